This is an optimization exercise on Yosys and OpenROAD, whose aim is small area, not a production implementation. At most, simulation tests tie the RTL to the original design; equivalence was not proved. Order is by start time. A run may have started before the one above it ended, and the first run may already hold edits. The series may have gaps, and a smaller design here may also do less where the tests do not look. Only the layout flow was run in run 1; the RTL was not checked for function there. Power and IR drop assume default switching activity.

==> flow/design.v <==
module ftsm_core (
    input  wire        clk,
    input  wire        rst,         
    input  wire        op_valid,
    output wire        op_ready,
    input  wire [23:0] op_word,
    output wire        eff_valid,
    input  wire        eff_ready,
    output wire [3:0]  eff_kind,
    output wire [15:0] eff_arg,
    output wire        done,
    output wire [15:0] ret_data
);
    localparam [7:0]  T_ECHO      = 8'd22;
    localparam [7:0]  T_RESP      = 8'd16;
    localparam [7:0]  T_IFT       = 8'd12;
    localparam [7:0]  T_BFT       = 8'd9;
    localparam [7:0]  T_RANDOMIZE = 8'd100;
    localparam [7:0]  T_PROG      = 8'd0;
    localparam [7:0]  BUS_FAULT_THRESHOLD = 8'd3;
    localparam [4:0] OP_NOP = 5'h00, OP_SUBMIT = 5'h01, OP_RESULT_READ = 5'h02,
                     OP_COMM_START = 5'h03, OP_COMM_ABORT = 5'h04,
                     OP_DT_GET = 5'h05, OP_DT_COUNT = 5'h06,
                     OP_TX_DONE = 5'h08, OP_RX_DONE = 5'h09, OP_RX_ERR = 5'h0A,
                     OP_RX_EDGE = 5'h0B, OP_FE_TIMEOUT = 5'h0C,
                     OP_CO_TIMEOUT = 5'h0D, OP_BUSMON_SAMPLE = 5'h0E;
    localparam [3:0] E_TX = 4'd1, E_RX = 4'd2, E_RX_STOP = 4'd3,
                     E_FE_START = 4'd4, E_FE_STOP = 4'd5,
                     E_CO_START = 4'd6, E_CO_STOP = 4'd7,
                     E_OBS = 4'd8, E_HOST_CB = 4'd9, E_FINISHED = 4'd10;
    localparam [2:0] FE_IDLE = 3'd0, FE_WTD = 3'd1, FE_WTE = 3'd2,
                     FE_WRD = 3'd3, FE_WIFT = 3'd4, FE_WBFT = 3'd5;
    localparam [3:0] CO_IDLE = 4'd0, CO_FIND = 4'd1, CO_SEND_INIT = 4'd2,
                     CO_WAIT_INIT = 4'd3, CO_SEND_RAND = 4'd4,
                     CO_WAIT_RAND = 4'd5, CO_SA_H = 4'd6, CO_SA_M = 4'd7,
                     CO_SA_L = 4'd8, CO_COMPARE = 4'd9, CO_PROG = 4'd10,
                     CO_WAIT_PROG = 4'd11, CO_WITHDRAW = 4'd12,
                     CO_TERMINATE = 4'd13, CO_ERROR = 4'd14, CO_EXIT = 4'd15;
    localparam [1:0] CL_NONE = 2'd0, CL_MAYBE = 2'd1, CL_REQUIRED = 2'd2,
                     CL_ILLEGAL = 2'd3;
    localparam [3:0] ST_OK_NONE = 4'd0, ST_OK_RESP = 4'd1, ST_OK_NORESP = 4'd2,
                     ST_TX_TIMEOUT = 4'd3, ST_NO_ECHO = 4'd4,
                     ST_ECHO_ERR = 4'd5, ST_RX_TIMEOUT = 4'd6,
                     ST_COLLISION = 4'd7, ST_ILLEGAL = 4'd8, ST_BUS_BAD = 4'd9;
    localparam [1:0] DEV_NOT_PRESENT = 2'd0, DEV_PRESENT = 2'd1,
                     DEV_COLLISION = 2'd2;
    localparam [7:0] C_TERMINATE = 8'hA1, C_INITIALISE = 8'hA5,
                     C_RANDOMISE = 8'hA7, C_COMPARE = 8'hA9,
                     C_WITHDRAW = 8'hAB, C_SEARCHADDRH = 8'hB1,
                     C_SEARCHADDRM = 8'hB3, C_SEARCHADDRL = 8'hB5,
                     C_PROGRAM_SHORT = 8'hB7, C_VERIFY_SHORT = 8'hB9,
                     C_QUERY_SHORT = 8'hBB, C_WRITE_MEM = 8'hC7,
                     C_QUERY_STATUS = 8'h90;
    localparam [2:0] P_IDLE = 3'd0, P_EXT = 3'd1, P_BEGIN = 3'd2,
                     P_EDONE = 3'd3, P_TXND = 3'd4, P_COENT = 3'd5,
                     P_DONE = 3'd6;
    reg [2:0]  fe_state;
    reg [15:0] fe_frame;
    reg [7:0]  fe_resp;
    reg [1:0]  fe_class;
    reg        fe_repeat_req, fe_repeated, fe_activity, fe_tmr_armed;
    reg [3:0]  fe_status;
    reg [7:0]  bm_count;
    reg        bm_fault;
    reg        td_state;            
    reg        td_owner;            
    reg        td_cb;
    reg        res_valid;
    reg [3:0]  res_status;
    reg [7:0]  res_resp;
    reg [3:0]  co_state;
    reg        co_full, co_abort, co_tmr_armed;
    reg [6:0]  co_index;
    reg [23:0] sw_cur, sw_min, sw_max, sw_prev;
    reg [7:0]  sw_found;
    reg        sw_special, sw_first, sw_prev_valid;
    reg [1:0]  dt [0:63];
    reg [2:0]  phase;
    reg [23:0] cur_op;              
    reg [15:0] pend_frame;          
    reg [15:0] ret_reg;
    reg [2:0]  eidx;                
    function [2:0] classify;        
        input [15:0] frame;
        reg [7:0] a, d;
        reg direct, special, bcast, is_qry, is_cfg;
        begin
            a = frame[15:8];
            d = frame[7:0];
            direct  = (a[7] == 1'b0);
            special = ((a[7:5] == 3'b101) || (a[7:5] == 3'b110)) && a[0];
            bcast   = (a[7:1] == 7'b1111111);
            is_qry  = (d >= 8'h90) && (d <= 8'hDF);
            is_cfg  = ((d >= 8'h20) && (d <= 8'h81)) ||
                      ((d >= 8'hE0) && (d <= 8'hE3));
            if (!a[0])
                classify = {CL_NONE, 1'b0};
            else if (special) begin
                if (a == C_COMPARE || a == C_WRITE_MEM)
                    classify[2:1] = CL_MAYBE;
                else if (a == C_QUERY_SHORT || a == C_VERIFY_SHORT)
                    classify[2:1] = CL_REQUIRED;
                else
                    classify[2:1] = CL_NONE;
                classify[0] = (a == C_INITIALISE) ||
                              (a == C_RANDOMISE && d == 8'h00);
            end else begin
                if (is_qry)
                    classify[2:1] = direct ? CL_REQUIRED : CL_ILLEGAL;
                else
                    classify[2:1] = CL_NONE;
                classify[0] = is_cfg && (direct || bcast);
            end
        end
    endfunction
    reg [6:0] dt_count;             
    reg [6:0] free_idx;             
    reg [6:0] coll_idx;             
    integer   k;
    always @* begin
        dt_count = 7'd0;
        free_idx = 7'd64;
        coll_idx = 7'd64;
        for (k = 63; k >= 0; k = k - 1) begin
            if (dt[k] == DEV_PRESENT)
                dt_count = dt_count + 7'd1;
            if (dt[k] == DEV_NOT_PRESENT)
                free_idx = k[6:0];
            if (dt[k] == DEV_COLLISION && k[6:0] >= co_index)
                coll_idx = k[6:0];
        end
    end
    reg [2:0]  n_eff;
    reg [19:0] e0, e1, e2, e3;      
    reg [2:0]  n_phase;
    reg [15:0] n_ret;
    reg [2:0]  n_fe_state;
    reg [15:0] n_fe_frame;
    reg [7:0]  n_fe_resp;
    reg [1:0]  n_fe_class;
    reg        n_fe_repeat_req, n_fe_repeated, n_fe_activity, n_fe_tmr_armed;
    reg [3:0]  n_fe_status;
    reg [7:0]  n_bm_count;
    reg        n_bm_fault;
    reg        n_td_state, n_td_owner, n_td_cb;
    reg        n_res_valid;
    reg [3:0]  n_res_status;
    reg [7:0]  n_res_resp;
    reg [3:0]  n_co_state;
    reg        n_co_full, n_co_abort, n_co_tmr_armed;
    reg [6:0]  n_co_index;
    reg [23:0] n_sw_cur, n_sw_min, n_sw_max, n_sw_prev;
    reg [7:0]  n_sw_found;
    reg        n_sw_special, n_sw_first, n_sw_prev_valid;
    reg [15:0] n_pend_frame;
    reg        dt_clear;            
    reg        dt_we;               
    reg [5:0]  dt_wi;
    reg [1:0]  dt_wv;
    reg [4:0]  op;
    reg        f;
    reg [15:0] p;
    reg [2:0]  cls;
    reg [3:0]  st;
    reg        answered;
    reg [7:0]  found_inc;
    reg [24:0] sum;
    reg [7:0]  sa_byte, sa_code, sa_prev;
    reg [3:0]  sa_next;
    task emit;
        input [3:0]  kind;
        input [15:0] arg;
        begin
            case (n_eff)
                3'd0: e0 = {kind, arg};
                3'd1: e1 = {kind, arg};
                3'd2: e2 = {kind, arg};
                default: e3 = {kind, arg};
            endcase
            n_eff = n_eff + 3'd1;
        end
    endtask
    task fe_goto;
        input [2:0] s;
        begin
            emit(E_OBS, {9'd0, fe_state, n_fe_status});
            n_fe_state = s;
        end
    endtask
    task fe_arm;
        input [7:0] d;
        begin
            emit(E_FE_START, {8'd0, d});
            n_fe_tmr_armed = 1'b1;
        end
    endtask
    task fe_disarm;
        begin
            if (fe_tmr_armed) emit(E_FE_STOP, 16'd0);
            n_fe_tmr_armed = 1'b0;
        end
    endtask
    task fe_finish;
        input [3:0] s;
        begin
            n_fe_status = s;
            emit(E_OBS, {9'd0, fe_state, s});
            n_fe_state = FE_IDLE;
            n_fe_tmr_armed = 1'b0;
            n_phase = P_EDONE;
        end
    endtask
    task fe_transmit;
        input [15:0] frame;
        begin
            emit(E_TX, frame);
            emit(E_RX, 16'd2);
        end
    endtask
    task co_submit;
        input [15:0] frame;
        input [3:0]  on_refuse;
        begin
            if (td_state) begin
                n_co_state = on_refuse;
                n_phase = P_COENT;
            end else begin
                n_td_owner = 1'b1;
                n_td_cb = 1'b1;
                n_fe_resp = 8'd0;
                n_td_state = 1'b1;
                n_pend_frame = frame;
                n_phase = P_BEGIN;
            end
        end
    endtask
    task co_enter;
        input [3:0] s;
        begin
            n_co_state = s;
            n_phase = P_COENT;
        end
    endtask
    always @* begin
        n_eff = 3'd0;
        e0 = 20'd0; e1 = 20'd0; e2 = 20'd0; e3 = 20'd0;
        n_phase = P_DONE;
        n_ret = ret_reg;
        n_fe_state = fe_state;       n_fe_frame = fe_frame;
        n_fe_resp = fe_resp;         n_fe_class = fe_class;
        n_fe_repeat_req = fe_repeat_req;
        n_fe_repeated = fe_repeated; n_fe_activity = fe_activity;
        n_fe_tmr_armed = fe_tmr_armed;
        n_fe_status = fe_status;
        n_bm_count = bm_count;       n_bm_fault = bm_fault;
        n_td_state = td_state;       n_td_owner = td_owner;
        n_td_cb = td_cb;
        n_res_valid = res_valid;     n_res_status = res_status;
        n_res_resp = res_resp;
        n_co_state = co_state;       n_co_full = co_full;
        n_co_abort = co_abort;       n_co_tmr_armed = co_tmr_armed;
        n_co_index = co_index;
        n_sw_cur = sw_cur;           n_sw_min = sw_min;
        n_sw_max = sw_max;           n_sw_prev = sw_prev;
        n_sw_found = sw_found;       n_sw_special = sw_special;
        n_sw_first = sw_first;       n_sw_prev_valid = sw_prev_valid;
        n_pend_frame = pend_frame;
        dt_clear = 1'b0;
        dt_we = 1'b0; dt_wi = 6'd0; dt_wv = 2'd0;
        op = cur_op[23:19];
        f  = cur_op[16];
        p  = cur_op[15:0];
        cls = 3'd0; st = 4'd0; answered = 1'b0; found_inc = 8'd0;
        sum = 25'd0;
        sa_byte = 8'd0; sa_code = 8'd0; sa_prev = 8'd0; sa_next = 4'd0;
        case (phase)
        P_EXT: begin
            n_ret = 16'd0;
            if (cur_op[18:17] == 2'b00) begin
                case (op)
                OP_SUBMIT: begin
                    if (!td_state) begin
                        n_td_owner = 1'b0;
                        n_td_cb = f;
                        n_fe_resp = 8'd0;
                        n_td_state = 1'b1;
                        n_pend_frame = p;
                        n_phase = P_BEGIN;
                        n_ret = 16'd1;
                    end
                end
                OP_RESULT_READ: begin
                    n_ret = {3'd0, res_valid, res_status, res_resp};
                    n_res_valid = 1'b0;
                end
                OP_COMM_START: begin
                    if (co_state == CO_IDLE) begin
                        n_co_full = f;
                        n_co_abort = 1'b0;
                        n_co_index = 7'd0;
                        if (f) begin
                            dt_clear = 1'b1;
                            co_enter(CO_SEND_INIT);
                        end else
                            co_enter(CO_FIND);
                        n_ret = 16'd1;
                    end
                end
                OP_COMM_ABORT: begin
                    if (co_state == CO_WAIT_RAND || co_state == CO_WAIT_PROG) begin
                        if (co_tmr_armed) emit(E_CO_STOP, 16'd0);
                        n_co_tmr_armed = 1'b0;
                        co_enter(CO_TERMINATE);
                        n_ret = 16'd1;
                    end else if (co_state != CO_IDLE && co_state != CO_TERMINATE) begin
                        n_co_abort = 1'b1;
                        n_ret = 16'd1;
                    end
                end
                OP_DT_GET: begin
                    n_ret = {14'd0, dt[p[5:0]]};
                end
                OP_DT_COUNT: begin
                    n_ret = {9'd0, dt_count};
                end
                OP_TX_DONE: begin
                    if (fe_state == FE_WTD) begin
                        fe_arm(T_ECHO);
                        fe_goto(FE_WTE);
                    end
                end
                OP_RX_DONE: begin
                    if (fe_state == FE_WTE) begin
                        fe_disarm;
                        if (p != fe_frame)
                            fe_finish(ST_ECHO_ERR);
                        else if (fe_class == CL_NONE) begin
                            n_fe_status = ST_OK_NONE;
                            fe_arm(T_IFT);
                            fe_goto(FE_WIFT);
                        end else begin
                            n_fe_activity = 1'b0;
                            emit(E_RX, 16'd1);
                            fe_arm(T_RESP);
                            fe_goto(FE_WRD);
                        end
                    end else if (fe_state == FE_WRD) begin
                        fe_disarm;
                        n_fe_resp = p[7:0];
                        n_fe_status = ST_OK_RESP;
                        fe_arm(T_BFT);
                        fe_goto(FE_WBFT);
                    end
                end
                OP_RX_ERR: begin
                    if (fe_state == FE_WTD)
                        fe_finish(ST_NO_ECHO);
                    else if (fe_state == FE_WTE) begin
                        fe_disarm;
                        fe_finish(ST_NO_ECHO);
                    end else if (fe_state == FE_WRD) begin
                        fe_disarm;
                        n_fe_status = fe_activity ? ST_COLLISION : ST_RX_TIMEOUT;
                        fe_arm(T_IFT);
                        fe_goto(FE_WIFT);
                    end
                end
                OP_RX_EDGE: begin
                    if (fe_state == FE_WRD)
                        n_fe_activity = 1'b1;
                end
                OP_FE_TIMEOUT: begin
                    if (fe_tmr_armed) begin
                        case (fe_state)
                        FE_WTE: begin
                            n_fe_tmr_armed = 1'b0;
                            emit(E_RX_STOP, 16'd0);
                            fe_finish(ST_TX_TIMEOUT);
                        end
                        FE_WRD: begin
                            n_fe_tmr_armed = 1'b0;
                            if (!fe_activity) begin
                                emit(E_RX_STOP, 16'd0);
                                fe_finish(fe_class == CL_MAYBE ? ST_OK_NORESP
                                                               : ST_RX_TIMEOUT);
                            end
                        end
                        FE_WIFT: begin
                            n_fe_tmr_armed = 1'b0;
                            if (fe_repeat_req && !fe_repeated) begin
                                n_fe_repeated = 1'b1;
                                fe_transmit(fe_frame);
                                fe_goto(FE_WTD);
                            end else
                                fe_finish(fe_status);
                        end
                        FE_WBFT: begin
                            n_fe_tmr_armed = 1'b0;
                            fe_finish(fe_status);
                        end
                        default: ;
                        endcase
                    end
                end
                OP_CO_TIMEOUT: begin
                    if (co_tmr_armed) begin
                        n_co_tmr_armed = 1'b0;
                        if (co_state == CO_WAIT_RAND)
                            co_enter(CO_SA_H);
                        else if (co_state == CO_WAIT_PROG)
                            co_enter(CO_WITHDRAW);
                    end
                end
                OP_BUSMON_SAMPLE: begin
                    if (f) begin
                        n_bm_count = (bm_count == 8'd255) ? 8'd255 : bm_count + 8'd1;
                        if (n_bm_count >= BUS_FAULT_THRESHOLD)
                            n_bm_fault = 1'b1;
                    end else begin
                        n_bm_count = 8'd0;
                        n_bm_fault = 1'b0;
                    end
                end
                default: ;       
                endcase
            end
        end
        P_BEGIN: begin
            n_fe_frame = pend_frame;
            n_fe_status = ST_OK_NONE;
            n_fe_repeated = 1'b0;
            n_fe_activity = 1'b0;
            if (bm_fault)
                fe_finish(ST_BUS_BAD);
            else begin
                cls = classify(pend_frame);
                n_fe_class = cls[2:1];
                n_fe_repeat_req = cls[0];
                if (cls[2:1] == CL_ILLEGAL)
                    fe_finish(ST_ILLEGAL);
                else begin
                    fe_transmit(pend_frame);
                    fe_goto(FE_WTD);
                end
            end
        end
        P_EDONE: begin
            n_td_state = 1'b0;
            if (td_owner)
                n_phase = P_TXND;
            else if (td_cb)
                emit(E_HOST_CB, {4'd0, fe_status, fe_resp});
            else begin
                n_res_status = fe_status;
                n_res_resp = fe_resp;
                n_res_valid = 1'b1;
            end
        end
        P_TXND: begin
            st = fe_status;
            if (co_abort && co_state != CO_TERMINATE)
                co_enter(CO_TERMINATE);
            else begin
                case (co_state)
                CO_FIND: begin
                    if (st == ST_OK_RESP || st == ST_COLLISION) begin
                        dt_we = 1'b1;
                        dt_wi = co_index[5:0];
                        dt_wv = (st == ST_OK_RESP) ? DEV_PRESENT : DEV_COLLISION;
                        if (co_index + 7'd1 < 7'd64) begin
                            n_co_index = co_index + 7'd1;
                            co_enter(CO_FIND);
                        end else begin
                            n_co_index = 7'd0;
                            co_enter(CO_SEND_INIT);
                        end
                    end else
                        co_enter(CO_ERROR);
                end
                CO_WAIT_INIT: begin
                    if (st != ST_OK_NONE)
                        co_enter(CO_ERROR);
                    else if (co_full)
                        co_enter(CO_SEND_RAND);
                    else begin
                        n_co_index = co_index + 7'd1;
                        co_enter(CO_SEND_INIT);
                    end
                end
                CO_SEND_RAND: begin
                    if (st != ST_OK_NONE) co_enter(CO_ERROR);
                    else                  co_enter(CO_WAIT_RAND);
                end
                CO_SA_H: begin
                    if (st != ST_OK_NONE) co_enter(CO_ERROR);
                    else                  co_enter(CO_SA_M);
                end
                CO_SA_M: begin
                    if (st != ST_OK_NONE) co_enter(CO_ERROR);
                    else                  co_enter(CO_SA_L);
                end
                CO_SA_L: begin
                    if (st != ST_OK_NONE) co_enter(CO_ERROR);
                    else                  co_enter(CO_COMPARE);
                end
                CO_COMPARE: begin
                    answered = (st == ST_OK_RESP) || (st == ST_COLLISION);
                    if (!answered && st != ST_OK_NORESP)
                        co_enter(CO_ERROR);
                    else begin
                        found_inc = sw_found;
                        if (answered && sw_found != 8'd255)
                            found_inc = sw_found + 8'd1;
                        n_sw_found = found_inc;
                        if (sw_min == sw_max) begin
                            if (sw_first && found_inc == 8'd0 && !sw_special) begin
                                n_sw_cur = sw_cur + 24'd1;
                                n_sw_special = 1'b1;
                                co_enter(CO_SA_H);
                            end else if (found_inc == 8'd1)
                                co_enter(CO_PROG);
                            else
                                co_enter(CO_TERMINATE);
                        end else begin
                            if (answered)
                                n_sw_max = sw_cur;
                            else
                                n_sw_min = sw_cur + 24'd1;
                            sum = {1'b0, n_sw_min} + {1'b0, n_sw_max};
                            n_sw_cur = sum[24:1];
                            n_sw_found = 8'd0;
                            co_enter(CO_SA_H);
                        end
                    end
                end
                CO_PROG: begin
                    if (st != ST_OK_NONE) co_enter(CO_ERROR);
                    else                  co_enter(CO_WAIT_PROG);
                end
                CO_WITHDRAW: begin
                    if (st != ST_OK_NONE)
                        co_enter(CO_ERROR);
                    else begin
                        n_sw_min = sw_cur;
                        n_sw_max = 24'hFFFFFF;
                        sum = {1'b0, sw_cur} + 25'h0FFFFFF;
                        n_sw_cur = sum[24:1];
                        n_sw_found = 8'd0;
                        n_sw_special = 1'b0;
                        n_sw_first = 1'b0;
                        co_enter(CO_SA_H);
                    end
                end
                CO_TERMINATE: co_enter(CO_EXIT);
                default: ;
                endcase
            end
        end
        P_COENT: begin
            case (co_state)
            CO_FIND:
                co_submit({1'b0, co_index[5:0], 1'b1, C_QUERY_STATUS}, CO_ERROR);
            CO_SEND_INIT: begin
                if (co_full) begin
                    n_co_state = CO_WAIT_INIT;
                    co_submit({C_INITIALISE, 8'h00}, CO_ERROR);
                end else if (coll_idx == 7'd64)
                    co_enter(CO_SEND_RAND);
                else begin
                    n_co_index = coll_idx;
                    n_co_state = CO_WAIT_INIT;
                    co_submit({C_INITIALISE, 1'b0, coll_idx[5:0], 1'b1}, CO_ERROR);
                end
            end
            CO_SEND_RAND: begin
                n_sw_min = 24'h000000;
                n_sw_max = 24'hFFFFFF;
                n_sw_cur = 24'h7FFFFF;
                n_sw_found = 8'd0;
                n_sw_special = 1'b0;
                n_sw_first = 1'b1;
                n_sw_prev_valid = 1'b0;
                co_submit({C_RANDOMISE, 8'h00}, CO_ERROR);
            end
            CO_WAIT_RAND: begin
                emit(E_CO_START, {8'd0, T_RANDOMIZE});
                n_co_tmr_armed = 1'b1;
            end
            CO_SA_H, CO_SA_M, CO_SA_L: begin
                case (co_state)
                CO_SA_H: begin
                    sa_code = C_SEARCHADDRH; sa_byte = sw_cur[23:16];
                    sa_prev = sw_prev[23:16]; sa_next = CO_SA_M;
                end
                CO_SA_M: begin
                    sa_code = C_SEARCHADDRM; sa_byte = sw_cur[15:8];
                    sa_prev = sw_prev[15:8]; sa_next = CO_SA_L;
                end
                default: begin
                    sa_code = C_SEARCHADDRL; sa_byte = sw_cur[7:0];
                    sa_prev = sw_prev[7:0]; sa_next = CO_COMPARE;
                end
                endcase
                if (!sw_prev_valid || sa_byte != sa_prev)
                    co_submit({sa_code, sa_byte}, CO_ERROR);
                else
                    co_enter(sa_next);
            end
            CO_COMPARE: begin
                n_sw_prev = sw_cur;
                n_sw_prev_valid = 1'b1;
                co_submit({C_COMPARE, 8'h00}, CO_ERROR);
            end
            CO_PROG: begin
                if (free_idx == 7'd64)
                    co_enter(CO_TERMINATE);
                else begin
                    dt_we = 1'b1;
                    dt_wi = free_idx[5:0];
                    dt_wv = DEV_PRESENT;
                    n_co_index = free_idx;
                    co_submit({C_PROGRAM_SHORT, 1'b0, free_idx[5:0], 1'b1}, CO_ERROR);
                end
            end
            CO_WAIT_PROG: begin
                if (T_PROG == 8'd0)
                    co_enter(CO_WITHDRAW);
                else begin
                    emit(E_CO_START, {8'd0, T_PROG});
                    n_co_tmr_armed = 1'b1;
                end
            end
            CO_WITHDRAW:
                co_submit({C_WITHDRAW, 8'h00}, CO_ERROR);
            CO_TERMINATE: begin
                n_co_abort = 1'b0;
                co_submit({C_TERMINATE, 8'h00}, CO_EXIT);
            end
            CO_ERROR:
                co_enter(CO_EXIT);
            CO_EXIT: begin
                if (co_tmr_armed) emit(E_CO_STOP, 16'd0);
                n_co_tmr_armed = 1'b0;
                emit(E_FINISHED, 16'd0);
                n_co_state = CO_IDLE;
            end
            default: ;
            endcase
        end
        default: ;
        endcase
    end
    wire       busy_step = (phase != P_IDLE) && (phase != P_DONE);
    wire [19:0] cur_eff = (eidx == 3'd0) ? e0 :
                          (eidx == 3'd1) ? e1 :
                          (eidx == 3'd2) ? e2 : e3;
    wire       emitting = busy_step && (eidx < n_eff);
    wire       commit   = busy_step && (eidx == n_eff ||
                          (eidx + 3'd1 == n_eff && eff_ready));
    assign eff_valid = emitting;
    assign eff_kind  = emitting ? cur_eff[19:16] : 4'd0;
    assign eff_arg   = emitting ? cur_eff[15:0] : 16'd0;
    assign op_ready  = (phase == P_IDLE);
    assign done      = (phase == P_DONE);
    assign ret_data  = (phase == P_DONE) ? ret_reg : 16'd0;
    integer i;
    always @(posedge clk) begin
        if (rst) begin
            phase <= P_IDLE;
            cur_op <= 24'd0;
            pend_frame <= 16'd0;
            ret_reg <= 16'd0;
            eidx <= 3'd0;
            fe_state <= FE_IDLE;     fe_frame <= 16'd0;
            fe_resp <= 8'd0;         fe_class <= CL_NONE;
            fe_repeat_req <= 1'b0;   fe_repeated <= 1'b0;
            fe_activity <= 1'b0;     fe_tmr_armed <= 1'b0;
            fe_status <= 4'd0;
            bm_count <= 8'd0;        bm_fault <= 1'b0;
            td_state <= 1'b0;        td_owner <= 1'b0;
            td_cb <= 1'b0;
            res_valid <= 1'b0;       res_status <= 4'd0;
            res_resp <= 8'd0;
            co_state <= CO_IDLE;     co_full <= 1'b0;
            co_abort <= 1'b0;        co_tmr_armed <= 1'b0;
            co_index <= 7'd0;
            sw_cur <= 24'd0;         sw_min <= 24'd0;
            sw_max <= 24'd0;         sw_prev <= 24'd0;
            sw_found <= 8'd0;        sw_special <= 1'b0;
            sw_first <= 1'b0;        sw_prev_valid <= 1'b0;
            for (i = 0; i < 64; i = i + 1)
                dt[i] <= DEV_NOT_PRESENT;
        end else begin
            case (phase)
            P_IDLE: begin
                if (op_valid) begin
                    cur_op <= op_word;
                    phase <= P_EXT;
                end
            end
            P_DONE: phase <= P_IDLE;
            default: begin
                if (emitting && eff_ready)
                    eidx <= eidx + 3'd1;
                if (commit) begin
                    eidx <= 3'd0;
                    phase <= n_phase;
                    ret_reg <= n_ret;
                    fe_state <= n_fe_state;       fe_frame <= n_fe_frame;
                    fe_resp <= n_fe_resp;         fe_class <= n_fe_class;
                    fe_repeat_req <= n_fe_repeat_req;
                    fe_repeated <= n_fe_repeated; fe_activity <= n_fe_activity;
                    fe_tmr_armed <= n_fe_tmr_armed;
                    fe_status <= n_fe_status;
                    bm_count <= n_bm_count;       bm_fault <= n_bm_fault;
                    td_state <= n_td_state;       td_owner <= n_td_owner;
                    td_cb <= n_td_cb;
                    res_valid <= n_res_valid;     res_status <= n_res_status;
                    res_resp <= n_res_resp;
                    co_state <= n_co_state;       co_full <= n_co_full;
                    co_abort <= n_co_abort;       co_tmr_armed <= n_co_tmr_armed;
                    co_index <= n_co_index;
                    sw_cur <= n_sw_cur;           sw_min <= n_sw_min;
                    sw_max <= n_sw_max;           sw_prev <= n_sw_prev;
                    sw_found <= n_sw_found;       sw_special <= n_sw_special;
                    sw_first <= n_sw_first;       sw_prev_valid <= n_sw_prev_valid;
                    pend_frame <= n_pend_frame;
                    if (dt_clear) begin
                        for (i = 0; i < 64; i = i + 1)
                            dt[i] <= DEV_NOT_PRESENT;
                    end else if (dt_we)
                        dt[dt_wi] <= dt_wv;
                end
            end
            endcase
        end
    end
endmodule
==> flow/run.sh <==
#!/bin/bash
# synth_recipe.tcl (not shown) runs the flow's synth.tcl, then flattens the netlist and writes it again
# the make line also repeats each setting of config.mk as NAME=value (left out here)
make -C /OpenROAD-flow-scripts/flow DESIGN_CONFIG=/design/flow/config.mk WORK_HOME=/design/flow/orfs CLKGATE_MAP_FILE= SYNTH_SCRIPT=/design/flow/synth_recipe.tcl finish
==> flow/config.mk <==
export PLATFORM = sky130hd
export DESIGN_NAME = ftsm_core
export DESIGN_NICKNAME = ftsm_core
export VERILOG_FILES = /design/flow/design.v
export SDC_FILE = /design/flow/constraint.sdc
export NUM_CORES = 4
export LEC_CHECK = 0
export CAP_MARGIN = 20
export CORE_MARGIN = 2
export CORE_UTILIZATION = 40
export PLACE_DENSITY = 0.6
export SLEW_MARGIN = 20
==> flow/constraint.sdc <==
create_clock -name core_clock -period 45.0 [get_ports {clk}]
set_input_delay 9.0000 -clock core_clock [delete_from_list [all_inputs] [get_ports {clk}]]
set_output_delay 9.0000 -clock core_clock [all_outputs]
set_load 0.01 [all_outputs]
==> out/results.ini, run 1 <==
[run_status]
status=finished clean

[setup_path]
rr_endpoint=ret_reg[6]
slowest_delay_ns=0.67
cp_common_cell=ha_1
crit_path_end=ret_reg[6]
end_kind=flop
cp_num_cells=192
r2r_slack_ns=5.11
arrival_ns=40.34
rr_startpoint=dt[63][0]
cp_data_required_time_ns=45.45
critical_path_buf_inv_count=12
reg2reg_depth=192
cpLargestDelayFamily=compound AO/OA/AOI/OAI gates
startpoint=dt[63][0]
crit_fanout=7
critPathKind=reg2reg
slowest_stage=o41ai_1
startpoint_type=flop

[global_route]
grt_pass1_wl_um=202000
grt_max_degree=82
overflow=0
track_usage_pct=25.0
grt_pass1_vias=36013
antenna_found_initial=0

[drt]
drt_iter0_markers=4024
routed_via_density=5.98
postRouteAntennaNets=0
wl_um=128000
wl_per_cell_um=19.9
drc=0
drt_first_pass_iters=6
dr_total_vias=38427

[floorplan]
core_um2=96300
start_util_pct=40.2
die_w_um=315
rows=114
dieArea_um2=99200
die_h_um=315
io_pins=67

[yosys]
synth_edf_count=128
yosysTopAreaCell=dfxtp_1
netlist-cell-type-count=101
ys.flop_type=dfxtp_1
avgSynthCellArea_um2=7.33
synthArstFlopShare_pct=0
yosysWarnings=1
synth.top_cell.area_share_pct=12.8
synthCells=5279
synth_area_um2=38700
netlist_top_cells_area=dfxtp_1 (13%), edfxtp_1 (9.9%), nor2_1 (7.1%)
yosys_register_bits=376
synth_seq_area_share_pct=22.8

[place]
gp_congestion=0.994
place_ws_ns=5.71
port_buffers=63
hpwl_um=94100

[sta]
hold_viol_final=0
setup_viol=0
maxSlewHeadroom_pct=25.3
fin_crit_ns=39.89
setup_ws_ns=5.11
fmax_mhz=25.1
grt_setup_unrepaired=no
tns_ns=0
skew_ns=0.0282
maxSlewViolCount=0
hold_ws_ns=0.454
tightest_slew_ns=1.11
period_share_pct=88.6

[clocking]
cts_htree_levels=2
ctsResizeCount=0
cts_buffer_depth=3
cts_tree=built
clkLatencyLatePin_ns=0.61
clkTransAtPathRegs_ns=0.06
numCtsBuffers=47
cts_hold_buf=0
clockRootBuffer=clkbuf_16
clkSinkCount=376
post_cts_buffers=0

[finish]
final_common_cell=nor2_1
diodes=0
postLayoutCoreUtil_pct=43.3
largest_reg_flops=128
regMostFlops=dt
area_growth_pct=7.66
fin_nets=5249
drive_gt1_share_pct=6.76
layout_common_cells=nor2_1 (725), nand2_1 (622), a21oi_1 (431)

[flow_run]
max-cap-violations=0

[worst_hold_path]
hold_class=reg2reg

-- worst min path at each step --
stage	startpoint	end	slack [ns]	cells after the start
2_1_floorplan	sw_first	sw_first	0.43	2
3_3_place_gp	sw_prev[4]	sw_prev[4]	0.44	2
3_5_place_dp	sw_prev[17]	sw_prev[17]	0.45	2
4_1_cts	sw_prev[17]	sw_prev[17]	0.45	2
5_1_grt	sw_prev[17]	sw_prev[17]	0.47	2
6_report	sw_prev[12]	sw_prev[12]	0.45	2
-- kinds of logic (layout without fill, tap and decap cells) --
logic type	Yosys count	in the layout	synth area share, %
xor+xnor	494	494	13.7
compound gates	1378	1378	22.0
fa+ha+maj	114	114	3.67
simple gates	2303	2303	28.1
mux	142	142	5.09
buf+inv	471	337	4.68
flops	376	376	22.8
other cells	1	3	0.00969
-- Yosys cell counts, types with 65 or more instances --
cell      count
nand2b_1    104
inv_1       129
nor2b_1     102
a21oi_1     433
nand3_1     138
o21ai_0     350
xor2_1      118
edfxtp_1    128
ha_1        107
xnor2_1     296
or2_2        65
mux2i_1      87
dfxtp_1     248
clkbuf_1    299
a31oi_1      88
nor3_1      192
nand2_1     624
nor2_1      727
-- worst register-to-register path: cells and delay by family, from the launching register on --
family	cells	cell delay [ns]
AO/OA/AOI/OAI	72	15.71
adder cells (fa/ha/maj)	30	9.03
AND/OR/NAND/NOR	48	7.51
buffers and inverters	12	1.16
XOR/XNOR	24	4.59
multiplexers	6	1.31
flip-flops	1	0.43
-- routing by layer --
layer	up-vias	wire (µm)	track usage, %
li1	18572	-	-
met3	215	8750	2.73
met5	-	0	0
met1	18175	57000	34.5
met2	1465	59200	41.3
met4	0	3090	6.59
-- metrics by stage --
stage          cells  cell area, µm²
4_1_cts         6422           41600
3_5_place_dp    6339           40100
5_1_grt         6423           41700
2_1_floorplan   5281           38700
6_report        6423           41700
3_3_place_gp    6339           40100
-- final cells by class --
cell class              instances  area (µm²)
fillers                      9957       54600
multi-input cells            4434       28200
flip-flops and latches        376        8810
well taps                    1276        1600
clock buffers                  60        1270
repair buffers                120        1080
inverters                     134         503
clock inverters                23         200
Power of run 1 is not shown: default switching activity piles up to over one toggle a cycle in this logic, so the estimate is an artifact.
==> run 2, diff against run 1 <==
==> flow/design.v (replaced) <==
module ftsm_core (
    input  wire        clk,
    input  wire        rst,         
    input  wire        op_valid,
    output wire        op_ready,
    input  wire [23:0] op_word,
    output wire        eff_valid,
    input  wire        eff_ready,
    output wire [3:0]  eff_kind,
    output wire [15:0] eff_arg,
    output wire        done,
    output wire [15:0] ret_data
);
    localparam [2:0] PH_IDLE = 3'd0, PH_EXT = 3'd1, PH_BEGIN = 3'd2,
                     PH_EDONE = 3'd3, PH_TXND = 3'd4, PH_COENT = 3'd5,
                     PH_DONE = 3'd6, PH_RST = 3'd7;
    localparam [3:0] O_SUBMIT = 4'd1, O_RREAD = 4'd2, O_CSTART = 4'd3,
                     O_CABORT = 4'd4, O_DTGET = 4'd5, O_DTCNT = 4'd6,
                     O_TXD = 4'd8, O_RXD = 4'd9, O_RXE = 4'd10,
                     O_EDGE = 4'd11, O_FETO = 4'd12, O_COTO = 4'd13,
                     O_BM = 4'd14;
    localparam [2:0] FE_IDLE = 3'd0, FE_WTD = 3'd1, FE_WTE = 3'd2,
                     FE_WRD = 3'd3, FE_WIFT = 3'd4, FE_WBFT = 3'd5;
    localparam [3:0] CO_IDLE = 4'd0, CO_FIND = 4'd1, CO_SEND_INIT = 4'd2,
                     CO_WAIT_INIT = 4'd3, CO_SEND_RAND = 4'd4,
                     CO_WAIT_RAND = 4'd5, CO_SA_H = 4'd6, CO_SA_M = 4'd7,
                     CO_SA_L = 4'd8, CO_COMPARE = 4'd9, CO_PROG = 4'd10,
                     CO_WITHDRAW = 4'd12, CO_TERMINATE = 4'd13,
                     CO_ERROR = 4'd14, CO_EXIT = 4'd15;
    localparam [1:0] CL_NONE = 2'd0, CL_MAYBE = 2'd1, CL_ILLEGAL = 2'd3;
    localparam [3:0] PM_NONE = 4'd0, PM_CLR = 4'd1, PM_WR = 4'd2,
                     PM_GET = 4'd3, PM_CNT = 4'd4, PM_FREE = 4'd5,
                     PM_COLL = 4'd6,
                     PM_INIT = 4'd8, PM_CMPA = 4'd9, PM_CMPN = 4'd10,
                     PM_SPEC = 4'd11, PM_WD = 4'd12, PM_SA = 4'd13;
    reg [2:0]  phase, slot;
    reg [3:0]  opc;
    reg [6:0]  ret;                
    reg        pf;                 
    reg        run;                
    reg        c1, c2;             
    reg [2:0]  fe_state;
    reg [15:0] fe_frame;
    reg [7:0]  fe_resp;
    reg        fe_repeated, fe_activity, fe_wrd_armed;
    reg [3:0]  fe_status;
    reg [1:0]  bm_count;
    reg        td_state, td_owner, td_cb;
    reg        res_valid;
    reg [3:0]  res_status;
    reg [7:0]  res_resp;
    reg [3:0]  co_state;
    reg        co_full, co_abort;
    reg [6:0]  co_index;
    reg [1:0]  sw_found;           
    reg        sw_special, sw_first, mm_eq;
    reg [2:0]  sdiff;              
    reg [23:0] cur, mn, mx;        
    reg [31:0] dE1, dE0, dO1, dO0;  
    reg [4:0]  dpos, spos;
    wire       f        = ret[0];
    wire       bm_fault = (bm_count == 2'd3);
    function [2:0] classify;        
        input [15:0] frame;
        reg [7:0] a, d;
        reg direct, special, bcast, is_qry, is_cfg;
        begin
            a = frame[15:8];
            d = frame[7:0];
            direct  = (a[7] == 1'b0);
            special = ((a[7:5] == 3'b101) || (a[7:5] == 3'b110)) && a[0];
            bcast   = (a[7:1] == 7'b1111111);
            is_qry  = (d >= 8'h90) && (d <= 8'hDF);
            is_cfg  = ((d >= 8'h20) && (d <= 8'h81)) ||
                      ((d >= 8'hE0) && (d <= 8'hE3));
            if (!a[0])
                classify = 3'b000;
            else if (special) begin
                if (a == 8'hA9 || a == 8'hC7)
                    classify[2:1] = CL_MAYBE;
                else if (a == 8'hBB || a == 8'hB9)
                    classify[2:1] = 2'd2;
                else
                    classify[2:1] = CL_NONE;
                classify[0] = (a == 8'hA5) || (a == 8'hA7 && d == 8'h00);
            end else begin
                if (is_qry)
                    classify[2:1] = direct ? 2'd2 : CL_ILLEGAL;
                else
                    classify[2:1] = CL_NONE;
                classify[0] = is_cfg && (direct || bcast);
            end
        end
    endfunction
    wire [2:0] cls = classify(fe_frame);
    reg        e_stop, e_tx, e_rx, e_st, e_last;
    reg [1:0]  stop_k;             
    reg        rx_one, st_co;
    reg [7:0]  st_t;
    reg [1:0]  last_k;             
    reg [3:0]  pmode;
    reg [2:0]  n_phase;
    reg [6:0]  n_ret;
    reg [2:0]  n_fe_state;
    reg [15:0] n_fe_frame;
    reg [7:0]  n_fe_resp;
    reg        n_fe_repeated, n_fe_activity, n_fe_wrd_armed;
    reg [3:0]  n_fe_status;
    reg [1:0]  n_bm_count;
    reg        n_td_state, n_td_owner, n_td_cb;
    reg        n_res_valid;
    reg [3:0]  n_res_status;
    reg [7:0]  n_res_resp;
    reg [3:0]  n_co_state;
    reg        n_co_full, n_co_abort;
    reg [6:0]  n_co_index;
    reg [1:0]  n_sw_found, found_inc;
    reg        n_sw_special, n_sw_first, n_mm_eq;
    reg [2:0]  n_sdiff;
    reg        answered;
    task fin;
        input [3:0] s;
        begin
            n_fe_status = s;
            e_last = 1'b1;
            n_fe_state = FE_IDLE;
            n_phase = PH_EDONE;
        end
    endtask
    task co_enter;
        input [3:0] s;
        begin
            n_co_state = s;
            n_phase = PH_COENT;
        end
    endtask
    task submit;
        input [15:0] frame;
        input [3:0]  on_refuse;
        begin
            if (td_state)
                co_enter(on_refuse);
            else begin
                n_td_owner = 1'b1;
                n_td_cb = 1'b1;
                n_fe_resp = 8'd0;
                n_td_state = 1'b1;
                n_fe_frame = frame;
                n_phase = PH_BEGIN;
            end
        end
    endtask
    always @* begin
        e_stop = 1'b0; e_tx = 1'b0; e_rx = 1'b0; e_st = 1'b0; e_last = 1'b0;
        stop_k = 2'd0; rx_one = 1'b0; st_co = 1'b0; st_t = 8'd0; last_k = 2'd0;
        pmode = PM_NONE;
        n_phase = PH_DONE;
        n_ret = ret;
        n_fe_state = fe_state;       n_fe_frame = fe_frame;
        n_fe_resp = fe_resp;
        n_fe_repeated = fe_repeated; n_fe_activity = fe_activity;
        n_fe_wrd_armed = fe_wrd_armed;
        n_fe_status = fe_status;
        n_bm_count = bm_count;
        n_td_state = td_state;       n_td_owner = td_owner;
        n_td_cb = td_cb;
        n_res_valid = res_valid;     n_res_status = res_status;
        n_res_resp = res_resp;
        n_co_state = co_state;       n_co_full = co_full;
        n_co_abort = co_abort;       n_co_index = co_index;
        n_sw_found = sw_found;       n_sw_special = sw_special;
        n_sw_first = sw_first;       n_mm_eq = mm_eq;
        n_sdiff = sdiff;
        answered = 1'b0;
        found_inc = sw_found;
        case (phase)
        PH_RST: begin
            pmode = PM_CLR;
            n_phase = PH_IDLE;
        end
        PH_EXT: begin
            n_ret = 7'd0;
            case (opc)
            O_SUBMIT: begin
                if (!td_state) begin
                    n_td_owner = 1'b0;
                    n_td_cb = f;
                    n_fe_resp = 8'd0;
                    n_td_state = 1'b1;
                    n_phase = PH_BEGIN;
                    n_ret = 7'd1;
                end
            end
            O_CSTART: begin
                if (co_state == CO_IDLE) begin
                    n_co_full = f;
                    n_co_abort = 1'b0;
                    n_co_index = 7'd0;
                    if (f) begin
                        pmode = PM_CLR;
                        co_enter(CO_SEND_INIT);
                    end else
                        co_enter(CO_FIND);
                    n_ret = 7'd1;
                end
            end
            O_CABORT: begin
                if (co_state == CO_WAIT_RAND) begin
                    e_stop = 1'b1; stop_k = 2'd2;
                    co_enter(CO_TERMINATE);
                    n_ret = 7'd1;
                end else if (co_state != CO_IDLE && co_state != CO_TERMINATE) begin
                    n_co_abort = 1'b1;
                    n_ret = 7'd1;
                end
            end
            O_DTGET: begin
                pmode = PM_GET;
                n_ret = ret;
            end
            O_DTCNT: begin
                pmode = PM_CNT;
                n_ret = ret;
            end
            O_TXD: begin
                if (fe_state == FE_WTD) begin
                    e_st = 1'b1; st_t = 8'd22;
                    e_last = 1'b1;
                    n_fe_state = FE_WTE;
                end
            end
            O_RXD: begin
                if (fe_state == FE_WTE) begin
                    e_stop = 1'b1; stop_k = 2'd1;
                    if (!pf)
                        fin(4'd5);
                    else if (cls[2:1] == CL_NONE) begin
                        n_fe_status = 4'd0;
                        e_st = 1'b1; st_t = 8'd12;
                        e_last = 1'b1;
                        n_fe_state = FE_WIFT;
                    end else begin
                        n_fe_activity = 1'b0;
                        e_rx = 1'b1; rx_one = 1'b1;
                        e_st = 1'b1; st_t = 8'd16;
                        e_last = 1'b1;
                        n_fe_state = FE_WRD;
                        n_fe_wrd_armed = 1'b1;
                    end
                end else if (fe_state == FE_WRD) begin
                    e_stop = fe_wrd_armed; stop_k = 2'd1;
                    n_fe_status = 4'd1;
                    e_st = 1'b1; st_t = 8'd9;
                    e_last = 1'b1;
                    n_fe_state = FE_WBFT;
                end
            end
            O_RXE: begin
                if (fe_state == FE_WTD)
                    fin(4'd4);
                else if (fe_state == FE_WTE) begin
                    e_stop = 1'b1; stop_k = 2'd1;
                    fin(4'd4);
                end else if (fe_state == FE_WRD) begin
                    e_stop = fe_wrd_armed; stop_k = 2'd1;
                    n_fe_status = fe_activity ? 4'd7 : 4'd6;
                    e_st = 1'b1; st_t = 8'd12;
                    e_last = 1'b1;
                    n_fe_state = FE_WIFT;
                end
            end
            O_EDGE: begin
                if (fe_state == FE_WRD)
                    n_fe_activity = 1'b1;
            end
            O_FETO: begin
                case (fe_state)
                FE_WTE: begin
                    e_stop = 1'b1; stop_k = 2'd0;
                    fin(4'd3);
                end
                FE_WRD: begin
                    if (fe_wrd_armed) begin
                        n_fe_wrd_armed = 1'b0;
                        if (!fe_activity) begin
                            e_stop = 1'b1; stop_k = 2'd0;
                            fin(cls[2:1] == CL_MAYBE ? 4'd2 : 4'd6);
                        end
                    end
                end
                FE_WIFT: begin
                    if (cls[0] && !fe_repeated) begin
                        n_fe_repeated = 1'b1;
                        e_tx = 1'b1; e_rx = 1'b1;
                        e_last = 1'b1;
                        n_fe_state = FE_WTD;
                    end else
                        fin(fe_status);
                end
                FE_WBFT:
                    fin(fe_status);
                default: ;
                endcase
            end
            O_COTO: begin
                if (co_state == CO_WAIT_RAND)
                    co_enter(CO_SA_H);
            end
            O_BM: begin
                if (f)
                    n_bm_count = bm_fault ? 2'd3 : bm_count + 2'd1;
                else
                    n_bm_count = 2'd0;
            end
            default: ;
            endcase
        end
        PH_BEGIN: begin
            n_fe_status = 4'd0;
            n_fe_repeated = 1'b0;
            n_fe_activity = 1'b0;
            if (bm_fault)
                fin(4'd9);
            else if (cls[2:1] == CL_ILLEGAL)
                fin(4'd8);
            else begin
                e_tx = 1'b1; e_rx = 1'b1;
                e_last = 1'b1;
                n_fe_state = FE_WTD;
            end
        end
        PH_EDONE: begin
            n_td_state = 1'b0;
            if (td_owner)
                n_phase = PH_TXND;
            else if (td_cb) begin
                e_last = 1'b1; last_k = 2'd1;
            end else begin
                n_res_status = fe_status;
                n_res_resp = fe_resp;
                n_res_valid = 1'b1;
            end
        end
        PH_TXND: begin
            if (co_abort && co_state != CO_TERMINATE)
                co_enter(CO_TERMINATE);
            else begin
                case (co_state)
                CO_FIND: begin
                    if (fe_status == 4'd1 || fe_status == 4'd7) begin
                        pmode = PM_WR;
                        if (co_index[5:0] != 6'd63) begin
                            n_co_index = co_index + 7'd1;
                            co_enter(CO_FIND);
                        end else begin
                            n_co_index = 7'd0;
                            co_enter(CO_SEND_INIT);
                        end
                    end else
                        co_enter(CO_ERROR);
                end
                CO_WAIT_INIT: begin
                    if (fe_status != 4'd0)
                        co_enter(CO_ERROR);
                    else if (co_full)
                        co_enter(CO_SEND_RAND);
                    else begin
                        n_co_index = co_index + 7'd1;
                        co_enter(CO_SEND_INIT);
                    end
                end
                CO_SEND_RAND: begin
                    if (fe_status != 4'd0) co_enter(CO_ERROR);
                    else                   co_enter(CO_WAIT_RAND);
                end
                CO_SA_H: begin
                    if (fe_status != 4'd0) co_enter(CO_ERROR);
                    else                   co_enter(CO_SA_M);
                end
                CO_SA_M: begin
                    if (fe_status != 4'd0) co_enter(CO_ERROR);
                    else                   co_enter(CO_SA_L);
                end
                CO_SA_L: begin
                    if (fe_status != 4'd0) co_enter(CO_ERROR);
                    else                   co_enter(CO_COMPARE);
                end
                CO_COMPARE: begin
                    answered = (fe_status == 4'd1) || (fe_status == 4'd7);
                    if (!answered && fe_status != 4'd2)
                        co_enter(CO_ERROR);
                    else begin
                        if (answered && sw_found != 2'd2)
                            found_inc = sw_found + 2'd1;
                        n_sw_found = found_inc;
                        if (mm_eq) begin
                            if (sw_first && found_inc == 2'd0 && !sw_special) begin
                                pmode = PM_SPEC;
                                n_sw_special = 1'b1;
                                n_mm_eq = pf;
                                co_enter(CO_SA_H);
                            end else if (found_inc == 2'd1)
                                co_enter(CO_PROG);
                            else
                                co_enter(CO_TERMINATE);
                        end else begin
                            pmode = answered ? PM_CMPA : PM_CMPN;
                            n_mm_eq = pf;
                            n_sw_found = 2'd0;
                            co_enter(CO_SA_H);
                        end
                    end
                end
                CO_PROG: begin
                    if (fe_status != 4'd0) co_enter(CO_ERROR);
                    else                   co_enter(CO_WITHDRAW);
                end
                CO_WITHDRAW: begin
                    if (fe_status != 4'd0)
                        co_enter(CO_ERROR);
                    else begin
                        pmode = PM_WD;
                        n_mm_eq = pf;
                        n_sw_found = 2'd0;
                        n_sw_special = 1'b0;
                        n_sw_first = 1'b0;
                        co_enter(CO_SA_H);
                    end
                end
                CO_TERMINATE: co_enter(CO_EXIT);
                default: ;
                endcase
            end
        end
        PH_COENT: begin
            case (co_state)
            CO_FIND:
                submit({1'b0, co_index[5:0], 1'b1, 8'h90}, CO_ERROR);
            CO_SEND_INIT: begin
                if (co_full) begin
                    n_co_state = CO_WAIT_INIT;
                    submit(16'hA500, CO_ERROR);
                end else begin
                    pmode = PM_COLL;
                    if (!pf)
                        co_enter(CO_SEND_RAND);
                    else begin
                        n_co_state = CO_WAIT_INIT;
                        submit({8'hA5, 1'b0, co_index[5:0], 1'b1}, CO_ERROR);
                    end
                end
            end
            CO_SEND_RAND: begin
                pmode = PM_INIT;
                n_mm_eq = 1'b0;
                n_sw_found = 2'd0;
                n_sw_special = 1'b0;
                n_sw_first = 1'b1;
                submit(16'hA700, CO_ERROR);
            end
            CO_WAIT_RAND: begin
                e_st = 1'b1; st_co = 1'b1; st_t = 8'd100;
            end
            CO_SA_H, CO_SA_M, CO_SA_L: begin
                if (sdiff[{co_state[1] & ~co_state[0], co_state[0]}]) begin
                    if (!td_state) pmode = PM_SA;
                    submit({co_state == CO_SA_H ? 8'hB1 :
                            co_state == CO_SA_M ? 8'hB3 : 8'hB5, fe_frame[7:0]},
                           CO_ERROR);
                end else
                    co_enter(co_state + 4'd1);
            end
            CO_COMPARE: begin
                n_sdiff = 3'b000;
                submit(16'hA900, CO_ERROR);
            end
            CO_PROG: begin
                pmode = PM_FREE;
                if (!pf)
                    co_enter(CO_TERMINATE);
                else
                    submit({8'hB7, 1'b0, co_index[5:0], 1'b1}, CO_ERROR);
            end
            CO_WITHDRAW:
                submit(16'hAB00, CO_ERROR);
            CO_TERMINATE: begin
                n_co_abort = 1'b0;
                submit(16'hA100, CO_EXIT);
            end
            CO_ERROR:
                co_enter(CO_EXIT);
            CO_EXIT: begin
                e_last = 1'b1; last_k = 2'd2;
                n_co_state = CO_IDLE;
            end
            default: ;
            endcase
        end
        default: ;
        endcase
    end
    reg        cur_en;
    reg [3:0]  k_out;
    reg [15:0] a_out;
    always @* begin
        cur_en = 1'b0;
        k_out = 4'd8;
        a_out = 16'd0;
        case (slot)
        3'd0: begin
            cur_en = e_stop;
            k_out = {1'b0, stop_k[1] | stop_k[0], ~stop_k[0], 1'b1};
        end
        3'd1: begin
            cur_en = e_tx;
            k_out = 4'd1;
            a_out = fe_frame;
        end
        3'd2: begin
            cur_en = e_rx;
            k_out = 4'd2;
            a_out = {14'd0, ~rx_one, rx_one};
        end
        3'd3: begin
            cur_en = e_st;
            k_out = {2'b01, st_co, 1'b0};
            a_out = {8'd0, st_t};
        end
        3'd4: begin
            cur_en = e_last;
            k_out = {2'b10, last_k[1], last_k[0]};
            a_out = last_k == 2'd0 ? {9'd0, fe_state, n_fe_status} :
                    last_k == 2'd1 ? {4'd0, fe_status, fe_resp} : 16'd0;
        end
        default: ;
        endcase
    end
    assign eff_valid = cur_en;
    assign eff_kind  = k_out;
    assign eff_arg   = a_out;
    assign op_ready  = (phase == PH_IDLE);
    assign done      = (phase == PH_DONE);
    assign ret_data  = (opc == O_RREAD) ? {3'd0, res_valid, res_status, res_resp}
                                        : {9'd0, ret};
    wire       is_sw   = pmode[3];
    wire       is_dt   = !pmode[3] && (pmode != PM_NONE);
    wire       single  = (pmode == PM_WR) || (pmode == PM_GET) || (pmode == PM_SA);
    wire [4:0] dstart  = (pmode == PM_GET) ? ret[5:1] :
                         (pmode == PM_WR || pmode == PM_COLL) ? co_index[5:1] : 5'd0;
    wire [1:0] sabyte  = {co_state[1] & ~co_state[0], co_state[0]};      
    wire [4:0] sstart  = (pmode == PM_SA) ? {sabyte, 3'd0} : 5'd0;
    wire       in_pass = (slot == 3'd5) && (pmode != PM_NONE);
    wire       step    = in_pass && (run || (is_dt ? (dpos == dstart) : (spos == sstart)));
    wire       last    = step && (single || (is_dt ? (dpos == 5'd31) : (spos == 5'd23)));
    wire       step_dt = step && is_dt;
    wire       step_sw = step && is_sw;
    wire [1:0] ev = {dE1[0], dE0[0]};
    wire [1:0] ov = {dO1[0], dO0[0]};
    wire [1:0] wv = (fe_status == 4'd1) ? 2'd1 : 2'd2;
    reg [1:0]  ne, no;
    reg        cur_in, mn_in, mx_in;
    reg        p_pf, p_c1, p_c2;
    reg [6:0]  p_ret, p_ci;
    reg [2:0]  p_sdiff;
    reg        pf_e, c1_e, c2_e;
    reg        x0, x1, y1, cn, sum1, inc;
    reg        qe, qo;
    always @* begin
        ne = ev; no = ov;
        cur_in = cur[0]; mn_in = mn[0]; mx_in = mx[0];
        pf_e = run ? pf : is_sw;
        c1_e = run ? c1 : (pmode == PM_CMPN || pmode == PM_SPEC);
        c2_e = run ? c2 : (pmode == PM_CMPN);
        p_pf = pf_e; p_c1 = c1; p_c2 = c2;
        p_ret = ret; p_ci = co_index;
        p_sdiff = sdiff;
        qe = 1'b0; qo = 1'b0;
        x0 = (pmode == PM_CMPA) ? mn[0] : (pmode == PM_CMPN) ? mx[0] : 1'b1;
        x1 = (spos == 5'd23) ? 1'b0 :
             (pmode == PM_CMPA) ? mn[1] : (pmode == PM_CMPN) ? mx[1] : 1'b1;
        y1 = (spos == 5'd23) ? 1'b0 : cur[1];
        cn = (x0 & cur[0]) | (x0 & c2_e) | (cur[0] & c2_e);
        sum1 = x1 ^ y1 ^ cn;
        inc = cur[0] ^ c1_e;
        if (step_dt) begin
            case (pmode)
            PM_CLR: begin ne = 2'd0; no = 2'd0; end
            PM_WR: begin
                if (co_index[0]) no = wv;
                else             ne = wv;
            end
            PM_GET: p_ret = {5'd0, ret[0] ? ov : ev};
            PM_CNT: p_ret = (run ? ret : 7'd0) + {6'd0, ev == 2'd1} + {6'd0, ov == 2'd1};
            PM_FREE: begin
                if (!pf_e) begin
                    if (ev == 2'd0) begin
                        ne = 2'd1; p_ci = {1'b0, dpos, 1'b0}; p_pf = 1'b1;
                    end else if (ov == 2'd0) begin
                        no = 2'd1; p_ci = {1'b0, dpos, 1'b1}; p_pf = 1'b1;
                    end
                end
            end
            PM_COLL: begin
                qe = (ev == 2'd2) && (run || !co_index[0]) && !co_index[6];
                qo = (ov == 2'd2) && !co_index[6];
                if (!pf_e) begin
                    if (qe) begin
                        p_ci = {1'b0, dpos, 1'b0}; p_pf = 1'b1;
                    end else if (qo) begin
                        p_ci = {1'b0, dpos, 1'b1}; p_pf = 1'b1;
                    end
                end
            end
            default: ;
            endcase
        end
        if (step_sw && pmode != PM_SA) begin
            case (pmode)
            PM_INIT: begin
                cur_in = (spos != 5'd23); mn_in = 1'b0; mx_in = 1'b1;
            end
            PM_CMPA: begin
                mx_in = cur[0]; cur_in = sum1;
            end
            PM_CMPN: begin
                mn_in = inc; cur_in = sum1;
            end
            PM_SPEC:
                cur_in = inc;
            default: begin      
                mn_in = cur[0]; mx_in = 1'b1; cur_in = sum1;
            end
            endcase
            p_c1 = c1_e & cur[0];
            p_c2 = cn;
            p_pf = pf_e & ~(mn_in ^ mx_in);
            if (!run)
                p_sdiff = 3'b000;
            if (pmode == PM_INIT)
                p_sdiff = 3'b111;
            else if (cur_in ^ cur[0])
                p_sdiff[spos[4:3]] = 1'b1;
        end
    end
    always @(posedge clk) begin
        dE1 <= {ne[1], dE1[31:1]};
        dE0 <= {ne[0], dE0[31:1]};
        dO1 <= {no[1], dO1[31:1]};
        dO0 <= {no[0], dO0[31:1]};
        cur <= {cur_in, cur[23:1]};
        mn  <= {mn_in, mn[23:1]};
        mx  <= {mx_in, mx[23:1]};
    end
    wire commit = (slot == 3'd6) || (slot == 3'd5 && pmode == PM_NONE);
    always @(posedge clk) begin
        if (rst) begin
            dpos <= 5'd0;
            spos <= 5'd0;
        end else begin
            dpos <= dpos + 5'd1;
            spos <= (spos == 5'd23) ? 5'd0 : spos + 5'd1;
        end
    end
    always @(posedge clk) begin
        if (rst) begin
            phase <= PH_RST;
            slot <= 3'd5;
            run <= 1'b0;
            opc <= 4'd0;
            ret <= 7'd0;
            pf <= 1'b0;
            fe_state <= FE_IDLE;
            fe_repeated <= 1'b0;     fe_activity <= 1'b0;
            fe_wrd_armed <= 1'b0;    fe_status <= 4'd0;
            fe_resp <= 8'd0;
            bm_count <= 2'd0;
            td_state <= 1'b0;        td_owner <= 1'b0;
            td_cb <= 1'b0;
            res_valid <= 1'b0;       res_status <= 4'd0;
            res_resp <= 8'd0;
            co_state <= CO_IDLE;     co_full <= 1'b0;
            co_abort <= 1'b0;        co_index <= 7'd0;
            sw_found <= 2'd0;        sw_special <= 1'b0;
            sw_first <= 1'b0;        mm_eq <= 1'b0;
            sdiff <= 3'b000;
        end else begin
            case (phase)
            PH_IDLE: begin
                if (op_valid) begin
                    phase <= PH_EXT;
                    slot <= 3'd0;
                    opc <= (op_word[23] == 1'b0 && op_word[18:17] == 2'b00) ?
                           op_word[22:19] : 4'd0;
                    ret <= (op_word[23:17] == {1'b0, O_DTGET, 2'b00}) ?
                           {1'b0, op_word[5:0]} : {6'd0, op_word[16]};
                    pf <= (op_word[15:0] == fe_frame);
                    if (op_word[23:17] == {1'b0, O_SUBMIT, 2'b00} && !td_state)
                        fe_frame <= op_word[15:0];
                    if (op_word[23:17] == {1'b0, O_RXD, 2'b00} && fe_state == FE_WRD)
                        fe_resp <= op_word[7:0];
                end
            end
            PH_DONE: begin
                phase <= PH_IDLE;
                if (opc == O_RREAD)
                    res_valid <= 1'b0;
            end
            default: begin
                if (slot[2:1] != 2'b11 && slot != 3'd5) begin
                    if (!cur_en || eff_ready)
                        slot <= slot + 3'd1;
                end else if (commit) begin
                    slot <= 3'd0;
                    phase <= n_phase;
                    ret <= n_ret;
                    fe_state <= n_fe_state;       fe_frame <= n_fe_frame;
                    fe_resp <= n_fe_resp;
                    fe_repeated <= n_fe_repeated; fe_activity <= n_fe_activity;
                    fe_wrd_armed <= n_fe_wrd_armed;
                    fe_status <= n_fe_status;
                    bm_count <= n_bm_count;
                    td_state <= n_td_state;       td_owner <= n_td_owner;
                    td_cb <= n_td_cb;
                    res_valid <= n_res_valid;     res_status <= n_res_status;
                    res_resp <= n_res_resp;
                    co_state <= n_co_state;       co_full <= n_co_full;
                    co_abort <= n_co_abort;       co_index <= n_co_index;
                    sw_found <= n_sw_found;       sw_special <= n_sw_special;
                    sw_first <= n_sw_first;       mm_eq <= n_mm_eq;
                    sdiff <= n_sdiff;
                end else if (step) begin
                    run <= !last;
                    if (last) slot <= 3'd6;
                    pf <= p_pf;
                    c1 <= p_c1;
                    c2 <= p_c2;
                    ret <= p_ret;
                    co_index <= p_ci;
                    sdiff <= p_sdiff;
                    if (pmode == PM_SA)
                        fe_frame[7:0] <= cur[7:0];
                end
            end
            endcase
        end
    end
endmodule
==> out/results.ini, run 2 <==
[run_status]
status=finished clean

[sta]
fmax_mhz=72.5
tightest_slew_ns=1.04
maxSlewViolCount=0
hold_ws_ns=0.318
fin_crit_ns=13.80
setup_viol=0
tns_ns=0
period_share_pct=30.7
setup_ws_ns=31.20
hold_viol_final=0
grt_setup_unrepaired=no
maxSlewHeadroom_pct=30.4
skew_ns=0.0165

[place]
dpl_cell_area_um2=14500
placedCellCount=1998
hpwl_um=32700
port_buffers=63
place_ws_ns=31.87
gp_congestion=0.968

[yosys]
synth_area_um2=13500
synth.top_cell.area_share_pct=42.3
netlist-cell-type-count=93
synth_edf_count=18
ys.flop_type=dfxtp_1
netlist_top_cells_area=dfxtp_1 (42%), nand2_1 (4.3%), nor2_1 (4.2%)
synthArstFlopShare_pct=0
avgSynthCellArea_um2=8.65
yosysWarnings=1
synthTopCellsByCount=dfxtp_1 (286), nand2_1 (157), nor2_1 (152)
yosys_register_bits=304
synth_most_common_cell=dfxtp_1
synthCells=1567
synth_seq_area_share_pct=46.3
yosysTopAreaCell=dfxtp_1

[setup_path]
arrival_ns=4.80
slowest_delay_ns=0.73
crit_fanout=19
end_kind=primary output
cp_data_required_time_ns=36.00
slowest_stage=nor2b_1
cp_cell_sequence=nor2b_1 > nand2_1 > nor2_1 > nand3_1 > o211ai_1 > o21ai_0 > a21oi_1 > a211oi_1 > a211oi_1 > nor2_1 > a211o_1 > o21ai_0 > clkdlybuf4s50_1
r2r_slack_ns=38.54
critPathKind=reg2out
startpoint_type=flop

[drt]
drt_iter0_markers=1225
wl_met1_um=19300
routed_via_density=5.82
highest_layer=met4
dr_total_vias=11939
wl_um=44300
drt_first_pass_iters=6
wl_per_cell_um=21.6
drc=0
wl_met3_um=3230
met2WireLength_um=19700
postRouteAntennaNets=0

[floorplan]
die_w_um=188
core_um2=33400
die_h_um=188
start_util_pct=40.5
rows=67
dieArea_um2=35400
io_pins=67

[finish]
postLayoutCoreUtil_pct=46.5
regArea_um2=6270
drive_gt1_share_pct=7.04
design_area_um2=15600
final_common_cell=dfxtp_1
layout_common_cells=dfxtp_1 (286), nand2_1 (157), nor2_1 (152)
nFillCells=3259
stdcell_count=2053
area_growth_pct=14.8
fin_nets=1629
multi_input_area_um2=6680

[global_route]
antenna_found_initial=1
grt_pass1_vias=11238
track_usage_pct=24.5
overflow=0
grt_pass1_wl_um=67500
grt_max_degree=56

[clocking]
cts_hold_buf=0
clockRootBuffer=clkbuf_16
clkSinkCount=304
post_cts_buffers=0
numCtsBuffers=30
cts_tree=built
cts_buffer_depth=3
ctsResizeCount=0
clkLatencyLatePin_ns=0.58
clkTransAtPathRegs_ns=0.07
cts_htree_levels=1

[pwr]
power.leakage_nw=5.64
irDropWorstVdd_uv=42.9
power_mw=0.747
p_per_area_nw_per_um2=48.0

[flow_run]
max-cap-violations=0

[worst_hold_path]
hold_class=reg2reg

-- run 2: changes by cell type after synthesis, moves of 82 or more --
cell,change
a21oi_1,-323
clkbuf_1,-219
edfxtp_1,-110
ha_1,-89
inv_1,-82
nand2_1,-467
nor2_1,-575
nor3_1,-136
o21ai_0,-251
xnor2_1,-273
xor2_1,-107
-- run 2: report_power, final --
part	internal [mW]	switching, mW	total (mW)
clock	0.160	0.108	0.269
combinational	0.0595	0.124	0.183
sequential	0.278	0.0172	0.295
-- run 2: final cells by class --
type / instances / share of cell area (%)
multi-input combinational: 1113 / 42.9
clock buffer: 39 / 5.36
antenna: 1 / 0.0161
timing repair buffer: 85 / 5.08
inverter: 48 / 1.16
sequential: 304 / 40.3
tap: 448 / 3.60
clock inverter: 15 / 1.58
-- run 2: cells by family (layout without fill, tap and decap cells) --
group                      after synthesis  after routing  share of synthesized area, %
buffers and inverters                  152            187                          4.57
xor gates and xnor gates                35             35                          2.32
AOI/OAI and AO/OA                      421            421                          20.9
and+or+nand+nor                        599            599                          21.4
DFF                                    304            304                          46.3
other                                    1              4                        0.0277
muxes                                   36             36                          2.76
adders and majority gates               19             19                          1.81
-- run 2: routing by layer --
metal / vias to the layer above / global-route usage, %
met4: 0 / 10.4
met1: 5629 / 33.1
li1: 5675 / -
met3: 112 / 4.10
met2: 523 / 38.8
met5: - / 0
-- run 2: path summary, 6_finish.rpt --
| check | from | to | cells past startpoint |
|---|---|---|---|
| hold reg to reg | mx[5] | mx[4] | 0 |
| setup reg to reg | co_state[0] | fe_resp[4] | 14 |
| setup / recovery | opc[1] | eff_arg[0] | 13 |
| hold / removal | mx[5] | mx[4] | 0 |
-- run 2: worst max-delay path, delay by kind of cell, from the launching register on --
kind / cells / cell delay (ns)
AND/OR/NAND/NOR: 5 / 1.78
AO/OA/AOI/OAI: 7 / 1.18
flip-flops: 1 / 0.70
buffers and inverters: 1 / 0.57
==> run 3, diff against run 2 <==
--- a/flow/design.v
+++ b/flow/design.v
@@ -668,19 +668,7 @@
             run <= 1'b0;
-            opc <= 4'd0;
-            ret <= 7'd0;
-            pf <= 1'b0;
             fe_state <= FE_IDLE;
-            fe_repeated <= 1'b0;     fe_activity <= 1'b0;
-            fe_wrd_armed <= 1'b0;    fe_status <= 4'd0;
-            fe_resp <= 8'd0;
             bm_count <= 2'd0;
-            td_state <= 1'b0;        td_owner <= 1'b0;
-            td_cb <= 1'b0;
-            res_valid <= 1'b0;       res_status <= 4'd0;
-            res_resp <= 8'd0;
-            co_state <= CO_IDLE;     co_full <= 1'b0;
-            co_abort <= 1'b0;        co_index <= 7'd0;
-            sw_found <= 2'd0;        sw_special <= 1'b0;
-            sw_first <= 1'b0;        mm_eq <= 1'b0;
-            sdiff <= 3'b000;
+            td_state <= 1'b0;
+            res_valid <= 1'b0;
+            co_state <= CO_IDLE;
         end else begin
--- a/flow/config.mk
+++ b/flow/config.mk
@@ -7,6 +7,7 @@
 export LEC_CHECK = 0
+export ABC_AREA = 1
 export CAP_MARGIN = 20
 export CORE_MARGIN = 2
-export CORE_UTILIZATION = 40
-export PLACE_DENSITY = 0.6
+export CORE_UTILIZATION = 55
+export PLACE_DENSITY = 0.7
 export SLEW_MARGIN = 20
==> out/results.ini, run 3 <==
[setup_path]
arrival_ns=4.23
critical_path_buf_inv_count=4
cpLargestDelayFamily=simple AND/OR/NAND/NOR gates
crit_fanout=8
slowest_stage=clkdlybuf4s50_1
r2r_slack_ns=40.17
cp_cell_sequence=inv_1 > nor2_1 > inv_1 > nor2_1 > inv_1 > nor2_1 > nand2_1 > nand2_1 > nand3_1 > nand4_1 > o21ai_0 > o22ai_1 > a22oi_1 > o21ai_0 > clkdlybuf4s50_1
end_kind=primary output
cp_data_required_time_ns=36.00
critPathKind=reg2out
startpoint_type=flop
slowest_delay_ns=0.58

[global_route]
overflow=0
globalRouteMet2Util_pct=48.2
grt_pass1_wl_um=58700
antenna_found_initial=1
busiest_layer=met2
grt_pass1_vias=10248
met1_usage_pct=44.5
globalRouteMet3Util_pct=5.31
track_usage_pct=31.2
grt_max_degree=28

[yosys]
netlist_top_cells_area=dfxtp_1 (35%), edfxtp_1 (18%), nand2_1 (6.9%)
ys.flop_type=dfxtp_1
synth_seq_area_share_pct=52.7
synth_xor_area_share_pct=1.35
synthArstFlopShare_pct=0
synthAdderAreaFrac_pct=1.79
avgSynthCellArea_um2=8.60
yosys_register_bits=304
netlist-cell-type-count=64
synthTopCellsByCount=nand2_1 (238), dfxtp_1 (228), inv_1 (190)
synthCells=1511
synth.top_cell.area_share_pct=35.1
synth_edf_count=76
synth-compound-area-share_pct=14.4
yosysTopAreaCell=dfxtp_1
yosysWarnings=1
muxShareOfSynthArea_pct=0.520
yosys.area_share.simple_pct=22.0
synth_comb_area_leader=simple AND/OR/NAND/NOR gates
synth_area_um2=13000
synth_most_common_cell=nand2_1

[sta]
tns_ns=0
grt_setup_unrepaired=no
setup_viol=0
tightest_slew_ns=0.927
skew_ns=0.0220
fmax_mhz=75.6
fin_crit_ns=13.23
maxSlewViolCount=0
hold_ws_ns=0.325
maxSlewHeadroom_pct=38.0
period_share_pct=29.4
hold_viol_final=0

[worst_hold_path]
hold_class=reg2reg

[floorplan]
core_um2=23300
io_pins=67
dieArea_um2=24900
die_w_um=158
start_util_pct=55.7
die_h_um=158
rows=56

[clocking]
cts_buffer_depth=3
post_cts_buffers=0
clockRootBuffer=clkbuf_16
cts_htree_levels=1
cts_hold_buf=0
clkTransAtPathRegs_ns=0.06
ctsResizeCount=0
clkLatencyLatePin_ns=0.58
numCtsBuffers=30
cts_tree=built
clkSinkCount=304

[finish]
layout_common_cells=nand2_1 (238), dfxtp_1 (228), inv_1 (190)
fin_nets=1637
drive_gt1_share_pct=9.91
final_common_cell=nand2_1
diodes=0
design_area_um2=15000
area_growth_pct=15.6

[drt]
postRouteAntennaNets=0
routed_via_density=5.79
drt_first_pass_iters=6
dr_total_vias=11197
drt_iter0_markers=1341
drc=0
wl_um=38800
wl_per_cell_um=20.1

[place]
hpwl_um=29800
port_buffers=63
gp_congestion=1.02
dpl_cell_area_um2=14000

[pwr]
irDropWorstVdd_uv=41.3
power.leakage_nw=6.11
p_per_area_nw_per_um2=51.5

[flow_run]
max-cap-violations=0

[run_status]
status=finished clean

run 3: cell types whose count changed in the layout (fill, tap and decap cells not counted), sizes merged, moves of 23 or more:
cell,before,now
mux2i,25,0
a21oi,110,75
inv,49,225
nor2b,29,0
and3,33,0
nand2b,23,0
dfxtp,286,228
nor2,152,194
edfxtp,18,76
nand2,159,262
nand3,58,89
run 3: where the power goes:
| group | switching (mW) | internal [mW] |
|---|---|---|
| clock network | 0.111 | 0.140 |
| logic | 0.135 | 0.0609 |
| registers | 0.0175 | 0.309 |
| total | 0.264 | 0.510 |
run 3: worst reg2reg max path: stages (launching register included):
cell and delay [ns]:
dfxtp_1 0.50, inv_2 0.14, ha_1 0.30, nand3_1 0.18, nand2_1 0.12, inv_1 0.10
nand2_2 0.14, nand3_2 0.17, a21oi_1 0.11, a211oi_1 0.26, nand2_2 0.20, inv_4 0.15
nand3_4 0.12, o21ai_4 0.50, nor2_1 0.38, inv_2 0.21, o2111ai_1 0.12, a21oi_1 0.74
run 3: area by class of cell:
class | count | area (µm²)
clock inverters | 18 | 161
fillers | 1965 | 8320
clock buffers | 38 | 863
repair buffers | 71 | 691
multi-input cells | 967 | 5230
flip-flops and latches | 304 | 6850
inverters | 217 | 820
well taps | 319 | 399
run 3: path summary, 6_finish.rpt:
kind          startpoint          end  cells past startpoint
max          fe_state[1]   eff_arg[1]                     15
min              dO0[14]      dO0[13]                      0
max reg2reg  co_state[0]  fe_frame[1]                     17
min reg2reg      dO0[14]      dO0[13]                      0
run 3: cells by family (layout without fill, tap and decap cells):
kind of cell	after synthesis	after routing
AND/OR/NAND/NOR	620	620
flip-flops	304	304
AO/OA/AOI/OAI	300	300
buffers and inverters	242	344
XOR/XNOR	20	20
adder cells (fa/ha/maj)	18	18
multiplexers	6	6
other	1	3
run 3: per-stage QoR:
stage / std cells / total power, mW / setup slack [ns] / util [%]
after floorplan: 1513 / 0.455 / 33.44 / -
after global placement: 1878 / 0.521 / 32.57 / 59.9
final: 1934 / 0.774 / 31.77 / 64.4
after CTS: 1934 / 0.772 / 31.90 / 64.3
after detailed placement: 1878 / 0.521 / 32.53 / 59.9
after global routing: 1934 / 0.808 / 31.51 / 64.4
run 3: routing by layer:
layer / vias to the layer above / share of wire (%)
met5: - / 0
met1: 5252 / 42
met4: 0 / 3.8
met2: 578 / 44
li1: 5275 / -
met3: 92 / 9.6
==> run 4, diff against run 3 <==
--- a/flow/config.mk
+++ b/flow/config.mk
@@ -10,4 +10,6 @@
 export CORE_MARGIN = 2
-export CORE_UTILIZATION = 55
-export PLACE_DENSITY = 0.7
+export CORE_UTILIZATION = 40
+export CTS_BUF_LIST = sky130_fd_sc_hd__clkbuf_4 sky130_fd_sc_hd__clkbuf_8
+export CTS_CLUSTER_SIZE = 24
+export PLACE_DENSITY = 0.6
 export SLEW_MARGIN = 20
==> out/results.ini, run 4 <==
[global_route]
antenna_found_initial=0
track_usage_pct=23.6
met1_usage_pct=32.9
grt_pass1_wl_um=60800
busiest_layer=met2
grt_max_degree=28
globalRouteMet2Util_pct=37.5
overflow=0
grt_pass1_vias=10558
globalRouteMet3Util_pct=3.66

[setup_path]
end_kind=primary output
cp_data_required_time_ns=36.00
rr_startpoint=co_state[0]
startpoint_type=flop
r2r_slack_ns=40.18
reg2reg_depth=17
critical_path_buf_inv_count=4
cpLargestDelayFamily=simple AND/OR/NAND/NOR gates
arrival_ns=4.15
cp_num_cells=15
critPathKind=reg2out
cp_cell_sequence=inv_1 > nor2_1 > inv_1 > nor2_1 > inv_1 > nor2_1 > nand2_1 > nand2_1 > nand3_1 > nand4_1 > o21ai_0 > o22ai_1 > a22oi_1 > o21ai_0 > clkdlybuf4s50_1
slowest_delay_ns=0.60
crit_fanout=8
slowest_stage=clkdlybuf4s50_1
startpoint=fe_state[1]

[clocking]
post_cts_buffers=0
clockRootBuffer=clkbuf_8
clkSinkCount=304
ctsResizeCount=0
cts_buffer_depth=3
numCtsBuffers=49
cts_hold_buf=0
clkTransAtPathRegs_ns=0.06
cts_htree_levels=2
clkLatencyLatePin_ns=0.58
cts_tree=built

[sta]
hold_viol_final=0
fmax_mhz=76.1
skew_ns=0.0261
grt_setup_unrepaired=no
period_share_pct=29.2
maxSlewHeadroom_pct=23.9
maxSlewViolCount=0
setup_viol=0
tns_ns=0
tightest_slew_ns=1.13
fin_crit_ns=13.15

[worst_hold_path]
hp-start=dO0[12]
hold_class=reg2reg
hold-path-cell-count=0

[place]
hpwl_um=30800
placedCellCount=1993
port_buffers=63
gp_congestion=0.969

[finish]
layout_common_cells=nand2_1 (238), dfxtp_1 (228), inv_1 (190)
area_growth_pct=16.7
fin_nets=1655
diodes=0
drive_gt1_share_pct=11.6
final_common_cell=nand2_1
stdcell_count=2080

[floorplan]
io_pins=67
core_um2=31800
dieArea_um2=33900
die_w_um=184
die_h_um=184
rows=65
start_util_pct=40.8

[yosys]
yosysTopAreaCell=dfxtp_1
synth_edf_count=76
yosys_register_bits=304
synthArstFlopShare_pct=0
netlist-cell-type-count=64
synth_seq_area_share_pct=52.7
synthTopCellsByCount=nand2_1 (238), dfxtp_1 (228), inv_1 (190)
synth.top_cell.area_share_pct=35.1
synth_area_um2=13000
synth_most_common_cell=nand2_1
ys.flop_type=dfxtp_1
netlist_top_cells_area=dfxtp_1 (35%), edfxtp_1 (18%), nand2_1 (6.9%)
synthCells=1511
avgSynthCellArea_um2=8.60
yosysWarnings=1

[pwr]
power.internal_mw=0.508
power.leakage_nw=6.16
p_sw_mw=0.261
sw_frac_of_total_pct=34.0
power_frac_comb_pct=25.7
p_per_area_nw_per_um2=50.7
irDropWorstVdd_uv=34.8
pwr-share-seq_pct=42.4
p_clk_share_pct=31.9

[drt]
dr_total_vias=11144
postRouteAntennaNets=0
routed_via_density=5.36
drt_first_pass_iters=6
drt_iter0_markers=1293
drc=0
wl_um=40100
wl_per_cell_um=19.3

[run_status]
status=finished clean

[flow_run]
max-cap-violations=0

==> run 4: changes by cell type in the layout (fill, tap and decap cells not counted), sizes merged <==
cell    delta
bufinv     +1
buf        -1
inv        -9
clkinv     +4
clkbuf    +35
==> run 4: kinds of logic (layout without fill, tap and decap cells) <==
group | Yosys count | count (layout) | synth area share (%)
xor gates and xnor gates | 20 | 20 | 1.35
muxes | 6 | 6 | 0.520
buffers and inverters | 242 | 374 | 7.19
and+or+nand+nor | 620 | 620 | 22.0
DFF | 304 | 304 | 52.7
AOI/OAI and AO/OA | 300 | 300 | 14.4
other | 1 | 3 | 0.0289
adders and majority gates | 18 | 18 | 1.79
==> run 4: worst register-to-register path: cells and delay by family, from the launching register on <==
kind | cells | cell delay, ns
buf+inv | 3 | 0.43
simple gates | 8 | 1.54
fa+ha+maj | 1 | 0.31
compound gates | 5 | 1.68
flops | 1 | 0.49
==> run 4: worst paths after layout <==
check                                   end
worst max-delay path             eff_arg[1]
worst min-delay path                dO0[11]
worst max register to register  fe_frame[3]
worst min register to register      dO0[11]
==> run 4: final cells by class <==
cell class                 instances  area [µm²]
inverter                         217         820
multi-input combinational        967        5240
clock buffer                      73         923
timing repair buffer              70         683
fill                            3066       16600
clock inverter                    14         108
sequential                       304        6850
tap                              435         544
==> run 4: metrics by stage <==
step | setup WS (ns) | hold WS [ns] | power, mW | instance area (µm²) | utilization (%)
floorplan | 33.44 | 0.310 | 0.455 | 13000 | -
global placement | 32.42 | 0.310 | 0.525 | 14100 | 44.4
detailed placement | 32.57 | 0.312 | 0.525 | 14100 | 44.4
CTS | 31.97 | 0.323 | 0.771 | 15200 | 47.7
global route | 31.59 | 0.325 | 0.806 | 15200 | 47.7
finish | 31.85 | 0.313 | 0.769 | 15200 | 47.7
==> run 4: layer usage <==
metal	vias to the layer above	routed length (µm)
met5	-	0
met4	0	1130
met3	77	2810
met2	449	18100
met1	5307	18000
li1	5311	-
==> run 4: power by group through the flow <==
stage,Clock [mW],Combinational (mW),Sequential [mW]
after global routing,0.262,0.215,0.329
after global placement,0,0.194,0.331
final,0.245,0.198,0.326
after detailed placement,0,0.193,0.331
after CTS,0.251,0.194,0.326
after floorplan,0,0.132,0.323
==> run 5, diff against run 4 <==
==> flow/flow/run.sh (new file) <==
#!/bin/bash
# Standard ORFS layout (standard.sh, unchanged synthesis), with two
# placement/CTS arguments changed:
#  - port buffers use the smallest buffer cell (buf_1) instead of the
#    default pick; every port still gets its own buffer;
#  - CTS uses clkbuf_4/clkbuf_8 with larger sink clusters and no dummy loads.
set -euo pipefail
export BUFFER_PORTS_ARGS="-buffer_cell sky130_fd_sc_hd__buf_1"
export CTS_ARGS="-sink_clustering_enable -repair_clock_nets -dont_use_dummy_load -buf_list {sky130_fd_sc_hd__clkbuf_4 sky130_fd_sc_hd__clkbuf_8} -sink_clustering_size 24"
bash standard.sh > flow_make.log 2>&1
==> flow/standard.sh (new file) <==
#!/bin/bash
# synth_recipe.tcl (not shown) runs the flow's synth.tcl, then flattens the netlist and writes it again
# the make line also repeats each setting of config.mk as NAME=value (left out here)
make -C /OpenROAD-flow-scripts/flow DESIGN_CONFIG=/design/flow/config.mk WORK_HOME=/design/flow/orfs CLKGATE_MAP_FILE= SYNTH_SCRIPT=/design/flow/synth_recipe.tcl "${@:-finish}"
--- a/flow/config.mk
+++ b/flow/config.mk
@@ -11,4 +11,2 @@
 export CORE_UTILIZATION = 40
-export CTS_BUF_LIST = sky130_fd_sc_hd__clkbuf_4 sky130_fd_sc_hd__clkbuf_8
-export CTS_CLUSTER_SIZE = 24
 export PLACE_DENSITY = 0.6
removed: flow/run.sh
==> out/results.ini, run 5 <==
[yosys]
yosysTopAreaCell=dfxtp_1
synth_edf_count=76
synth.top_cell.area_share_pct=35.1
ys.flop_type=dfxtp_1
synthTopCellsByCount=nand2_1 (238), dfxtp_1 (228), inv_1 (190)
avgSynthCellArea_um2=8.60
yosysWarnings=1
synth_most_common_cell=nand2_1
synthCells=1511
synth_seq_area_share_pct=52.7
synth_area_um2=13000
netlist_top_cells_area=dfxtp_1 (35%), edfxtp_1 (18%), nand2_1 (6.9%)
netlist-cell-type-count=64
yosys_register_bits=304
synthArstFlopShare_pct=0

[clocking]
numCtsBuffers=50
post_cts_buffers=0
cts_buffer_depth=3
clkTransAtPathRegs_ns=0.06
ctsResizeCount=0
clkLatencyLatePin_ns=0.56
clockRootBuffer=clkbuf_8
clkSinkCount=304
cts_htree_levels=2
cts_hold_buf=0
cts_tree=built

[sta]
hold_viol_final=0
fin_crit_ns=12.76
setup_viol=0
skew_ns=0.0560
period_share_pct=28.4
tns_ns=0
maxSlewViolCount=0
hold_ws_ns=0.293
setup_ws_ns=32.24
tightest_slew_ns=1.15
grt_setup_unrepaired=no
fmax_mhz=78.4
maxSlewHeadroom_pct=22.6

[pwr]
power.leakage_nw=5.80
power_mw=0.708
irDropWorstVdd_uv=37.0
p_per_area_nw_per_um2=49.1

[place]
place_ws_ns=32.87
hpwl_um=30600
placedCellCount=1994
dpl_cell_area_um2=13700
gp_congestion=0.949
port_buffers=63

[finish]
layout_common_cells=nand2_1 (238), dfxtp_1 (228), inv_1 (190)
multi_input_area_um2=5230
diodes=0
final_common_cell=nand2_1
stdcell_count=2044
nFillCells=3199
fin_nets=1657
regArea_um2=6850
design_area_um2=14400
area_growth_pct=11.0
drive_gt1_share_pct=9.63
postLayoutCoreUtil_pct=45.4

[setup_path]
crit_fanout=6
end_kind=primary output
startpoint_type=flop
critPathKind=reg2out
cp_data_required_time_ns=36.00
r2r_slack_ns=40.20
arrival_ns=3.76

[drt]
drt_iter0_markers=1209
drc=0
wl_per_cell_um=19.5
dr_total_vias=11071
drt_first_pass_iters=5
postRouteAntennaNets=0
wl_um=39800
routed_via_density=5.42

[global_route]
antenna_found_initial=0
overflow=0
grt_max_degree=28
grt_pass1_vias=10434
track_usage_pct=23.4
grt_pass1_wl_um=60400

[run_status]
status=finished clean

[floorplan]
dieArea_um2=33900
start_util_pct=40.8
die_w_um=184
rows=65
io_pins=67
core_um2=31800
die_h_um=184

[worst_hold_path]
hold_class=reg2reg

[flow_run]
max-cap-violations=0

==> run 5: changes by cell type in the layout (fill, tap and decap cells not counted), moves of 2 or more <==
cell	change
buf_1	+63
clkbuf_4	-13
clkbuf_8	-10
clkdlybuf4s50_1	-63
clkinv_2	-11
inv_8	-2
==> run 5: final timing paths <==
path,cells past startpoint,start,endpoint
max,13,fe_frame[8],eff_arg[3]
max reg2reg,18,phase[0],fe_frame[5]
min reg2reg,0,dE0[28],dE0[27]
min,0,dE0[28],dE0[27]
==> run 5: area by class of cell <==
cell class,count,share of cell area [%]
Multi-Input combinational cell,967,36.3
Tap cell,435,3.77
Inverter,217,5.68
Clock buffer,50,4.77
Sequential cell,304,47.5
Timing Repair Buffer,71,2.06
==> run 5: logic make-up after synthesis <==
family          after synthesis  share of synthesized area (%)
compound gates              300                           14.4
other cells                   1                         0.0289
simple gates                620                           22.0
flops                       304                           52.7
mux                           6                          0.520
fa+ha+maj                    18                           1.79
buf+inv                     242                           7.19
xor+xnor                     20                           1.35
==> run 5: layer usage <==
metal	share of wire [%]	routed length, µm	vias up	track usage (%)
met1	44	17600	5264	32.5
met3	7.8	3090	88	4.47
met2	44	17600	459	36.1
li1	-	-	5260	-
met5	0	0	-	0
met4	3.8	1520	0	9.09
==> run 5: worst max-delay path, cell delays in order (launching register included) <==
cell,delay (ns)
edfxtp_1,0.40
inv_1,0.14
nor3_1,0.50
nand3_1,0.14
nand2_1,0.15
nor2_1,0.07
nor2_1,0.08
o21ai_0,0.11
o21ai_0,0.55
nand2_1,0.30
a31oi_1,0.35
o221ai_1,0.15
o211ai_1,0.13
buf_1,0.19
==> run 5: power by group <==
part	leakage, nW	switching, mW	internal, mW	total (mW)
clock	0.359	0.0940	0.0974	0.191
combinational	2.90	0.138	0.0522	0.190
sequential	2.54	0.0166	0.309	0.326
total	5.80	0.249	0.459	0.708
==> run 6, diff against run 5 <==
==> flow/flow/run.sh (replaced) <==
#!/bin/bash
# Standard ORFS layout (standard.sh), with:
#  1. the standard synthesis, unchanged, then its combinational logic
#     re-mapped by ABC with a stronger area script (reopt.ys); every
#     flip-flop instance, its cell type and its nets are kept as they are;
#  2. port buffers of the smallest buffer cell (buf_1), one per port as before;
#  3. CTS with clkbuf_4/clkbuf_8, larger sink clusters and no dummy loads.
# Each tool's output goes to a log of its own in this folder.
set -euo pipefail
here=$(pwd)
res=$here/orfs/results/$FLOW_PLATFORM/ftsm_core/base
export BUFFER_PORTS_ARGS="-buffer_cell sky130_fd_sc_hd__buf_1"
export CTS_ARGS="-sink_clustering_enable -repair_clock_nets -dont_use_dummy_load -buf_list {sky130_fd_sc_hd__clkbuf_4 sky130_fd_sc_hd__clkbuf_8} -sink_clustering_size 24"

# 1. standard synthesis up to the Yosys netlist
bash standard.sh "$res/1_2_yosys.v" > make_synth.log 2>&1
cp "$res/1_2_yosys.v" "$here/std_1_2_yosys.v"

# re-map the combinational logic
lib=$FLOW_HOME/platforms/$FLOW_PLATFORM/lib/sky130_fd_sc_hd__tt_025C_1v80.lib
dontuse=""
for c in $(cat flow/dont_use.txt); do dontuse="$dontuse -dont_use $c"; done
sed -e "s#@LIB@#$lib#g" -e "s#@DONTUSE@#$dontuse#g" -e "s#@IN@#$here/std_1_2_yosys.v#g" \
    -e "s#@OUT@#$here/reopt_1_2_yosys.v#g" -e "s#@SCRIPT@#$here/flow/area.abc#g" \
    flow/reopt.ys > reopt.ys
${YOSYS_EXE:-yosys} -s reopt.ys > reopt.log 2>&1
cp "$here/reopt_1_2_yosys.v" "$res/1_2_yosys.v"
touch "$res/1_2_yosys.v"

# 2./3. the rest of the standard layout
bash standard.sh > make_layout.log 2>&1
==> flow/flow/area.abc (new file) <==
strash
&get -n
&deepsyn -T 90
&put
dch -f
map -a
topo
dnsize -c
==> flow/flow/dont_use.txt (new file) <==
sky130_fd_sc_hd__probe_p_8 sky130_fd_sc_hd__probec_p_8 sky130_fd_sc_hd__lpflow_bleeder_1 sky130_fd_sc_hd__lpflow_clkbufkapwr_1 sky130_fd_sc_hd__lpflow_clkbufkapwr_16 sky130_fd_sc_hd__lpflow_clkbufkapwr_2 sky130_fd_sc_hd__lpflow_clkbufkapwr_4 sky130_fd_sc_hd__lpflow_clkbufkapwr_8 sky130_fd_sc_hd__lpflow_clkinvkapwr_1 sky130_fd_sc_hd__lpflow_clkinvkapwr_16 sky130_fd_sc_hd__lpflow_clkinvkapwr_2 sky130_fd_sc_hd__lpflow_clkinvkapwr_4 sky130_fd_sc_hd__lpflow_clkinvkapwr_8 sky130_fd_sc_hd__lpflow_decapkapwr_12 sky130_fd_sc_hd__lpflow_decapkapwr_3 sky130_fd_sc_hd__lpflow_decapkapwr_4 sky130_fd_sc_hd__lpflow_decapkapwr_6 sky130_fd_sc_hd__lpflow_decapkapwr_8 sky130_fd_sc_hd__lpflow_inputiso0n_1 sky130_fd_sc_hd__lpflow_inputiso0p_1 sky130_fd_sc_hd__lpflow_inputiso1n_1 sky130_fd_sc_hd__lpflow_inputiso1p_1 sky130_fd_sc_hd__lpflow_inputisolatch_1 sky130_fd_sc_hd__lpflow_isobufsrc_1 sky130_fd_sc_hd__lpflow_isobufsrc_16 sky130_fd_sc_hd__lpflow_isobufsrc_2 sky130_fd_sc_hd__lpflow_isobufsrc_4 sky130_fd_sc_hd__lpflow_isobufsrc_8 sky130_fd_sc_hd__lpflow_isobufsrckapwr_16 sky130_fd_sc_hd__lpflow_lsbuf_lh_hl_isowell_tap_1 sky130_fd_sc_hd__lpflow_lsbuf_lh_hl_isowell_tap_2 sky130_fd_sc_hd__lpflow_lsbuf_lh_hl_isowell_tap_4 sky130_fd_sc_hd__lpflow_lsbuf_lh_isowell_4 sky130_fd_sc_hd__lpflow_lsbuf_lh_isowell_tap_1 sky130_fd_sc_hd__lpflow_lsbuf_lh_isowell_tap_2 sky130_fd_sc_hd__lpflow_lsbuf_lh_isowell_tap_4
==> flow/flow/reopt.ys (new file) <==
read_liberty -ignore_miss_func @LIB@
blackbox sky130_fd_sc_hd__*df* sky130_fd_sc_hd__*dl* sky130_fd_sc_hd__conb_1
read_verilog @IN@
hierarchy -check -top ftsm_core
flatten
opt -purge
tee -o reopt_before.stat stat -liberty @LIB@
abc -script @SCRIPT@ -liberty @LIB@ @DONTUSE@
opt_clean -purge
hilomap -singleton -hicell sky130_fd_sc_hd__conb_1 HI -locell sky130_fd_sc_hd__conb_1 LO
insbuf -buf sky130_fd_sc_hd__buf_4 A X
opt_clean -purge
tee -o reopt_after.stat stat -liberty @LIB@
check
write_verilog -noattr -nohex -nodec @OUT@
==> out/results.ini, run 6 <==
[flow_run]
max-cap-violations=0

[sta]
hold_viol_final=0
tightest_slew_ns=0.998
maxSlewHeadroom_pct=33.2
period_share_pct=32.5
fin_crit_ns=14.63
fmax_mhz=68.3
tns_ns=0
maxSlewViolCount=0
grt_setup_unrepaired=no
setup_viol=0
skew_ns=0.0709

[setup_path]
critical_path_buf_inv_count=8
cp_cell_sequence=clkinv_1 > nor2_1 > clkinv_1 > nor2_1 > clkinv_1 > nor2_1 > clkinv_1 > nor2_1 > clkinv_1 > nor3_1 > clkinv_1 > nand3_1 > clkinv_1 > a31oi_1 > o21ai_0 > nand2_1 > o211ai_1 > buf_1
slowest_delay_ns=0.62
crit_fanout=11
critPathKind=reg2out
arrival_ns=5.63
cpLargestDelayFamily=simple AND/OR/NAND/NOR gates
cp_data_required_time_ns=36.00
slowest_stage=nor2_1
reg2reg_depth=22
rr_endpoint=fe_frame[1]
r2r_slack_ns=38.03
rr_startpoint=fe_status[2]
startpoint_type=flop
cp_num_cells=18
end_kind=primary output
cp_common_cell=clkinv_1

[clocking]
clkLatencyLatePin_ns=0.59
cts_tree=built
clkTransAtPathRegs_ns=0.06
ctsResizeCount=0
clkSinkCount=304
numCtsBuffers=48
cts_buffer_depth=3
cts_htree_levels=2
clockRootBuffer=clkbuf_8
post_cts_buffers=0
cts_hold_buf=0

[pwr]
power_mw=0.646
p_per_area_nw_per_um2=51.5
irDropWorstVdd_uv=25.2
power.leakage_nw=4.41

[place]
port_buffers=63
hpwl_um=26300
gp_congestion=0.925

[drt]
drt_first_pass_iters=5
wl_um=34300
drt_iter0_markers=841
drc=0
wl_per_cell_um=20.3
routed_via_density=5.41
dr_total_vias=9133
postRouteAntennaNets=0

[finish]
layout_common_cells=dfxtp_1 (228), nor2_1 (195), clkinv_1 (191)
fin_nets=1339
area_growth_pct=12.9
diodes=0
nFillCells=2802
drive_gt1_share_pct=5.12
final_common_cell=dfxtp_1

[worst_hold_path]
worstHoldEndpoint=dE0[7]
hold-path-cell-count=0
hp-start=dE0[8]
hold_class=reg2reg

[yosys]
synthCells=1191
yosysWarnings=1
avgSynthCellArea_um2=9.33
synth_area_um2=11100

[run_status]
status=finished clean

[global_route]
track_usage_pct=23.9
overflow=0
antenna_found_initial=0
grt_pass1_vias=8833
grt_max_degree=26
grt_pass1_wl_um=52400

[floorplan]
die_w_um=171
dieArea_um2=29100
io_pins=67
die_h_um=171
rows=61
core_um2=27600
start_util_pct=40.3

-- run 6: cell count changes in the layout (fill, tap and decap cells not counted), sizes merged, moves of 6 or more --
| cell | delta |
|---|---|
| o21ai | -34 |
| nand4 | -13 |
| ha | -17 |
| clkinv | +188 |
| a21oi | -16 |
| a22oi | +9 |
| nor3 | +6 |
| a221oi | +10 |
| xor2 | -8 |
| nand3 | -55 |
| nand2 | -149 |
| inv | -214 |
-- run 6: worst max-delay path by stage --
stage / start / to / slack [ns]
floorplan: phase[0] / eff_arg[1] / 32.69
global placement: phase[0] / eff_arg[1] / 31.17
detailed placement: phase[0] / eff_arg[1] / 30.97
CTS: phase[0] / eff_arg[1] / 30.44
global route: phase[0] / eff_arg[1] / 29.91
finish: phase[0] / eff_arg[1] / 30.37
-- run 6: through the flow --
stage                     cell area, µm²  util, %  instances  hold WS [ns]  setup WS (ns)
after floorplan                    11100        -       1193         0.310          32.69
after global placement             11900     43.1       1639         0.310          31.17
after detailed placement           11900     43.1       1639         0.312          30.97
after CTS                          12500     45.5       1687         0.257          30.44
after global routing               12500     45.5       1687         0.263          29.91
final                              12500     45.5       1687         0.264          30.37
-- run 6: routing by layer --
layer	global-route usage (%)	vias to the layer above	wire length, µm
li1	-	4337	-
met1	31.9	4319	14900
met2	38.5	392	15600
met3	3.86	85	2510
met4	9.92	0	1300
met5	0	-	0
-- run 6: layout make-up --
cell class / count / area (µm²) / area share, %
Clock buffer: 48 / 661 / 5.26
Inverter: 191 / 717 / 5.71
Multi-Input combinational cell: 694 / 3550 / 28.3
Sequential cell: 304 / 6850 / 54.6
Tap cell: 378 / 473 / 3.77
Timing Repair Buffer: 72 / 304 / 2.42
-- run 6: report_power, final --
part / leakage, nW / switching, mW / internal (mW)
Clock: 0.345 / 0.0917 / 0.0936
Sequential: 2.54 / 0.0157 / 0.300
Combinational: 1.52 / 0.107 / 0.0373
Total: 4.41 / 0.214 / 0.431
==> run 7, diff against run 6 <==
--- a/flow/design.v
+++ b/flow/design.v
@@ -40,3 +40,5 @@
     reg        run;                
-    reg        c1, c2;             
+    reg        c1, c2, k1;         
+    reg        dly;                
+    reg        sb;                 
     reg [2:0]  fe_state;
@@ -57,3 +59,3 @@
     reg [2:0]  sdiff;              
-    reg [23:0] cur, mn, mx;        
+    reg [23:0] cur, mx;            
     reg [31:0] dE1, dE0, dO1, dO0;  
@@ -560,4 +562,6 @@
     reg [1:0]  ne, no;
-    reg        cur_in, mn_in, mx_in;
-    reg        p_pf, p_c1, p_c2;
+    reg        cur_in, mx_in, mnv, mxc;
+    reg        p_pf, p_c1, p_c2, p_k1, p_sb;
+    reg [2:0]  s3;
+    reg        d_e, u1, nm1;
     reg [6:0]  p_ret, p_ci;
@@ -569,7 +573,7 @@
         ne = ev; no = ov;
-        cur_in = cur[0]; mn_in = mn[0]; mx_in = mx[0];
+        cur_in = cur[0]; mx_in = mx[0];
         pf_e = run ? pf : is_sw;
-        c1_e = run ? c1 : (pmode == PM_CMPN || pmode == PM_SPEC);
+        c1_e = run ? c1 : (pmode == PM_CMPA) ? sb : (pmode == PM_CMPN || pmode == PM_SPEC);
         c2_e = run ? c2 : (pmode == PM_CMPN);
-        p_pf = pf_e; p_c1 = c1; p_c2 = c2;
+        p_pf = pf_e; p_c1 = c1; p_c2 = c2; p_k1 = k1; p_sb = sb;
         p_ret = ret; p_ci = co_index;
@@ -577,5 +581,4 @@
         qe = 1'b0; qo = 1'b0;
-        x0 = (pmode == PM_CMPA) ? mn[0] : (pmode == PM_CMPN) ? mx[0] : 1'b1;
-        x1 = (spos == 5'd23) ? 1'b0 :
-             (pmode == PM_CMPA) ? mn[1] : (pmode == PM_CMPN) ? mx[1] : 1'b1;
+        x0 = (pmode == PM_CMPN) ? mx[0] : 1'b1;
+        x1 = (spos == 5'd23) ? 1'b0 : (pmode == PM_CMPN) ? mx[1] : 1'b1;
         y1 = (spos == 5'd23) ? 1'b0 : cur[1];
@@ -584,2 +587,7 @@
         inc = cur[0] ^ c1_e;
+        d_e = run ? dly : 1'b0;
+        s3 = {2'b00, cur[0]} + {2'b00, d_e} + {2'b00, ~mx[0]} +
+             (run ? {1'b0, k1, c2} : {1'b0, sb, ~sb});
+        nm1 = (spos == 5'd23) ? 1'b1 : ~mx[1];
+        u1 = y1 ^ cur[0] ^ nm1 ^ s3[1];
         if (step_dt) begin
@@ -617,11 +625,18 @@
         if (step_sw && pmode != PM_SA) begin
+            mnv = mx[0]; mxc = mx[0];
             case (pmode)
             PM_INIT: begin
-                cur_in = (spos != 5'd23); mn_in = 1'b0; mx_in = 1'b1;
+                cur_in = (spos != 5'd23); mx_in = 1'b1;
+                mnv = 1'b0; mxc = 1'b1;
+                p_sb = 1'b1;
             end
             PM_CMPA: begin
-                mx_in = cur[0]; cur_in = sum1;
+                mx_in = cur[0]; cur_in = u1;
+                mnv = inc;                       
+                if (!run) p_sb = cur[0] ^ mx[0] ^ sb;
             end
             PM_CMPN: begin
-                mn_in = inc; cur_in = sum1;
+                cur_in = sum1;
+                mnv = inc;
+                if (!run) p_sb = ~(cur[0] ^ mx[0]);
             end
@@ -630,3 +645,5 @@
             default: begin      
-                mn_in = cur[0]; mx_in = 1'b1; cur_in = sum1;
+                mx_in = 1'b1; cur_in = sum1;
+                mnv = cur[0]; mxc = 1'b1;
+                if (!run) p_sb = ~cur[0];
             end
@@ -634,4 +651,5 @@
             p_c1 = c1_e & cur[0];
-            p_c2 = cn;
-            p_pf = pf_e & ~(mn_in ^ mx_in);
+            p_c2 = (pmode == PM_CMPA) ? s3[1] : cn;
+            p_k1 = s3[2];
+            p_pf = pf_e & ~(mnv ^ mxc);
             if (!run)
@@ -650,3 +668,3 @@
         cur <= {cur_in, cur[23:1]};
-        mn  <= {mn_in, mn[23:1]};
+        dly <= cur[0];
         mx  <= {mx_in, mx[23:1]};
@@ -724,2 +742,4 @@
                     c2 <= p_c2;
+                    k1 <= p_k1;
+                    sb <= p_sb;
                     ret <= p_ret;
--- a/flow/flow/run.sh
+++ b/flow/flow/run.sh
@@ -6,3 +6,3 @@
 #  2. port buffers of the smallest buffer cell (buf_1), one per port as before;
-#  3. CTS with clkbuf_4/clkbuf_8, larger sink clusters and no dummy loads.
+#  3. CTS with clkbuf_16 only, sink clusters of up to 28 and no dummy loads.
 # Each tool's output goes to a log of its own in this folder.
@@ -12,3 +12,3 @@
 export BUFFER_PORTS_ARGS="-buffer_cell sky130_fd_sc_hd__buf_1"
-export CTS_ARGS="-sink_clustering_enable -repair_clock_nets -dont_use_dummy_load -buf_list {sky130_fd_sc_hd__clkbuf_4 sky130_fd_sc_hd__clkbuf_8} -sink_clustering_size 24"
+export CTS_ARGS="-sink_clustering_enable -repair_clock_nets -dont_use_dummy_load -buf_list {sky130_fd_sc_hd__clkbuf_16} -sink_clustering_size 28 -sink_clustering_max_diameter 100"
 
==> out/results.ini, run 7 <==
[global_route]
grt_pass1_wl_um=48700
grt_pass1_vias=8341
grt_max_degree=29
overflow=0
antenna_found_initial=0
track_usage_pct=22.5

[drt]
routed_via_density=5.54
drt_first_pass_iters=7
wl_um=32200
wl_per_cell_um=20.0
dr_total_vias=8911
drc=0
postRouteAntennaNets=0
drt_iter0_markers=1038

[setup_path]
end_kind=primary output
r2r_slack_ns=37.32
cp_num_cells=11
cp_cell_sequence=clkinv_1 > nor2_1 > nand2_1 > nor3_1 > clkinv_1 > nor2_1 > clkinv_1 > nor3_1 > clkinv_1 > o311ai_0 > buf_1
startpoint=phase[0]
arrival_ns=3.70
slowest_delay_ns=0.49
crit_path_end=eff_arg[2]
rr_endpoint=res_status[2]
crit_fanout=11
cp_common_cell=clkinv_1
critical_path_buf_inv_count=5
cpLargestDelayFamily=simple AND/OR/NAND/NOR gates
cp_data_required_time_ns=36.00
critPathKind=reg2out
slowest_stage=dfxtp_1
startpoint_type=flop
rr_startpoint=fe_status[1]
reg2reg_depth=20

[finish]
area_growth_pct=10.2
final_common_cell=dfxtp_1
design_area_um2=11800
drive_gt1_share_pct=2.35
multi_input_area_um2=3580
diodes=0
fin_nets=1304
nFillCells=2606
layout_common_cells=dfxtp_1 (205), clkinv_1 (181), nor2_1 (173)
regArea_um2=6450

[sta]
fmax_mhz=78.8
fin_crit_ns=12.70
setup_ws_ns=32.30
tns_ns=0
maxSlewHeadroom_pct=40.7
skew_ns=0.0639
hold_viol_final=0
period_share_pct=28.2
grt_setup_unrepaired=no
hold_ws_ns=0.281
setup_viol=0
maxSlewViolCount=0
tightest_slew_ns=0.881

[yosys]
synthCells=1189
avgSynthCellArea_um2=9.01
yosysWarnings=1
synth_area_um2=10700

[clocking]
clkLatencyLatePin_ns=0.51
cts_hold_buf=0
ctsResizeCount=0
cts_tree=built
cts_buffer_depth=3
clkSinkCount=283
cts_htree_levels=1
clkTransAtPathRegs_ns=0.11
clockRootBuffer=clkbuf_16
numCtsBuffers=15
post_cts_buffers=0

[run_status]
status=finished clean

[flow_run]
max-cap-violations=0

[place]
place_ws_ns=32.86
hpwl_um=24800
gp_congestion=1.01
dpl_cell_area_um2=11400
port_buffers=63

[floorplan]
die_w_um=168
core_um2=26200
io_pins=67
dieArea_um2=28100
die_h_um=168
rows=59
start_util_pct=40.9

[pwr]
power_mw=0.565
p_per_area_nw_per_um2=47.9
irDropWorstVdd_uv=28.6
power.leakage_nw=4.17

[worst_hold_path]
hold-path-cell-count=0
hold_class=reg2reg

## run 7: where the power goes
group	internal (mW)	total, mW	switching (mW)
Sequential	0.277	0.292	0.0149
Combinational	0.0362	0.137	0.101
Clock	0.0600	0.136	0.0764
Total	0.373	0.565	0.192
## run 7: area by class of cell
| class | instances | area share, % |
|---|---|---|
| Clock buffer | 15 | 3.18 |
| Inverter | 181 | 5.75 |
| Sequential cell | 283 | 54.6 |
| Timing Repair Buffer | 72 | 2.61 |
| Multi-Input combinational cell | 723 | 30.3 |
| Tap cell | 335 | 3.55 |
## run 7: per-layer routing
layer,up-vias,part of all wire [%],GRT usage (%)
met5,-,0,0
met4,0,4.1,8.51
met3,79,9.6,4.92
met2,463,43,35.0
met1,4145,44,30.8
li1,4224,-,-
## run 7: worst min path at each step
stage,from,end
after detailed placement,dE1[22],dE1[21]
after floorplan,cur[11],cur[10]
after global placement,dE0[24],dE0[23]
after CTS,dO1[23],dO1[22]
final,dO1[23],dO1[22]
after global routing,dO1[16],dO1[15]
## run 7: metrics by stage
stage	instances	util, %
final	1609	45.1
after global routing	1609	45.1
after CTS	1608	45.0
after detailed placement	1593	43.6
after global placement	1593	43.6
after floorplan	1191	-
==> run 8, diff against run 7 <==
==> flow/flow/area.abc (replaced) <==
strash
&get -n
&deepsyn -T 90
&put
dch -f
amap
strash
dch -f
amap
topo
dnsize -c
--- a/flow/flow/reopt.ys
+++ b/flow/flow/reopt.ys
@@ -5,2 +5,3 @@
 flatten
+rename -hide w:*.*
 opt -purge
==> out/results.ini, run 8 <==
[drt]
dr_total_vias=8712
wl_um=32800
postRouteAntennaNets=0
highest_layer=met4
wl_met3_um=2240
drc=0
wl_per_cell_um=21.4
wl_met1_um=14900
routed_via_density=5.69
drt_iter0_markers=805
met2WireLength_um=14600
drt_first_pass_iters=6

[flow_run]
max-cap-violations=0

[setup_path]
arrival_ns=4.46
slowest_stage=nor4_1
cpLargestDelayFamily=simple AND/OR/NAND/NOR gates
startpoint_type=flop
cp_cell_sequence=clkinv_1 > nand2_1 > nor3_1 > a31oi_1 > nor4_1 > nor2_1 > nor3_1 > clkinv_1 > nor2_1 > o21ai_0 > o21ai_0 > clkinv_1 > nand2_1 > o41ai_1 > o21ai_0 > o21ai_0 > clkinv_1 > o221ai_1 > buf_1
crit_fanout=5
end_kind=primary output
cp_data_required_time_ns=36.00
critical_path_buf_inv_count=5
critPathKind=reg2out
slowest_delay_ns=0.65
r2r_slack_ns=37.63

[pwr]
p_per_area_nw_per_um2=49.2
irDropWorstVdd_uv=32.9
power.leakage_nw=3.94

[finish]
nFillCells=2564
drive_gt1_share_pct=2.17
fin_nets=1226
final_common_cell=dfxtp_1
diodes=0
design_area_um2=11700
stdcell_count=1531
layout_common_cells=dfxtp_1 (205), nor2_1 (173), clkinv_1 (150)
area_growth_pct=10.2

[clocking]
cts_htree_levels=1
clkSinkCount=283
clkTransAtPathRegs_ns=0.09
cts_hold_buf=0
numCtsBuffers=14
cts_tree=built
ctsResizeCount=0
clockRootBuffer=clkbuf_16
cts_buffer_depth=3
post_cts_buffers=0
clkLatencyLatePin_ns=0.51

[sta]
tightest_slew_ns=1.04
fin_crit_ns=13.47
grt_setup_unrepaired=no
maxSlewHeadroom_pct=30.7
maxSlewViolCount=0
hold_viol_final=0
tns_ns=0
skew_ns=0.0490
period_share_pct=29.9
setup_viol=0
fmax_mhz=74.3

[place]
placedCellCount=1517
gp_congestion=0.985
port_buffers=63
hpwl_um=25500
dpl_cell_area_um2=11300

[worst_hold_path]
hold_class=reg2reg

[global_route]
grt_pass1_vias=8424
grt_max_degree=29
antenna_found_initial=0
track_usage_pct=23.5
grt_pass1_wl_um=50800
overflow=0

[yosys]
synthCells=1110
yosysWarnings=1
synth_area_um2=10600
avgSynthCellArea_um2=9.53

[floorplan]
core_um2=26000
rows=59
io_pins=67
die_h_um=167
die_w_um=167
dieArea_um2=27800
start_util_pct=40.7

[run_status]
status=finished clean

[run 8: layout make-up]
class | count | area, µm² | share of cell area [%]
repair buffers | 74 | 319 | 2.74
clock buffers | 14 | 350 | 3.01
well taps | 335 | 419 | 3.60
flip-flops and latches | 283 | 6450 | 55.3
inverters | 150 | 563 | 4.83
multi-input cells | 675 | 3560 | 30.5
[run 8: routing by layer]
layer  track usage, %  vias up
li1                 -     4121
met1             33.2     4165
met2             37.4      363
met3             3.14       63
met4             7.91        0
met5                0        -
[run 8: worst paths after layout]
| check | from | endpoint | cells after the start |
|---|---|---|---|
| setup reg to reg | fe_status[1] | co_index[3] | 23 |
| setup / recovery | fe_frame[14] | eff_arg[2] | 19 |
| hold reg to reg | dE0[3] | dE0[2] | 0 |
| hold / removal | dE0[3] | dE0[2] | 0 |
[run 8: report_power, final]
group	switching (mW)	internal (mW)	total, mW	leakage (nW)
sequential	0.0169	0.291	0.308	2.38
combinational	0.0997	0.0361	0.136	1.39
clock	0.0739	0.0562	0.130	0.173
[run 8: metrics by stage]
| stage | worst slack [ns] | power, mW | hold slack, ns | utilization, % |
|---|---|---|---|---|
| finish | 31.54 | 0.574 | 0.317 | 44.9 |
| global route | 31.22 | 0.602 | 0.316 | 44.9 |
| CTS | 31.55 | 0.576 | 0.314 | 44.9 |
| detailed placement | 32.10 | 0.446 | 0.312 | 43.5 |
| global placement | 32.13 | 0.448 | 0.311 | 43.5 |
| floorplan | 33.35 | 0.390 | 0.310 | - |
[run 8: worst register-to-register path, stage by stage (launching register included)]
cell	delay, ns
edfxtp_1	0.53
clkinv_1	0.39
nor2_1	0.25
o221ai_1	0.32
nor2_1	0.53
clkinv_1	0.31
nor2_1	0.18
o21ai_0	0.12
nand3_1	0.14
nor2_1	0.12
clkinv_1	0.08
nand2_1	0.08
nor2_1	0.27
clkinv_1	0.15
a31oi_1	0.38
nand4_1	0.24
nand3_1	0.20
nand3_1	0.36
nor2_1	0.54
clkinv_1	0.46
nor3_1	0.37
clkinv_1	0.29
nor4_1	0.36
a311o_1	0.42
==> run 9, diff against run 8 <==
--- a/flow/config.mk
+++ b/flow/config.mk
@@ -8,6 +8,7 @@
 export ABC_AREA = 1
-export CAP_MARGIN = 20
+export CAP_MARGIN = 10
 export CORE_MARGIN = 2
 export CORE_UTILIZATION = 40
+export GPL_TIMING_DRIVEN = 0
 export PLACE_DENSITY = 0.6
-export SLEW_MARGIN = 20
+export SLEW_MARGIN = 10
==> out/results.ini, run 9 <==
[run_status]
status=finished clean

[clocking]
clkSinkCount=283
clkLatencyLatePin_ns=0.50
numCtsBuffers=15
cts_hold_buf=0
clockRootBuffer=clkbuf_16
post_cts_buffers=0
ctsResizeCount=0
cts_buffer_depth=3
cts_htree_levels=1
clkTransAtPathRegs_ns=0.09
cts_tree=built

[flow_run]
max-cap-violations=0

[sta]
period_share_pct=30.9
tns_ns=0
fin_crit_ns=13.93
skew_ns=0.0335
maxSlewViolCount=0
setup_ws_ns=31.07
hold_viol_final=0
grt_setup_unrepaired=no
setup_viol=0
hold_ws_ns=0.305
maxSlewHeadroom_pct=15.9
tightest_slew_ns=1.26
fmax_mhz=71.8

[place]
dpl_cell_area_um2=11300
place_ws_ns=31.63
hpwl_um=24000
placedCellCount=1512
gp_congestion=0.932
port_buffers=63

[global_route]
overflow=0
grt_max_degree=29
antenna_found_initial=1
grt_pass1_vias=8116
track_usage_pct=22.0
grt_pass1_wl_um=47500

[pwr]
p_per_area_nw_per_um2=49.6
p_sw_mw=0.192
sw_frac_of_total_pct=33.2
irDropWorstVdd_uv=41.6
power_frac_comb_pct=23.2
power.leakage_nw=3.93
power_mw=0.577
power.internal_mw=0.386
pwr-share-seq_pct=53.3
p_clk_share_pct=23.5

[floorplan]
core_um2=26000
die_h_um=167
rows=59
die_w_um=167
dieArea_um2=27800
start_util_pct=40.7
io_pins=67

[drt]
wl_um=31400
postRouteAntennaNets=0
drt_first_pass_iters=5
drc=0
drt_iter0_markers=920
wl_per_cell_um=20.5
routed_via_density=5.72
dr_total_vias=8733

[setup_path]
crit_fanout=5
cp_data_required_time_ns=36.00
arrival_ns=4.93
critPathKind=reg2out
end_kind=primary output
r2r_slack_ns=36.46
startpoint_type=flop

[yosys]
yosysWarnings=1
synth_area_um2=10600
avgSynthCellArea_um2=9.53
synthCells=1110

[finish]
stdcell_count=1527
final_common_cell=dfxtp_1
layout_common_cells=dfxtp_1 (205), nor2_1 (172), clkinv_1 (150)
diodes=0
area_growth_pct=10.2
drive_gt1_share_pct=2.01
postLayoutCoreUtil_pct=44.8
fin_nets=1222
design_area_um2=11700

[worst_hold_path]
hold_class=reg2reg

==> run 9: changes by cell type in the layout (fill, tap and decap cells not counted) <==
| cell | before | now |
|---|---|---|
| nor4_1 | 11 | 10 |
| clkbuf_16 | 14 | 15 |
| o32ai_2 | 0 | 1 |
| buf_1 | 63 | 64 |
| o32ai_1 | 10 | 9 |
| buf_4 | 11 | 4 |
| nor2_1 | 173 | 172 |
| buf_2 | 0 | 1 |
| nor2_2 | 0 | 1 |
| nor4_2 | 0 | 1 |
==> run 9: critical path, stage by stage, from the launching register on <==
cell and delay, ns:
edfxtp_1 0.42, clkinv_1 0.21, nor2_1 0.21, a31oi_1 0.10, nor4_1 0.69, nor2_1 0.21
nor3_1 0.41, clkinv_1 0.20, nor2_1 0.17, o21ai_0 0.13, o21ai_0 0.40, clkinv_1 0.23
nand2_1 0.15, o41ai_1 0.08, o21ai_0 0.29, o21ai_0 0.19, clkinv_1 0.07, o221ai_1 0.12
buf_1 0.15
==> run 9: cell type report <==
| cell class | count | area [µm²] |
|---|---|---|
| fillers | 2604 | 14300 |
| flip-flops and latches | 283 | 6450 |
| multi-input cells | 675 | 3570 |
| inverters | 150 | 563 |
| well taps | 335 | 419 |
| clock buffers | 15 | 375 |
| repair buffers | 65 | 249 |
| plain buffers | 4 | 26.3 |
==> run 9: final timing paths <==
kind	start	cells after the start	end
hold / removal	mx[20]	0	mx[19]
setup reg to reg	fe_status[0]	23	co_index[1]
setup / recovery	fe_frame[14]	18	eff_arg[2]
hold reg to reg	mx[20]	0	mx[19]
==> run 9: layer usage <==
metal	wire length, µm	vias to the layer above	GRT usage [%]
met2	13600	412	33.7
met5	0	-	0
met4	1120	0	8.06
li1	-	4131	-
met3	2610	74	3.85
met1	14000	4116	31.4
==> run 9: power groups by stage <==
stage	Clock (mW)	Sequential, mW	Combinational (mW)
2_1_floorplan	0	0.306	0.0841
3_3_place_gp	0	0.313	0.130
3_5_place_dp	0	0.313	0.130
4_1_cts	0.141	0.308	0.131
5_1_grt	0.148	0.311	0.145
6_report	0.136	0.308	0.134
==> run 10, diff against run 9 <==
--- a/flow/flow/run.sh
+++ b/flow/flow/run.sh
@@ -6,3 +6,3 @@
 #  2. port buffers of the smallest buffer cell (buf_1), one per port as before;
-#  3. CTS with clkbuf_16 only, sink clusters of up to 28 and no dummy loads.
+#  3. CTS with clkbuf_16 only, sink clusters of up to 30, a clkbuf_8 root and no dummy loads.
 # Each tool's output goes to a log of its own in this folder.
@@ -12,3 +12,3 @@
 export BUFFER_PORTS_ARGS="-buffer_cell sky130_fd_sc_hd__buf_1"
-export CTS_ARGS="-sink_clustering_enable -repair_clock_nets -dont_use_dummy_load -buf_list {sky130_fd_sc_hd__clkbuf_16} -sink_clustering_size 28 -sink_clustering_max_diameter 100"
+export CTS_ARGS="-sink_clustering_enable -repair_clock_nets -dont_use_dummy_load -root_buf sky130_fd_sc_hd__clkbuf_8 -buf_list {sky130_fd_sc_hd__clkbuf_16} -sink_clustering_size 30 -sink_clustering_max_diameter 90"
 
--- a/flow/config.mk
+++ b/flow/config.mk
@@ -8,7 +8,6 @@
 export ABC_AREA = 1
-export CAP_MARGIN = 10
+export CAP_MARGIN = 20
 export CORE_MARGIN = 2
 export CORE_UTILIZATION = 40
-export GPL_TIMING_DRIVEN = 0
 export PLACE_DENSITY = 0.6
-export SLEW_MARGIN = 10
+export SLEW_MARGIN = 20
==> out/results.ini, run 10 <==
[run_status]
status=finished clean

[pwr]
pwr-share-seq_pct=54.0
power_mw=0.570
power.leakage_nw=3.93
p_sw_mw=0.193
power.internal_mw=0.377
p_per_area_nw_per_um2=49.0
irDropWorstVdd_uv=37.9
power_frac_comb_pct=24.1
sw_frac_of_total_pct=33.9
p_clk_share_pct=22.0

[global_route]
busiest_layer=met2
globalRouteMet2Util_pct=37.2
grt_pass1_wl_um=50800
antenna_found_initial=0
globalRouteMet3Util_pct=3.40
grt_pass1_vias=8406
overflow=0
met1_usage_pct=33.3
track_usage_pct=23.6
grt_max_degree=31

[floorplan]
core_um2=26000
die_w_um=167
start_util_pct=40.7
die_h_um=167
rows=59
io_pins=67
dieArea_um2=27800

[setup_path]
startpoint_type=flop
slowest_delay_ns=0.67
critical_path_buf_inv_count=5
cp_data_required_time_ns=36.00
rr_endpoint=co_index[3]
reg2reg_depth=23
rr_startpoint=fe_status[1]
crit_fanout=5
critPathKind=reg2out
slowest_stage=nor4_1
end_kind=primary output
r2r_slack_ns=37.40
arrival_ns=4.56
cp_cell_sequence=clkinv_1 > nand2_1 > nor3_1 > a31oi_1 > nor4_1 > nor2_1 > nor3_1 > clkinv_1 > nor2_1 > o21ai_0 > o21ai_0 > clkinv_1 > nand2_1 > o41ai_1 > o21ai_0 > o21ai_0 > clkinv_1 > o221ai_1 > buf_1
cpLargestDelayFamily=simple AND/OR/NAND/NOR gates

[finish]
diodes=0
drive_gt1_share_pct=2.26
layout_common_cells=dfxtp_1 (205), nor2_1 (173), clkinv_1 (150)
final_common_cell=dfxtp_1
nFillCells=2561
fin_nets=1226
regArea_um2=6450
area_growth_pct=9.90
multi_input_area_um2=3560

[drt]
dr_total_vias=8709
drt_first_pass_iters=6
routed_via_density=5.69
wl_um=33100
drt_iter0_markers=824
wl_per_cell_um=21.6
postRouteAntennaNets=0
drc=0

[sta]
maxSlewViolCount=0
fmax_mhz=73.8
maxSlewHeadroom_pct=30.0
setup_viol=0
fin_crit_ns=13.56
hold_viol_final=0
tightest_slew_ns=1.02
skew_ns=0.0483
period_share_pct=30.1
grt_setup_unrepaired=no
tns_ns=0

[clocking]
post_cts_buffers=0
cts_tree=built
clockRootBuffer=clkbuf_8
clkLatencyLatePin_ns=0.55
clkTransAtPathRegs_ns=0.10
cts_buffer_depth=3
cts_hold_buf=0
numCtsBuffers=14
cts_htree_levels=1
ctsResizeCount=0
clkSinkCount=283

[place]
gp_congestion=0.985
port_buffers=63
hpwl_um=25500

[worst_hold_path]
hp-start=mx[21]
worstHoldEndpoint=mx[20]
hold-path-cell-count=0
hold_class=reg2reg

[yosys]
synthCells=1110
yosysWarnings=1
avgSynthCellArea_um2=9.53
synth_area_um2=10600

[flow_run]
max-cap-violations=0

==> run 10: stage by stage <==
step / instances / setup WS (ns) / instance area, µm² / util [%] / hold slack, ns
6_report: 1531 / 31.44 / 11600 / 44.7 / 0.310
5_1_grt: 1531 / 31.15 / 11600 / 44.7 / 0.313
4_1_cts: 1531 / 31.49 / 11600 / 44.7 / 0.313
3_5_place_dp: 1517 / 32.10 / 11300 / 43.5 / 0.312
3_3_place_gp: 1517 / 32.13 / 11300 / 43.5 / 0.311
2_1_floorplan: 1112 / 33.35 / 10600 / - / 0.310
==> run 10: metal layers <==
| metal | share of wire (%) | routed length (µm) | up-vias |
|---|---|---|---|
| met5 | 0 | 0 | - |
| met4 | 3.6 | 1190 | 0 |
| met3 | 6.8 | 2240 | 68 |
| met2 | 44 | 14600 | 376 |
| met1 | 46 | 15000 | 4154 |
| li1 | - | - | 4111 |
==> run 10: worst max-delay path by stage <==
stage | from | end | slack (ns) | depth (start not counted)
2_1_floorplan | fe_frame[14] | eff_arg[2] | 33.35 | 18
3_3_place_gp | fe_frame[14] | eff_arg[2] | 32.13 | 19
3_5_place_dp | fe_frame[14] | eff_arg[2] | 32.10 | 19
4_1_cts | fe_frame[14] | eff_arg[2] | 31.49 | 19
5_1_grt | fe_frame[14] | eff_arg[2] | 31.15 | 19
6_report | fe_frame[14] | eff_arg[2] | 31.44 | 19
==> run 10: layout make-up <==
type	count	area share, %
timing repair buffer	74	2.74
sequential	283	55.4
inverter	150	4.84
clock buffer	14	2.72
tap	335	3.61
multi-input combinational	675	30.6
==> run 10: power groups by stage <==
stage / registers (mW) / clock network (mW) / logic (mW)
2_1_floorplan: 0.306 / 0 / 0.0841
3_3_place_gp: 0.313 / 0 / 0.135
3_5_place_dp: 0.313 / 0 / 0.133
4_1_cts: 0.308 / 0.129 / 0.134
5_1_grt: 0.311 / 0.138 / 0.149
6_report: 0.308 / 0.125 / 0.137
==> run 11, diff against run 10 <==
==> flow/flow/area.abc (replaced) <==
strash
&get -n
&deepsyn -T 90
&put
dch -f
amap
strash
&get -n
&deepsyn -T 90
&put
dch -f
amap
topo
dnsize -c
==> out/results.ini, run 11 <==
[run_status]
status=finished clean

[sta]
maxSlewHeadroom_pct=30.9
hold_viol_final=0
grt_setup_unrepaired=no
skew_ns=0.0554
maxSlewViolCount=0
tns_ns=0
fin_crit_ns=13.38
fmax_mhz=74.8
hold_ws_ns=0.310
setup_viol=0
period_share_pct=29.7
tightest_slew_ns=1.02

[global_route]
grt_pass1_wl_um=49900
antenna_found_initial=0
track_usage_pct=23.2
grt_max_degree=31
grt_pass1_vias=8308
overflow=0

[place]
gp_congestion=0.983
placedCellCount=1515
port_buffers=63
hpwl_um=25200

[floorplan]
io_pins=67
die_h_um=167
core_um2=26000
dieArea_um2=27700
rows=59
start_util_pct=40.6
die_w_um=167

[finish]
drive_gt1_share_pct=2.09
fin_nets=1224
area_growth_pct=9.96
stdcell_count=1529
nFillCells=2577
final_common_cell=dfxtp_1
layout_common_cells=dfxtp_1 (205), nor2_1 (196), clkinv_1 (147)
diodes=0

[drt]
wl_per_cell_um=21.4
drt_first_pass_iters=6
drc=0
wl_um=32700
drt_iter0_markers=855
routed_via_density=5.75
postRouteAntennaNets=0
dr_total_vias=8785

[yosys]
yosysWarnings=1
synthCells=1110
synth_area_um2=10600
avgSynthCellArea_um2=9.52

[pwr]
p_per_area_nw_per_um2=48.5
irDropWorstVdd_uv=40.7
power.leakage_nw=4.00
power_mw=0.563

[setup_path]
critPathKind=reg2out
slowest_stage=nor4_1
arrival_ns=4.38
cp_cell_sequence=clkinv_1 > nor2_1 > nand3_1 > nor2_1 > a31oi_1 > nor4_1 > nor3_1 > nor4_1 > nor2_1 > o21ai_0 > clkinv_1 > a221oi_1 > o221ai_1 > buf_1
r2r_slack_ns=36.31
startpoint_type=flop
cp_data_required_time_ns=36.00
cpLargestDelayFamily=simple AND/OR/NAND/NOR gates
end_kind=primary output
crit_fanout=4
cp_common_cell=nor2_1
critical_path_buf_inv_count=3
slowest_delay_ns=0.60

[clocking]
cts_buffer_depth=3
clockRootBuffer=clkbuf_8
cts_hold_buf=0
clkSinkCount=283
clkTransAtPathRegs_ns=0.11
clkLatencyLatePin_ns=0.56
ctsResizeCount=0
post_cts_buffers=0
cts_tree=built
cts_htree_levels=1
numCtsBuffers=14

[flow_run]
max-cap-violations=0

[worst_hold_path]
hold_class=reg2reg

run 11: worst paths after layout:
path / startpoint / to / cells after the start
worst max-delay path: fe_frame[13] / eff_arg[1] / 14
worst min-delay path: cur[20] / cur[19] / 0
worst max register to register: fe_status[0] / res_status[2] / 25
worst min register to register: cur[20] / cur[19] / 0
run 11: metrics by stage:
stage | worst slack [ns] | area, µm² | utilization [%]
2_1_floorplan | 33.37 | 10600 | -
4_1_cts | 31.75 | 11600 | 44.6
3_3_place_gp | 32.40 | 11300 | 43.4
6_report | 31.62 | 11600 | 44.7
5_1_grt | 31.28 | 11600 | 44.7
3_5_place_dp | 32.29 | 11300 | 43.4
run 11: routing by layer:
metal	share of wire, %	global-route usage (%)
met3	7.8	3.78
met5	0	0
met2	45	37.9
met1	43	31.4
met4	3.9	8.21
run 11: final cells by class:
cell class | instances | area [µm²] | area share (%)
sequential | 283 | 6450 | 55.5
multi-input combinational | 678 | 3580 | 30.8
inverter | 147 | 552 | 4.75
tap | 335 | 419 | 3.61
clock buffer | 14 | 317 | 2.73
timing repair buffer | 72 | 304 | 2.62
run 11: report_power, final:
part	total, mW	internal, mW	leakage [nW]	switching [mW]
logic	0.126	0.0361	1.48	0.0897
clock network	0.124	0.0500	0.157	0.0744
registers	0.313	0.297	2.37	0.0164
run 11: worst reg2reg max path: stages, from the launching register on:
cell	delay, ns
edfxtp_1	0.54
clkinv_1	0.46
a2111oi_1	0.53
buf_4	0.27
clkinv_1	0.18
nor2_1	0.15
nor2_1	0.05
a21oi_1	0.14
nor3_1	0.12
nor2b_1	0.20
clkinv_1	0.08
nand2_1	0.10
nor2_1	0.33
clkinv_1	0.14
a21oi_1	0.40
nand2_1	0.17
nor2_1	0.13
a311oi_1	0.11
nor3_1	0.68
buf_4	0.33
clkinv_1	0.36
nor2_1	0.53
clkinv_1	0.38
nor3_1	0.81
clkinv_1	0.41
nor3_4	0.71
==> run 12, diff against run 11 <==
--- a/flow/flow/run.sh
+++ b/flow/flow/run.sh
@@ -6,3 +6,4 @@
 #  2. port buffers of the smallest buffer cell (buf_1), one per port as before;
-#  3. CTS with clkbuf_16 only, sink clusters of up to 30, a clkbuf_8 root and no dummy loads.
+#  3. CTS with clkbuf_16 sink-cluster buffers (clusters of up to 30), clkbuf_8
+#     root and tree buffers, and no dummy loads.
 # Each tool's output goes to a log of its own in this folder.
@@ -12,3 +13,3 @@
 export BUFFER_PORTS_ARGS="-buffer_cell sky130_fd_sc_hd__buf_1"
-export CTS_ARGS="-sink_clustering_enable -repair_clock_nets -dont_use_dummy_load -root_buf sky130_fd_sc_hd__clkbuf_8 -buf_list {sky130_fd_sc_hd__clkbuf_16} -sink_clustering_size 30 -sink_clustering_max_diameter 90"
+export CTS_ARGS="-sink_clustering_enable -repair_clock_nets -dont_use_dummy_load -root_buf sky130_fd_sc_hd__clkbuf_8 -buf_list {sky130_fd_sc_hd__clkbuf_8} -sink_clustering_buffer sky130_fd_sc_hd__clkbuf_16 -sink_clustering_size 30 -sink_clustering_max_diameter 90"
 
==> out/results.ini, run 12 <==
[setup_path]
r2r_slack_ns=36.31
slowest_delay_ns=0.60
cp_data_required_time_ns=36.00
critPathKind=reg2out
startpoint_type=flop
arrival_ns=4.38
critical_path_buf_inv_count=3
cpLargestDelayFamily=simple AND/OR/NAND/NOR gates
cp_common_cell=nor2_1
crit_fanout=4
reg2reg_depth=25
end_kind=primary output
cp_cell_sequence=clkinv_1 > nor2_1 > nand3_1 > nor2_1 > a31oi_1 > nor4_1 > nor3_1 > nor4_1 > nor2_1 > o21ai_0 > clkinv_1 > a221oi_1 > o221ai_1 > buf_1
slowest_stage=nor4_1
rr_endpoint=res_status[2]
rr_startpoint=fe_status[0]

[drt]
postRouteAntennaNets=0
drc=0
routed_via_density=5.75
wl_per_cell_um=21.4
drt_iter0_markers=855
wl_um=32700
drt_first_pass_iters=6
dr_total_vias=8785

[floorplan]
core_um2=26000
die_w_um=167
start_util_pct=40.6
die_h_um=167
dieArea_um2=27700
io_pins=67
rows=59

[worst_hold_path]
worstHoldEndpoint=cur[19]
hp-start=cur[20]
hold_class=reg2reg
hold-path-cell-count=0

[global_route]
grt_pass1_wl_um=49900
antenna_found_initial=0
grt_pass1_vias=8308
track_usage_pct=23.2
overflow=0
grt_max_degree=31

[finish]
final_common_cell=dfxtp_1
drive_gt1_share_pct=2.09
layout_common_cells=dfxtp_1 (205), nor2_1 (196), clkinv_1 (147)
diodes=0
area_growth_pct=9.96
fin_nets=1224

[clocking]
ctsResizeCount=0
clkLatencyLatePin_ns=0.56
cts_tree=built
cts_hold_buf=0
clkTransAtPathRegs_ns=0.11
cts_buffer_depth=3
cts_htree_levels=1
clockRootBuffer=clkbuf_8
post_cts_buffers=0
numCtsBuffers=14
clkSinkCount=283

[sta]
setup_ws_ns=31.62
hold_viol_final=0
skew_ns=0.0554
grt_setup_unrepaired=no
tightest_slew_ns=1.02
maxSlewViolCount=0
fin_crit_ns=13.38
maxSlewHeadroom_pct=30.9
hold_ws_ns=0.310
tns_ns=0
setup_viol=0
fmax_mhz=74.8
period_share_pct=29.7

[pwr]
power.leakage_nw=4.00
power_mw=0.563
p_per_area_nw_per_um2=48.5
irDropWorstVdd_uv=40.7

[flow_run]
max-cap-violations=0

[yosys]
yosysWarnings=1
avgSynthCellArea_um2=9.52
synth_area_um2=10600
synthCells=1110

[place]
gp_congestion=0.983
port_buffers=63
place_ws_ns=32.29
hpwl_um=25200

[run_status]
status=finished clean

[run 12: cell counts in the layout (fill, tap and decap cells not counted)]
Identical to the previous run, type by type.
[run 12: layer usage]
layer,vias to the layer above,GRT usage [%],wire (µm)
met1,4185,31.4,14200
met3,82,3.78,2570
met2,417,37.9,14700
li1,4101,-,-
met4,0,8.21,1280
met5,-,0,0
[run 12: how the worst max path moves through the flow]
| stage | cells past startpoint | end | slack (ns) | from |
|---|---|---|---|---|
| 2_1_floorplan | 13 | eff_arg[1] | 33.37 | fe_frame[13] |
| 3_3_place_gp | 7 | res_resp[0] | 32.40 | rst |
| 3_5_place_dp | 7 | res_resp[0] | 32.29 | rst |
| 4_1_cts | 14 | eff_arg[1] | 31.75 | fe_frame[13] |
| 5_1_grt | 14 | eff_arg[1] | 31.28 | fe_frame[13] |
| 6_report | 14 | eff_arg[1] | 31.62 | fe_frame[13] |
[run 12: where the power goes]
part	switching (mW)	internal, mW
logic	0.0897	0.0361
clock network	0.0744	0.0500
registers	0.0164	0.297
total	0.181	0.383
[run 12: area by class of cell]
class | instances | area, µm²
flip-flops and latches | 283 | 6450
repair buffers | 72 | 304
well taps | 335 | 419
multi-input cells | 678 | 3580
clock buffers | 14 | 317
fillers | 2577 | 14400
inverters | 147 | 552
[run 12: per-stage QoR]
step                utilization, %  instances  instance area [µm²]
CTS                           44.6       1529                11600
detailed placement            43.4       1515                11300
finish                        44.7       1529                11600
floorplan                        -       1112                10600
global route                  44.7       1529                11600
global placement              43.4       1515                11300

==> re-timing with driven ports <==
How much do the figures lean on ideal ports? The routed layouts below were timed once more, with nothing changed but the port constraints.
Step 1: set_driving_cell puts a clkbuf_16 on clk and a buf_2 on each other input, an assumption about the parent block.
Step 2 also shifts input and output timing later by t, the mid clock arrival at the registers, as if the neighbouring blocks saw the same clock.
Three values: no drivers, after step 1, after step 2; two values: the first two.
run | shift t [ns] | setup WS [ns] | latest minus earliest clock arrival (ns) | worst register clock-pin slew, ns
run 1 | 0.670 | 5.110 / 5.110 / 5.110 | 0.028 / 0.028 | 0.07 / 0.07
run 2 | 0.622 | 31.201 / 31.151 / 31.773 | 0.016 / 0.016 | 0.07 / 0.07
run 3 | 0.614 | 31.766 / 31.716 / 32.330 | 0.022 / 0.022 | 0.07 / 0.07
run 4 | 0.609 | 31.851 / 31.805 / 32.415 | 0.027 / 0.027 | 0.07 / 0.07
run 5 | 0.575 | 32.238 / 32.192 / 32.767 | 0.058 / 0.058 | 0.06 / 0.06
run 6 | 0.591 | 30.369 / 30.327 / 30.918 | 0.075 / 0.076 | 0.06 / 0.06
run 7 | 0.526 | 32.304 / 32.255 / 32.781 | 0.064 / 0.063 | 0.11 / 0.11
run 8 | 0.530 | 31.535 / 31.486 / 32.016 | 0.050 / 0.049 | 0.11 / 0.11
run 9 | 0.525 | 31.073 / 31.028 / 31.553 | 0.034 / 0.034 | 0.11 / 0.11
run 10 | 0.573 | 31.441 / 31.399 / 31.972 | 0.048 / 0.049 | 0.12 / 0.12
run 11 | 0.578 | 31.625 / 31.581 / 32.159 | 0.055 / 0.056 | 0.11 / 0.11
run 12 | 0.578 | 31.625 / 31.581 / 32.159 | 0.055 / 0.056 | 0.11 / 0.11
After both steps setup and hold are still met in every run listed.
